Background: an optimization exercise with open tools, aiming at small area, a short achievable clock period and few clock cycles. Do not read the settings as production practice. At most, simulation tests tie the RTL to the original design; equivalence was not proved. The runs stand in the order in which they began. Some may have run side by side, so a run need not build on the results above it, and the first need not be the original design. Not every run is shown, and edits may drop behaviour that the tests do not exercise. For run 3, only the layout was checked, not whether the RTL still works.

==> design.v <==
module gf2n_copro (
    input  wire        clk,
    input  wire        rst,      
    input  wire        sel,
    input  wire        wr,
    input  wire [13:0] addr,
    input  wire [63:0] wdata,
    output reg  [63:0] rdata,
    output wire        busy,
    output wire        done,
    output wire        err
);
    localparam [13:0] ADDR_CMD     = 14'h0000;
    localparam [13:0] ADDR_STATUS  = 14'h0001;
    localparam [13:0] ADDR_ERRINFO = 14'h0002;
    localparam [13:0] ADDR_A       = 14'h0004;
    localparam [13:0] ADDR_B       = 14'h0005;
    localparam [13:0] ADDR_M       = 14'h0006;
    localparam [13:0] ADDR_N       = 14'h0007;
    localparam [13:0] ADDR_RES     = 14'h0008;
    localparam [13:0] ADDR_RESA    = 14'h0009;
    localparam [13:0] ADDR_RESB    = 14'h000A;
    localparam [13:0] ADDR_TRCCNT  = 14'h000D;
    localparam [63:0] OP_REDUCE   = 64'd3;
    localparam [63:0] OP_MULTIPLY = 64'd4;
    localparam [63:0] OP_EVALUATE = 64'd5;
    localparam [1:0] CUR_ILLEGAL  = 2'd0;
    localparam [1:0] CUR_REDUCE   = 2'd1;
    localparam [1:0] CUR_MULTIPLY = 2'd2;
    localparam [1:0] CUR_EVALUATE = 2'd3;
    localparam [3:0] F_ILLEGAL   = 4'd1;
    localparam [3:0] F_DEGRANGE  = 4'd2;
    localparam [3:0] F_MODDEG    = 4'd7;
    localparam [3:0] F_NONCANON  = 4'd8;
    localparam [2:0] PH_IDLE  = 3'd0;
    localparam [2:0] PH_START = 3'd1;
    localparam [2:0] PH_REDA  = 3'd2;
    localparam [2:0] PH_REDB  = 3'd3;
    localparam [2:0] PH_MULT  = 3'd4;
    reg [63:0] reg_a, reg_b, reg_m, reg_n;
    reg [63:0] reg_res, reg_resa, reg_resb;
    reg [7:0]  trccnt;
    reg        st_done, st_err;
    reg [3:0]  st_errcode;
    reg        errinfo;
    reg [2:0]  phase;
    reg [1:0]  cur;
    reg [63:0] wv, wa, wb, acc;
    assign busy = (phase != PH_IDLE);
    assign done = st_done;
    assign err  = st_err;
    function [6:0] deg64;
        input [63:0] v;
        integer i;
        begin
            deg64 = 7'h7F;
            for (i = 0; i < 64; i = i + 1)
                if (v[i]) deg64 = i[6:0];
        end
    endfunction
    function ge_n;
        input [63:0] v;
        input [5:0]  n;
        reg   [6:0]  d;
        begin
            d = deg64(v);
            ge_n = (v != 64'd0) && (d[5:0] >= n);
        end
    endfunction
    wire [5:0] n6       = reg_n[5:0];
    wire       n_range  = (reg_n[63:6] != 58'd0);           
    wire [6:0] deg_m    = deg64(reg_m);
    wire       m_bad    = (reg_m == 64'd0) || (deg_m[5:0] != n6);
    wire       a_noncan = ge_n(reg_a, n6);
    wire       b_noncan = ge_n(reg_b, n6);
    wire [6:0]  deg_wv   = deg64(wv);
    wire        wv_high  = ge_n(wv, n6);
    wire [5:0]  r_shift  = deg_wv[5:0] - n6;
    wire [63:0] r_sm     = reg_m << r_shift;
    wire [63:0] r_nv     = wv ^ r_sm;
    wire [63:0] m_acc    = wb[0] ? (acc ^ wa) : acc;
    wire [63:0] m_as     = {wa[62:0], 1'b0};
    wire        m_ovf    = m_as[n6];
    wire [63:0] m_anext  = m_ovf ? (m_as ^ reg_m) : m_as;
    wire host_wr = sel && wr && !busy;
    always @(*) begin
        case (addr)
            ADDR_STATUS:  rdata = {56'd0, st_errcode, 1'b0, st_err, st_done, busy};
            ADDR_ERRINFO: rdata = {63'd0, errinfo};
            ADDR_A:       rdata = reg_a;
            ADDR_B:       rdata = reg_b;
            ADDR_M:       rdata = reg_m;
            ADDR_N:       rdata = reg_n;
            ADDR_RES:     rdata = reg_res;
            ADDR_RESA:    rdata = reg_resa;
            ADDR_RESB:    rdata = reg_resb;
            ADDR_TRCCNT:  rdata = {56'd0, trccnt};
            default:      rdata = 64'd0;
        endcase
    end
    always @(posedge clk) begin
        if (rst) begin
            reg_a      <= 64'd0;
            reg_b      <= 64'd0;
            reg_m      <= 64'd0;
            reg_n      <= 64'd0;
            reg_res    <= 64'd0;
            reg_resa   <= 64'd0;
            reg_resb   <= 64'd0;
            trccnt     <= 8'd0;
            st_done    <= 1'b0;
            st_err     <= 1'b0;
            st_errcode <= 4'd0;
            errinfo    <= 1'b0;
            phase      <= PH_IDLE;
        end else begin
            if (host_wr) begin
                case (addr)
                    ADDR_A: reg_a <= wdata;
                    ADDR_B: reg_b <= wdata;
                    ADDR_M: reg_m <= wdata;
                    ADDR_N: reg_n <= wdata;
                    ADDR_CMD: begin
                        case (wdata)
                            OP_REDUCE:   cur <= CUR_REDUCE;
                            OP_MULTIPLY: cur <= CUR_MULTIPLY;
                            OP_EVALUATE: cur <= CUR_EVALUATE;
                            default:     cur <= CUR_ILLEGAL;
                        endcase
                        phase      <= PH_START;
                        st_done    <= 1'b0;
                        st_err     <= 1'b0;
                        st_errcode <= 4'd0;
                        errinfo    <= 1'b0;
                    end
                    default: ;
                endcase
            end
            case (phase)
                PH_START: begin
                    if (cur == CUR_ILLEGAL) begin
                        st_errcode <= F_ILLEGAL;
                        st_err     <= 1'b1;
                        st_done    <= 1'b1;
                        phase      <= PH_IDLE;
                    end else begin
                        trccnt <= 8'd0;
                        if (n_range) begin
                            st_errcode <= F_DEGRANGE;
                            st_err     <= 1'b1;
                            st_done    <= 1'b1;
                            phase      <= PH_IDLE;
                        end else if (m_bad) begin
                            st_errcode <= F_MODDEG;
                            st_err     <= 1'b1;
                            st_done    <= 1'b1;
                            phase      <= PH_IDLE;
                        end else if (cur == CUR_MULTIPLY && (a_noncan || b_noncan)) begin
                            st_errcode <= F_NONCANON;
                            st_err     <= 1'b1;
                            st_done    <= 1'b1;
                            errinfo    <= !a_noncan;
                            phase      <= PH_IDLE;
                        end else if (cur == CUR_MULTIPLY) begin
                            wa    <= reg_a;
                            wb    <= reg_b;
                            acc   <= 64'd0;
                            phase <= PH_MULT;
                        end else begin
                            wv    <= reg_a;
                            phase <= PH_REDA;
                        end
                    end
                end
                PH_REDA, PH_REDB: begin
                    if (wv_high) begin
                        wv     <= r_nv;
                        trccnt <= trccnt + 8'd1;
                    end else if (phase == PH_REDA && cur == CUR_REDUCE) begin
                        reg_res <= wv;
                        st_done <= 1'b1;
                        phase   <= PH_IDLE;
                    end else if (phase == PH_REDA) begin
                        reg_resa <= wv;
                        wv       <= reg_b;
                        phase    <= PH_REDB;
                    end else begin
                        reg_resb <= wv;
                        wa       <= reg_resa;
                        wb       <= wv;
                        acc      <= 64'd0;
                        phase    <= PH_MULT;
                    end
                end
                PH_MULT: begin
                    if (wb != 64'd0) begin
                        acc    <= m_acc;
                        wa     <= m_anext;
                        wb     <= {1'b0, wb[63:1]};
                        trccnt <= trccnt + 8'd1;
                    end else begin
                        reg_res <= acc;
                        st_done <= 1'b1;
                        phase   <= PH_IDLE;
                    end
                end
                default: ;
            endcase
        end
    end
endmodule
==> run.sh <==
#!/bin/bash
# synth_recipe.tcl (not shown) runs the flow's synth.tcl, then flattens the netlist and writes it again
# the make line also repeats each setting of config.mk as NAME=value (left out here)
make -C /OpenROAD-flow-scripts/flow DESIGN_CONFIG=/design/flow/config.mk WORK_HOME=/design/flow/orfs CLKGATE_MAP_FILE= SYNTH_SCRIPT=/design/flow/synth_recipe.tcl finish
==> config.mk <==
export PLATFORM = sky130hd
export DESIGN_NAME = gf2n_copro
export DESIGN_NICKNAME = gf2n_copro
export VERILOG_FILES = /design/flow/design.v
export SDC_FILE = /design/flow/constraint.sdc
export NUM_CORES = 4
export LEC_CHECK = 0
export CAP_MARGIN = 20
export CORE_MARGIN = 2
export CORE_UTILIZATION = 40
export PLACE_DENSITY = 0.6
export SLEW_MARGIN = 20
==> constraint.sdc <==
create_clock -name core_clock -period 8.0 [get_ports {clk}]
set_input_delay 1.6000 -clock core_clock [delete_from_list [all_inputs] [get_ports {clk}]]
set_output_delay 1.6000 -clock core_clock [all_outputs]
set_load 0.01 [all_outputs]
==> flow_summary.rst, run 1 <==
.. list-table::
   :header-rows: 1

   * - Metric
     - Value
   * - Netlist area before placement
     - about 42000 sq um
   * - Largest delay share family, worst path
     - compound AO/OA/AOI/OAI gates
   * - Actual slew at the worst max-slew pin
     - 1300 ps
   * - Clock tree from TritonCTS
     - built
   * - Number of clock sinks seen by CTS
     - between 700 and 800
   * - Critical path launch point
     - wv[20]
   * - CTS root buffer
     - sky130_fd_sc_hd__clkbuf_16
   * - Share of synthesized area occupied by flip-flops and latches
     - 0.403
   * - DP HPWL
     - around 130 mm
   * - Die boundary width
     - 330 um
   * - Hold Crit Start
     - reg_resb[60]
   * - Hold slack final
     - ~450 ps
   * - Hold-fix buffers at CTS
     - 0
   * - Global-route wire length before repair
     - ~270 mm
   * - RSZ-0062 raised after global routing
     - false
   * - Violation count after the first detailed-route iteration
     - 6652
   * - Post-Synthesis Net Count
     - ~5200
   * - Row count
     - approximately 120
   * - Area added between synthesis and finish
     - 11.8%
   * - Number of pins exceeding their max-slew limit in the final report
     - 0
   * - Path category of the worst min-delay check
     - reg2reg
   * - Final weighted congestion in routability-driven placement
     - 1.02
   * - Die span in y
     - 330 um
   * - Initial antenna violation count
     - 13
   * - Final cell utilization of the core
     - 0.450
   * - Clock network latency to the later pin of the worst-skew pair
     - approximately 690 ps
   * - Remaining number of nets flagged by the antenna check after routing
     - 0
   * - Cts repair resizes
     - 0
   * - Synthesized area per cell
     - 8.30 sq um
   * - Effective utilization at floorplan
     - 0.403
   * - Detailed-route vias per instance
     - ~6.6
   * - Worst endpoint data arrival time
     - approximately 7600 ps
   * - Synthesis warning total
     - 1
   * - Top-level I/O count
     - between 100 and 150
   * - Slowest-stage cell, CP
     - sky130_fd_sc_hd__fa_2
   * - Final TNS setup
     - 0 ps
   * - Worst flop-to-flop path endpoint
     - wv[61]
   * - CTS Buffer Depth
     - 3
   * - Buffers added on ports
     - 148
   * - CTS H-Tree Depth
     - 3
   * - Slack of the critical path
     - between 900 and 1000 ps
   * - CP dominant cell by count
     - sky130_fd_sc_hd__a31oi_1
   * - Max transition margin
     - 0.126
   * - Total global-route track usage
     - 0.332
   * - Type of the worst setup path
     - reg2reg
   * - Number of max-cap violations
     - 0
   * - Number of synthesized register bits
     - between 700 and 800
   * - Launching element type of the critical path
     - register
   * - Post-synthesis instance total
     - 5106
   * - 1st-pass router iterations
     - 10
   * - Total inserted antenna cells
     - 0
   * - Highest Clock Rate
     - ~140 MHz
   * - Period Utilization, post-route
     - 0.882
   * - Crit path buffers/inverters
     - 1
   * - Final Hold Vio Count
     - 0
   * - Biggest fanout along the worst timing path
     - 31
   * - Most instantiated flip-flop cell in the synthesis netlist
     - sky130_fd_sc_hd__dfxtp_1
   * - Commonest cells after routing, fill and taps aside
     - sky130_fd_sc_hd__nand2_1 (1121), sky130_fd_sc_hd__a21oi_1 (515), sky130_fd_sc_hd__dfxtp_1 (465)
   * - Largest net degree at the start of global routing
     - roughly 200
   * - Synth top area share
     - 0.220
   * - Final setup vio count
     - 0
   * - FF-to-FF path depth
     - 16
   * - Fraction of final layout cells with drive strength greater than 1
     - 0.0801
   * - Tmin final
     - approximately 7100 ps
   * - Run status
     - timing/DRC/antenna clean
   * - Final setup skew
     - approximately 40 ps
   * - Core Footprint
     - between 100000 and 150000 sq um
   * - Fraction of registers with async set or reset after synthesis
     - 0
   * - Detailed-route via count
     - ~42000
   * - Number of buffers inserted by post-CTS setup repair
     - 0
   * - Average wire length per cell after detail routing
     - about 29 um
   * - Total global routing overflow
     - 0
   * - TritonCTS Buffers
     - 82
   * - Number of global-route vias before repair
     - ~38000
   * - Post-placement worst setup slack
     - 1210 ps
   * - Type of element capturing the critical path
     - register
   * - Layout net count
     - roughly 5000
   * - Reg-to-reg setup timing slack
     - approximately 950 ps
   * - List of cells traversed by the critical path
     - nor4_1, o311ai_0, a311o_1, a31oi_1, a31oi_1, o21ai_0, a31oi_1, fa_2, buf_4, mux4_2, mux2i_1, mux4_2, mux2i_1, xnor2_1, a211o_1, o21ai_0
   * - Instance count on the critical path
     - 16
   * - Cell type contributing the most total cell area after synthesis
     - sky130_fd_sc_hd__dfxtp_1
   * - Remaining DRCs
     - 0
   * - EDFF count, synth
     - 258
   * - Maximum cell stage delay along the critical path
     - 1120 ps
   * - Worst reg2reg path startpoint
     - wv[20]
   * - Register clock-pin slew on the reported worst setup and hold paths
     - 70 ps
   * - Final Routed Wirelength
     - 186 mm
   * - Most common cell after layout, fill and taps aside
     - sky130_fd_sc_hd__nand2_1
   * - Area contributors post-synth
     - sky130_fd_sc_hd__dfxtp_1 (22%), sky130_fd_sc_hd__edfxtp_1 (18%), sky130_fd_sc_hd__nand2_1 (10%)
   * - Data required time at the worst endpoint
     - roughly 8500 ps
   * - Number of distinct library cells after synthesis
     - 83
   * - Area of the die
     - 109000 sq um
   * - CP Capture Point
     - wv[61]
-- layout make-up --
type	count	area (sq um)
timing repair buffer	249	2360
fill	10215	57900
multi-input combinational	3789	23200
tap	1391	1740
clock inverter	31	314
sequential	724	17100
inverter	66	248
clock buffer	122	2480
-- cells in the mapped netlist (10+ instances only) --
cell type	n
sky130_fd_sc_hd__nand2_1	1127
sky130_fd_sc_hd__dfxtp_1	466
sky130_fd_sc_hd__xnor2_1	111
sky130_fd_sc_hd__a222oi_1	67
sky130_fd_sc_hd__o211ai_1	15
sky130_fd_sc_hd__mux2i_1	141
sky130_fd_sc_hd__nand2b_1	14
sky130_fd_sc_hd__o21ai_0	196
sky130_fd_sc_hd__buf_2	45
sky130_fd_sc_hd__a221oi_1	52
sky130_fd_sc_hd__buf_1	28
sky130_fd_sc_hd__nor3b_1	55
sky130_fd_sc_hd__nor2_1	324
sky130_fd_sc_hd__a211oi_1	14
sky130_fd_sc_hd__and3_1	26
sky130_fd_sc_hd__ha_1	19
sky130_fd_sc_hd__and2_1	14
sky130_fd_sc_hd__inv_1	64
sky130_fd_sc_hd__nand4_1	42
sky130_fd_sc_hd__nand3_1	130
sky130_fd_sc_hd__o31ai_1	29
sky130_fd_sc_hd__o21bai_1	16
sky130_fd_sc_hd__a31oi_1	54
sky130_fd_sc_hd__nor4_1	119
sky130_fd_sc_hd__clkbuf_1	436
sky130_fd_sc_hd__or4_1	34
sky130_fd_sc_hd__a311oi_1	69
sky130_fd_sc_hd__a2111oi_0	10
sky130_fd_sc_hd__a22oi_1	185
sky130_fd_sc_hd__edfxtp_1	258
sky130_fd_sc_hd__nor3_1	74
sky130_fd_sc_hd__mux4_2	100
sky130_fd_sc_hd__or3_1	10
sky130_fd_sc_hd__a221o_1	13
sky130_fd_sc_hd__xor2_1	39
sky130_fd_sc_hd__a21oi_1	516
sky130_fd_sc_hd__nor2b_1	64
-- per-stage QoR --
stage | std cells | instance area, sq um
after floorplan | 5106 | 42400
after global routing | 6372 | 47400
final | 6372 | 47400
after detailed placement | 6218 | 44600
after CTS | 6371 | 47400
after global placement | 6218 | 44600
-- worst min-delay path by stage --
stage | end | slack, ps | depth (start not counted)
6_report | reg_resb[60] | 450 | 2
5_1_grt | reg_resb[24] | 470 | 2
4_1_cts | reg_resb[62] | 450 | 2
3_5_place_dp | reg_resb[19] | 450 | 2
3_3_place_gp | reg_resb[19] | 440 | 2
2_1_floorplan | reg_resb[10] | 440 | 2
-- worst min-delay path: cells and delay by family, from the launching register on --
kind | cells | cell delay [ps]
and+or+nand+nor | 1 | 50
AOI/OAI and AO/OA | 1 | 50
DFF | 1 | 310
-- routing by layer --
| layer | wire length (um) | part of all wire | vias to the layer above | GRT usage |
|---|---|---|---|---|
| li1 | - | - | 18155 | - |
| met5 | 134 | 0.00072 | - | 0 |
| met1 | 73200 | 0.39 | 20500 | 0.448 |
| met4 | 10000 | 0.054 | 20 | 0.162 |
| met3 | 20400 | 0.11 | 515 | 0.0668 |
| met2 | 81900 | 0.44 | 2680 | 0.507 |
-- cell families (layout without fill, tap and decap cells) --
family	count (synthesis)	in the layout	synth area share
DFF	724	724	0.403
adders and majority gates	20	20	0.00608
xor gates and xnor gates	150	150	0.0310
and+or+nand+nor	2053	2053	0.215
AOI/OAI and AO/OA	1314	1314	0.199
buffers and inverters	593	468	0.0561
muxes	252	252	0.0895
Testbench counts, summed over its fixed seeds: cycles 54,416.
Power of run 1 is not shown: the default activity estimate is doubtful for this run.
==> run 2: changes to the inputs <==
==> design.v (replaced) <==
module gf2n_copro (
    input  wire        clk,
    input  wire        rst,      
    input  wire        sel,
    input  wire        wr,
    input  wire [13:0] addr,
    input  wire [63:0] wdata,
    output reg  [63:0] rdata,
    output wire        busy,
    output wire        done,
    output wire        err
);
    localparam [13:0] ADDR_CMD     = 14'h0000;
    localparam [13:0] ADDR_STATUS  = 14'h0001;
    localparam [13:0] ADDR_ERRINFO = 14'h0002;
    localparam [13:0] ADDR_A       = 14'h0004;
    localparam [13:0] ADDR_B       = 14'h0005;
    localparam [13:0] ADDR_M       = 14'h0006;
    localparam [13:0] ADDR_N       = 14'h0007;
    localparam [13:0] ADDR_RES     = 14'h0008;
    localparam [13:0] ADDR_RESA    = 14'h0009;
    localparam [13:0] ADDR_RESB    = 14'h000A;
    localparam [13:0] ADDR_TRCCNT  = 14'h000D;
    localparam [63:0] OP_REDUCE   = 64'd3;
    localparam [63:0] OP_MULTIPLY = 64'd4;
    localparam [63:0] OP_EVALUATE = 64'd5;
    localparam [3:0] F_ILLEGAL   = 4'd1;
    localparam [3:0] F_DEGRANGE  = 4'd2;
    localparam [3:0] F_MODDEG    = 4'd7;
    localparam [3:0] F_NONCANON  = 4'd8;
    localparam [2:0] PH_IDLE = 3'd0;
    localparam [2:0] PH_REDA = 3'd1;
    localparam [2:0] PH_REDB = 3'd2;
    localparam [2:0] PH_MULT = 3'd3;
    localparam [2:0] PH_WAIT = 3'd4;
    reg [63:0] reg_a, reg_b, reg_m, reg_n;
    reg [63:0] reg_res, reg_resa, reg_resb;
    reg [7:0]  trccnt;
    reg        st_done, st_err;
    reg [3:0]  st_errcode;
    reg        errinfo;
    reg [2:0]  phase;
    reg        is_red, is_mul;    
    reg [2:0]  slot;              
    reg        seen;              
    reg [63:0] wa;                
    reg [15:1] u;                 
    reg [1:0]  u_wait;            
    assign busy = (phase != PH_IDLE);
    assign done = st_done;
    assign err  = st_err;
    wire [5:0] n6    = reg_n[5:0];
    wire [6:0] lw    = 7'd64 - {1'b0, n6};      
    wire [3:0] q_nx  = lw[6:3];                 
    wire [2:0] o_nx  = lw[2:0];
    wire [2:0] lh_nx = (lw + 7'd15) >> 4;       
    reg  [3:0] q;
    reg  [2:0] oi;                              
    reg        n_zero;                          
    reg  [1:0] r0;
    reg  [3:0] keep16;                          
    reg  [2:0] pre_sh;                          
    wire [2:0] p0    = 3'd7 - q[2:0];
    wire [63:0] mf   = n_zero ? 64'd0 : (reg_m << {q[2:0], 3'b000});
    wire [63:0] ge_mask;    
    genvar gi;
    generate
        for (gi = 0; gi < 64; gi = gi + 1) begin : g_mask
            assign ge_mask[gi] = (gi >= n6);
        end
    endgenerate
    wire [63:0] eq_mask = ge_mask & ~{ge_mask[62:0], 1'b0};
    wire       n_range  = (reg_n[63:6] != 58'd0);
    wire       m_bad    = ((reg_m & ge_mask) != eq_mask);
    wire       a_noncan = ((reg_a & ge_mask) != 64'd0);
    wire       b_noncan = ((reg_b & ge_mask) != 64'd0);
    reg  [14:0] mtop;                           
    function [15:0] smul;
        input [15:0] x, y;
        integer i, j;
        begin
            smul = 16'd0;
            for (i = 0; i < 16; i = i + 1)
                for (j = 0; j < 16 - i; j = j + 1)
                    smul[i + j] = smul[i + j] ^ (x[i] & y[j]);
        end
    endfunction
    function [15:0] ssq;
        input [15:0] x;
        integer i;
        begin
            ssq = 16'd0;
            for (i = 0; i < 8; i = i + 1)
                ssq[2 * i] = x[i];
        end
    endfunction
    wire [15:0] mser = {mtop[0], mtop[1], mtop[2], mtop[3], mtop[4], mtop[5],
                        mtop[6], mtop[7], mtop[8], mtop[9], mtop[10], mtop[11],
                        mtop[12], mtop[13], mtop[14], 1'b1};
    wire [15:0] u2   = {14'd0, mtop[14], 1'b1};
    wire [15:0] u4   = smul(mser & 16'h000F, ssq(u2)) & 16'h000F;
    wire [15:0] u8   = smul(mser & 16'h00FF, ssq(u4)) & 16'h00FF;
    wire [15:0] u_nx = smul(mser, ssq(u8));
    wire        in_idle  = (phase == PH_IDLE);
    wire host_wr = sel && wr && !busy;
    wire cmd_wr  = host_wr && (addr == ADDR_CMD);
    wire        mode_mul = (phase == PH_MULT);
    wire [63:0] s_in     = in_idle ? wa : reg_res;
    wire [63:0] mplr = is_mul ? reg_b : reg_resb;
    wire [7:0]  bmul = mode_mul ? mplr[{slot, 3'b000} +: 8] : 8'd0;
    reg  [15:0] chr;
    wire        fin_a   = (phase == PH_REDA && slot == 3'd0) ||
                          (in_idle && cmd_wr && r0 == 2'd0);
    wire        nx_b    = fin_a || phase == PH_REDB;
    wire [1:0]  nx_idx  = (fin_a || (in_idle && !cmd_wr) || phase == PH_WAIT) ? r0 :
                          in_idle ? (r0 - 2'd1) : (slot[1:0] - 2'd1);
    wire [63:0] nx_src  = nx_b ? reg_b : reg_a;
    wire [15:0] chr_nx  = nx_src[{nx_idx, 4'b0000} +: 16];
    wire [15:0] ch16    = chr;
    wire [63:0] pre_src  = (phase == PH_REDA || (in_idle && cmd_wr)) ? reg_b : reg_a;
    wire [63:0] pre_kept = pre_src & {{16{keep16[3]}}, {16{keep16[2]}},
                                      {16{keep16[1]}}, {16{keep16[0]}}};
    wire [63:0] pre_val  = ({64{pre_sh[0]}} & pre_kept) |
                           ({64{pre_sh[1]}} & {8'd0, pre_kept[63:8]}) |
                           ({64{pre_sh[2]}} & {16'd0, pre_kept[63:16]});
    reg  [79:0] ins;
    integer si;
    always @(*) begin
        ins = 80'd0;
        for (si = 0; si < 9; si = si + 1)
            if (q == si) ins[si*8 +: 16] = ch16;
    end
    wire [79:0] v16 = {s_in, 16'd0} | ins;
    wire [7:0]  wtop = wa[49 + oi +: 8];        
    reg  [14:0] ptop;
    integer pt;
    always @(*) begin
        ptop = 15'd0;
        for (pt = 0; pt < 8; pt = pt + 1)
            if (bmul[pt]) ptop = ptop ^ ({7'd0, wtop} << pt);
    end
    wire [7:0]  stop8 = reg_res[49 + oi +: 8];  
    wire [7:0]  hm    = stop8 ^ {1'b0, ptop[14:8]};   
    wire [22:0] v16_top = v16[79:57];
    wire [15:0] h16  = v16_top[oi +: 16];       
    wire [15:0] h    = mode_mul ? {8'd0, hm} : h16;
    wire [15:0] uu   = {u, 1'b1};
    reg  [15:0] c;      
    integer d, e;
    always @(*) begin
        c = 16'd0;
        for (d = 0; d < 16; d = d + 1)
            for (e = 0; e <= d; e = e + 1)
                c[d] = c[d] ^ (h[15 - e] & uu[d - e]);
    end
    wire [63:0] opa  = mode_mul ? wa : {mf[55:0], 8'd0};
    wire [7:0]  bita;
    genvar gb;
    generate
        for (gb = 0; gb < 8; gb = gb + 1) begin : g_bita
            assign bita[gb] = mode_mul ? bmul[gb] : c[7 - gb];
        end
    endgenerate
    reg [63:0] seta, setb;
    integer fi;
    always @(*) begin
        seta = 64'd0;
        setb = 64'd0;
        for (fi = 0; fi < 8; fi = fi + 1) begin
            if (bita[fi])   seta = seta ^ (opa << fi);
            if (c[15 - fi]) setb = setb ^ (mf << fi);
        end
    end
    wire [63:0] base  = mode_mul ? {reg_res[55:0], 8'd0} : v16[63:0];
    wire [63:0] s_new = base ^ seta ^ setb;
    wire [63:0] s_out = n_zero ? 64'd0 : (s_new >> {q[2:0], 3'b000});
    function [2:0] pop4;
        input [3:0] x;
        reg a, b;
        begin
            a = x[0] ^ x[1];
            b = x[2] ^ x[3];
            pop4 = {x[0] & x[1] & x[2] & x[3],
                    (a & b) | ((x[0] & x[1]) ^ (x[2] & x[3])),
                    a ^ b};
        end
    endfunction
    reg  [3:0] blen;
    integer bi;
    always @(*) begin
        blen = 4'd0;
        for (bi = 0; bi < 8; bi = bi + 1)
            if (bmul[bi]) blen = bi + 1;
    end
    wire [3:0]  mcnt     = seen ? 4'd8 : blen;
    wire [11:0] step_cnt = mode_mul ? {6'd0, mcnt[3] ? 6'o44 : {3'd0, mcnt[2:0]}}
                                    : {pop4(c[15:12]), pop4(c[11:8]),
                                       pop4(c[7:4]), pop4(c[3:0])};
    reg  [11:0] pend;
    wire [7:0]  trc_sum = trccnt + {5'd0, pend[2:0]} + {5'd0, pend[5:3]}
                                 + {5'd0, pend[8:6]} + {5'd0, pend[11:9]};
    always @(*) begin
        case (addr)
            ADDR_STATUS:  rdata = {56'd0, st_errcode, 1'b0, st_err, st_done, busy};
            ADDR_ERRINFO: rdata = {63'd0, errinfo};
            ADDR_A:       rdata = reg_a;
            ADDR_B:       rdata = reg_b;
            ADDR_M:       rdata = reg_m;
            ADDR_N:       rdata = reg_n;
            ADDR_RES:     rdata = reg_res;
            ADDR_RESA:    rdata = reg_resa;
            ADDR_RESB:    rdata = reg_resb;
            ADDR_TRCCNT:  rdata = {56'd0, trc_sum};
            default:      rdata = 64'd0;
        endcase
    end
    wire op_red = (wdata == OP_REDUCE);
    wire op_mul = (wdata == OP_MULTIPLY);
    wire op_evl = (wdata == OP_EVALUATE);
    wire n_wr   = host_wr && (addr == ADDR_N);
    wire m_wr   = host_wr && (addr == ADDR_M);
    wire a_wr   = host_wr && (addr == ADDR_A);
    wire u_ok   = (u_wait == 2'd0);
    task start_mult;
        begin
            reg_res <= 64'd0;
            seen    <= 1'b0;
            slot    <= p0;
            if (n_zero) begin
                st_done <= 1'b1;
                phase   <= PH_IDLE;
            end else
                phase   <= PH_MULT;
        end
    endtask
    task finish_a;
        input k_red, k_mul;
        begin
            if (k_red) begin
                reg_res <= s_out;
                st_done <= 1'b1;
                phase   <= PH_IDLE;
            end else if (k_mul) begin
                wa      <= s_new;
                start_mult;
            end else begin
                reg_resa <= s_out;
                wa       <= s_new;
                reg_res  <= pre_val;            
                slot     <= {1'b0, r0};
                phase    <= PH_REDB;
            end
        end
    endtask
    always @(posedge clk) begin
        q      <= q_nx;
        oi     <= 3'd7 - o_nx;
        n_zero <= (q_nx == 4'd8);
        r0     <= lh_nx[1:0] - 2'd1;
        keep16 <= {lh_nx <= 3'd3, lh_nx <= 3'd2, lh_nx == 3'd1, 1'b0};
        pre_sh <= q_nx[0] ? 3'b010 : ((o_nx == 3'd0) ? 3'b001 : 3'b100);
        mtop   <= mf[42 + oi +: 15];
        u      <= u_nx[15:1];
        if (rst || n_wr)
            u_wait <= 2'd3;
        else if (m_wr)
            u_wait <= 2'd2;
        else if ((a_wr || cmd_wr || (busy && phase != PH_WAIT)) && u_wait != 2'd3)
            u_wait <= 2'd1;                     
        else if (u_wait != 2'd0)
            u_wait <= u_wait - 2'd1;
        if (rst) begin
            reg_a      <= 64'd0;
            reg_b      <= 64'd0;
            reg_m      <= 64'd0;
            reg_n      <= 64'd0;
            reg_res    <= 64'd0;
            reg_resa   <= 64'd0;
            reg_resb   <= 64'd0;
            trccnt     <= 8'd0;
            pend       <= 12'd0;
            st_done    <= 1'b0;
            st_err     <= 1'b0;
            st_errcode <= 4'd0;
            errinfo    <= 1'b0;
            phase      <= PH_IDLE;
        end else begin
            if (host_wr) begin
                case (addr)
                    ADDR_A: reg_a <= wdata;
                    ADDR_B: reg_b <= wdata;
                    ADDR_M: reg_m <= wdata;
                    ADDR_N: reg_n <= wdata;
                    default: ;
                endcase
            end
            trccnt <= trc_sum;
            pend   <= 12'd0;
            chr    <= chr_nx;
            if (in_idle)
                wa <= pre_val;                  
            if (cmd_wr) begin
                st_done    <= 1'b0;
                st_err     <= 1'b0;
                st_errcode <= 4'd0;
                errinfo    <= 1'b0;
                if (!(op_red || op_mul || op_evl)) begin
                    st_errcode <= F_ILLEGAL;
                    st_err     <= 1'b1;
                    st_done    <= 1'b1;
                end else if (n_range) begin
                    trccnt     <= 8'd0;
                    st_errcode <= F_DEGRANGE;
                    st_err     <= 1'b1;
                    st_done    <= 1'b1;
                end else if (m_bad) begin
                    trccnt     <= 8'd0;
                    st_errcode <= F_MODDEG;
                    st_err     <= 1'b1;
                    st_done    <= 1'b1;
                end else if (op_mul && (a_noncan || b_noncan)) begin
                    trccnt     <= 8'd0;
                    st_errcode <= F_NONCANON;
                    st_err     <= 1'b1;
                    st_done    <= 1'b1;
                    errinfo    <= !a_noncan;
                end else begin
                    is_red <= op_red;
                    is_mul <= op_mul;
                    trccnt <= 8'd0;
                    if (!u_ok) begin
                        phase   <= PH_WAIT;
                    end else begin
                        pend <= step_cnt;
                        if (r0 == 2'd0)
                            finish_a(op_red, op_mul);
                        else begin
                            reg_res <= s_new;
                            slot    <= {1'b0, r0 - 2'd1};
                            phase   <= PH_REDA;
                        end
                    end
                end
            end
            case (phase)
                PH_WAIT: begin
                    reg_res <= pre_val;
                    if (u_ok) begin
                        slot    <= {1'b0, r0};
                        phase   <= PH_REDA;
                    end
                end
                PH_REDA, PH_REDB: begin
                    pend <= step_cnt;
                    if (slot == 3'd0) begin
                        if (phase == PH_REDA)
                            finish_a(is_red, is_mul);
                        else begin
                            reg_resb <= s_out;
                            start_mult;
                        end
                    end else begin
                        reg_res <= s_new;
                        slot    <= slot - 3'd1;
                    end
                end
                PH_MULT: begin
                    pend <= step_cnt;
                    seen <= seen || (bmul != 8'd0);
                    if (slot == 3'd0) begin
                        reg_res <= s_out;
                        st_done <= 1'b1;
                        phase   <= PH_IDLE;
                    end else begin
                        reg_res <= s_new;
                        slot    <= slot - 3'd1;
                    end
                end
                default: ;
            endcase
        end
    end
endmodule
==> flow_summary.rst, run 2 <==
.. list-table::
   :header-rows: 1

   * - Metric
     - Value
   * - CTS H-Tree Depth
     - 3 (unchanged)
   * - Clock tree from TritonCTS
     - built
   * - Number of clock sinks seen by CTS
     - 612 (-15%)
   * - Final setup vio count
     - 0 (unchanged)
   * - Detailed-route vias per instance
     - 7.15 (+8.8%)
   * - Share of synthesized area occupied by flip-flops and latches
     - 0.211 (-0.192)
   * - Register clock-pin slew on the reported worst setup and hold paths
     - 60 ps (about the same)
   * - Post-placement worst setup slack
     - 349 ps (-860 ps)
   * - Final cell utilization of the core
     - 0.475 (+0.0248)
   * - RSZ-0062 raised after global routing
     - false
   * - Final weighted congestion in routability-driven placement
     - 1.15 (+13%)
   * - Commonest cells after routing, fill and taps aside
     - sky130_fd_sc_hd__nand2_1 (1570), sky130_fd_sc_hd__nor2_1 (1159), sky130_fd_sc_hd__a21oi_1 (858)
   * - Row count
     - 144 (+21%)
   * - Post-synthesis instance total
     - 8365 (+64%)
   * - Remaining DRCs
     - 0 (unchanged)
   * - Number of max-cap violations
     - 0 (unchanged)
   * - Biggest fanout along the worst timing path
     - 20 (-35%)
   * - Buffers added on ports
     - 148 (unchanged)
   * - Cts repair resizes
     - 0 (unchanged)
   * - CTS Buffer Depth
     - 3 (unchanged)
   * - Die boundary width
     - 398 um (+21%)
   * - Type of element capturing the critical path
     - register
   * - Violation count after the first detailed-route iteration
     - 15482 (+130%)
   * - DP HPWL
     - 358 mm (+180%)
   * - Hold-fix buffers at CTS
     - 0 (unchanged)
   * - Synthesized area per cell
     - 7.44 sq um (-10%)
   * - Final setup skew
     - 35.1 ps (-5.15 ps)
   * - Detailed-route via count
     - 77359 (+85%)
   * - Layout net count
     - 8794 (+75%)
   * - Final Hold Vio Count
     - 0 (unchanged)
   * - Filler cells
     - 15513 (+52%)
   * - Final standard cell count with taps included and fillers excluded
     - 10821 (+70%)
   * - Average wire length per cell after detail routing
     - 43.0 um (+48%)
   * - Number of pins exceeding their max-slew limit in the final report
     - 0 (unchanged)
   * - Highest Clock Rate
     - 129 MHz (-9.3%)
   * - Run status
     - timing/DRC/antenna clean
   * - Post-Synthesis Net Count
     - 8495 (+63%)
   * - Synthesis warning total
     - 1 (unchanged)
   * - Most common cell after layout, fill and taps aside
     - sky130_fd_sc_hd__nand2_1
   * - Global-route wire length before repair
     - 618 mm (+130%)
   * - Remaining number of nets flagged by the antenna check after routing
     - 0 (unchanged)
   * - Data required time at the worst endpoint
     - 8650 ps (+140 ps)
   * - 1st-pass router iterations
     - 10 (unchanged)
   * - Period Utilization, post-route
     - 0.972 (+0.0904)
   * - Worst endpoint data arrival time
     - 8420 ps (+860 ps)
   * - Actual slew at the worst max-slew pin
     - 1410 ps (+115 ps)
   * - Core Footprint
     - 154000 sq um (+47%)
   * - Most frequent cells after synthesis
     - sky130_fd_sc_hd__nand2_1 (1581), sky130_fd_sc_hd__nor2_1 (1176), sky130_fd_sc_hd__a21oi_1 (861), sky130_fd_sc_hd__dfxtp_1 (526), sky130_fd_sc_hd__xnor2_1 (525)
   * - Tmin final
     - 7780 ps (+723 ps)
   * - Path category of the worst min-delay check
     - reg2reg
   * - CTS root buffer
     - sky130_fd_sc_hd__clkbuf_16
   * - Number of global-route vias before repair
     - 69649 (+84%)
   * - Most instantiated flip-flop cell in the synthesis netlist
     - sky130_fd_sc_hd__dfxtp_1
   * - Cell type contributing the most total cell area after synthesis
     - sky130_fd_sc_hd__dfxtp_1
   * - Area added between synthesis and finish
     - 17.8%
   * - Top-level I/O count
     - 149 (unchanged)
   * - Initial antenna violation count
     - 67 (+54)
   * - Number of buffers inserted by post-CTS setup repair
     - 0 (unchanged)
   * - Final Routed Wirelength
     - 465 mm (+150%)
   * - Cells on Worst Hold Path
     - 2 (unchanged)
   * - Most instantiated library cell after synthesis
     - sky130_fd_sc_hd__nand2_1
   * - Area of the die
     - 159000 sq um (+46%)
   * - Slack of the critical path
     - 225 ps (-723 ps)
   * - Number of synthesized register bits
     - 612 (-15%)
   * - Number of distinct library cells after synthesis
     - 104 (+25%)
   * - Type of the worst setup path
     - reg2reg
   * - Die span in y
     - 398 um (+21%)
   * - Final TNS setup
     - 0 ps (unchanged)
   * - Synth top area share
     - 0.169 (-0.0508)
   * - Register Area
     - 13100 sq um (-23%)
   * - EDFF count, synth
     - 86 (-67%)
   * - TritonCTS Buffers
     - 80 (-2.4%)
   * - Max transition margin
     - 0.0578 (-0.0684)
   * - Clock network latency to the later pin of the worst-skew pair
     - 740 ps (+50 ps)
   * - Fraction of final layout cells with drive strength greater than 1
     - 0.141 (+0.0606)
   * - Total global-route track usage
     - 0.566 (+0.234)
   * - Fraction of registers with async set or reset after synthesis
     - 0 (unchanged)
   * - Effective utilization at floorplan
     - 0.403 (+0.000675)
   * - Netlist area before placement
     - 62200 sq um (+47%)
   * - Area contributors post-synth
     - sky130_fd_sc_hd__dfxtp_1 (17%), sky130_fd_sc_hd__xnor3_1 (9.6%), sky130_fd_sc_hd__nand2_1 (9.5%)
   * - Multi-input gate area in the final layout
     - 46200 sq um (+99%)
   * - Launching element type of the critical path
     - register
   * - Placed instance count
     - 10621 (+71%)
   * - Largest net degree at the start of global routing
     - 167 (-16%)
   * - Total global routing overflow
     - 0 (unchanged)
   * - FF-to-FF path depth
     - 23 (+7)
-- run 2: cell types whose count changed after synthesis, moves of 67 or more --
cell                       previous run  this run
sky130_fd_sc_hd__a21oi_1            516       861
sky130_fd_sc_hd__a22oi_1            185       252
sky130_fd_sc_hd__buf_1               28        95
sky130_fd_sc_hd__clkbuf_1           436       524
sky130_fd_sc_hd__edfxtp_1           258        86
sky130_fd_sc_hd__mux2_2               9        87
sky130_fd_sc_hd__nand2_1           1127      1581
sky130_fd_sc_hd__nand3_1            130       215
sky130_fd_sc_hd__nor2_1             324      1176
sky130_fd_sc_hd__o21ai_0            196       366
sky130_fd_sc_hd__xnor2_1            111       525
sky130_fd_sc_hd__xnor3_1              0       265
sky130_fd_sc_hd__xor2_1              39       111
-- run 2: final timing paths --
kind           startpoint           end  slack (ps)
max reg2reg       chr[12]  reg_resb[43]         220
max               chr[12]  reg_resb[43]         220
min reg2reg  reg_resa[38]  reg_resa[38]         450
min          reg_resa[38]  reg_resa[38]         450
-- run 2: worst max-delay path, stage by stage, from the launching register on --
cell	delay [ps]
sky130_fd_sc_hd__edfxtp_1	950
sky130_fd_sc_hd__a221oi_1	690
sky130_fd_sc_hd__a221oi_1	190
sky130_fd_sc_hd__buf_4	190
sky130_fd_sc_hd__a221oi_4	590
sky130_fd_sc_hd__buf_4	480
sky130_fd_sc_hd__a211oi_1	90
sky130_fd_sc_hd__o21ai_1	410
sky130_fd_sc_hd__buf_12	240
sky130_fd_sc_hd__inv_1	90
sky130_fd_sc_hd__buf_4	210
sky130_fd_sc_hd__o21ai_0	270
sky130_fd_sc_hd__xnor2_1	130
sky130_fd_sc_hd__xnor2_1	220
sky130_fd_sc_hd__xnor2_1	120
sky130_fd_sc_hd__xnor2_1	490
sky130_fd_sc_hd__xnor3_1	420
sky130_fd_sc_hd__xnor3_1	610
sky130_fd_sc_hd__a222oi_1	190
sky130_fd_sc_hd__buf_4	240
sky130_fd_sc_hd__nor2_1	370
sky130_fd_sc_hd__buf_4	250
sky130_fd_sc_hd__nand2_1	60
sky130_fd_sc_hd__a21oi_1	160
-- run 2: kinds of logic (layout without fill, tap and decap cells) --
logic type	count (synthesis)	in the layout	share of synthesized area
muxes	341	341	0.0744
AOI/OAI and AO/OA	2297	2297	0.236
buffers and inverters	792	1157	0.0513
DFF	612	612	0.211
xor gates and xnor gates	927	927	0.195
other	0	47	0
adders and majority gates	50	50	0.0109
and+or+nand+nor	3346	3346	0.222
-- run 2: final cells by class --
class,count,area share
Antenna cell,47,0.00160
Clock buffer,112,0.0322
Clock inverter,36,0.00582
Inverter,75,0.00391
Multi-Input combinational cell,6961,0.631
Sequential cell,612,0.179
Tap cell,2044,0.0349
Timing Repair Buffer,934,0.111
-- run 2: through the flow --
step                      instance area, sq um  hold slack [ps]
after floorplan                          62200              382
after global placement                   70300              441
after detailed placement                 70300              443
after CTS                                73100              450
after global routing                     73200              471
final                                    73300              451
-- run 2: per-layer routing --
| metal | part of all wire | up-vias | GRT usage |
|---|---|---|---|
| met5 | 0.00055 | - | 0 |
| met1 | 0.35 | 37505 | 0.670 |
| met3 | 0.15 | 2126 | 0.257 |
| li1 | - | 30268 | - |
| met2 | 0.38 | 7424 | 0.765 |
| met4 | 0.11 | 36 | 0.491 |
Testbench counts for the RTL of run 2, summed over its fixed seeds: cycles 16,160.
Power of run 2 is not shown: the default activity estimate is doubtful for this run.
==> run 3: changes to the inputs <==
--- a/design.v
+++ b/design.v
@@ -35,2 +35,3 @@
     localparam [2:0] PH_WAIT = 3'd4;
+    localparam [2:0] PH_CNT  = 3'd5;
     reg [63:0] reg_a, reg_b, reg_m, reg_n;
@@ -107,5 +108,9 @@
     wire        mode_mul = (phase == PH_MULT);
-    wire [63:0] s_in     = in_idle ? wa : reg_res;
+    wire [63:0] s_in     = wa;
+    reg  [7:0]  mbr;
     wire [63:0] mplr = is_mul ? reg_b : reg_resb;
-    wire [7:0]  bmul = mode_mul ? mplr[{slot, 3'b000} +: 8] : 8'd0;
+    wire [2:0]  mb_idx = slot - 3'd1;
+    wire [7:0]  mbr_nx = mplr[{mb_idx, 3'b000} +: 8];
+    wire [7:0]  mb_first = reg_b[{p0, 3'b000} +: 8];    
+    wire [7:0]  bmul = mode_mul ? mbr : 8'd0;
     reg  [15:0] chr;
@@ -133,3 +138,3 @@
     wire [79:0] v16 = {s_in, 16'd0} | ins;
-    wire [7:0]  wtop = wa[49 + oi +: 8];        
+    wire [7:0]  wtop = reg_res[49 + oi +: 8];   
     reg  [14:0] ptop;
@@ -141,3 +146,3 @@
     end
-    wire [7:0]  stop8 = reg_res[49 + oi +: 8];  
+    wire [7:0]  stop8 = wa[49 + oi +: 8];       
     wire [7:0]  hm    = stop8 ^ {1'b0, ptop[14:8]};   
@@ -155,3 +160,3 @@
     end
-    wire [63:0] opa  = mode_mul ? wa : {mf[55:0], 8'd0};
+    wire [63:0] opa  = mode_mul ? reg_res : {mf[55:0], 8'd0};
     wire [7:0]  bita;
@@ -173,16 +178,5 @@
     end
-    wire [63:0] base  = mode_mul ? {reg_res[55:0], 8'd0} : v16[63:0];
+    wire [63:0] base  = mode_mul ? {wa[55:0], 8'd0} : v16[63:0];
     wire [63:0] s_new = base ^ seta ^ setb;
     wire [63:0] s_out = n_zero ? 64'd0 : (s_new >> {q[2:0], 3'b000});
-    function [2:0] pop4;
-        input [3:0] x;
-        reg a, b;
-        begin
-            a = x[0] ^ x[1];
-            b = x[2] ^ x[3];
-            pop4 = {x[0] & x[1] & x[2] & x[3],
-                    (a & b) | ((x[0] & x[1]) ^ (x[2] & x[3])),
-                    a ^ b};
-        end
-    endfunction
     reg  [3:0] blen;
@@ -194,9 +188,11 @@
     end
-    wire [3:0]  mcnt     = seen ? 4'd8 : blen;
-    wire [11:0] step_cnt = mode_mul ? {6'd0, mcnt[3] ? 6'o44 : {3'd0, mcnt[2:0]}}
-                                    : {pop4(c[15:12]), pop4(c[11:8]),
-                                       pop4(c[7:4]), pop4(c[3:0])};
-    reg  [11:0] pend;
-    wire [7:0]  trc_sum = trccnt + {5'd0, pend[2:0]} + {5'd0, pend[5:3]}
-                                 + {5'd0, pend[8:6]} + {5'd0, pend[11:9]};
+    wire [3:0]  mcnt = mode_mul ? (seen ? 4'd8 : blen) : 4'd0;
+    reg  [15:0] pend;
+    reg  [4:0]  ppop;
+    always @(*) begin
+        ppop = 5'd0;
+        for (bi = 0; bi < 16; bi = bi + 1)
+            ppop = ppop + {4'd0, pend[bi]};
+    end
+    wire [7:0]  trc_nx = trccnt + {3'd0, ppop} + {4'd0, mcnt};
     always @(*) begin
@@ -212,3 +208,3 @@
             ADDR_RESB:    rdata = reg_resb;
-            ADDR_TRCCNT:  rdata = {56'd0, trc_sum};
+            ADDR_TRCCNT:  rdata = {56'd0, trccnt};
             default:      rdata = 64'd0;
@@ -225,9 +221,8 @@
         begin
-            reg_res <= 64'd0;
+            wa      <= 64'd0;
             seen    <= 1'b0;
             slot    <= p0;
-            if (n_zero) begin
-                st_done <= 1'b1;
-                phase   <= PH_IDLE;
-            end else
+            if (n_zero)
+                phase   <= PH_CNT;
+            else
                 phase   <= PH_MULT;
@@ -240,6 +235,6 @@
                 reg_res <= s_out;
-                st_done <= 1'b1;
-                phase   <= PH_IDLE;
+                phase   <= PH_CNT;
             end else if (k_mul) begin
-                wa      <= s_new;
+                reg_res <= s_new;
+                mbr     <= mb_first;
                 start_mult;
@@ -247,4 +242,4 @@
                 reg_resa <= s_out;
-                wa       <= s_new;
-                reg_res  <= pre_val;            
+                reg_res  <= s_new;
+                wa       <= pre_val;            
                 slot     <= {1'b0, r0};
@@ -280,3 +275,3 @@
             trccnt     <= 8'd0;
-            pend       <= 12'd0;
+            pend       <= 16'd0;
             st_done    <= 1'b0;
@@ -296,5 +291,6 @@
             end
-            trccnt <= trc_sum;
-            pend   <= 12'd0;
+            trccnt <= trc_nx;
+            pend   <= 16'd0;
             chr    <= chr_nx;
+            mbr    <= mbr_nx;
             if (in_idle)
@@ -333,3 +329,3 @@
                     end else begin
-                        pend <= step_cnt;
+                        pend <= c;
                         if (r0 == 2'd0)
@@ -337,3 +333,3 @@
                         else begin
-                            reg_res <= s_new;
+                            wa      <= s_new;
                             slot    <= {1'b0, r0 - 2'd1};
@@ -345,4 +341,8 @@
             case (phase)
+                PH_CNT: begin                   
+                    st_done <= 1'b1;
+                    phase   <= PH_IDLE;
+                end
                 PH_WAIT: begin
-                    reg_res <= pre_val;
+                    wa      <= pre_val;
                     if (u_ok) begin
@@ -353,3 +353,3 @@
                 PH_REDA, PH_REDB: begin
-                    pend <= step_cnt;
+                    pend <= c;
                     if (slot == 3'd0) begin
@@ -359,2 +359,3 @@
                             reg_resb <= s_out;
+                            mbr      <= s_new[63:56];   
                             start_mult;
@@ -362,3 +363,3 @@
                     end else begin
-                        reg_res <= s_new;
+                        wa      <= s_new;
                         slot    <= slot - 3'd1;
@@ -367,3 +368,2 @@
                 PH_MULT: begin
-                    pend <= step_cnt;
                     seen <= seen || (bmul != 8'd0);
@@ -374,3 +374,3 @@
                     end else begin
-                        reg_res <= s_new;
+                        wa      <= s_new;
                         slot    <= slot - 3'd1;
--- a/config.mk
+++ b/config.mk
@@ -9,4 +9,5 @@
 export CORE_MARGIN = 2
-export CORE_UTILIZATION = 40
-export PLACE_DENSITY = 0.6
+export CORE_UTILIZATION = 55
+export PLACE_DENSITY = 0.7
+export SETUP_SLACK_MARGIN = 2.5
 export SLEW_MARGIN = 20
==> flow_summary.rst, run 3 <==
.. list-table::
   :header-rows: 1

   * - Metric
     - Value
   * - Most instantiated flip-flop cell in the synthesis netlist
     - sky130_fd_sc_hd__dfxtp_1
   * - Netlist area before placement
     - 63600 sq um (+2.2%)
   * - Hold-fix buffers at CTS
     - 0 (unchanged)
   * - Row count
     - 124 (-14%)
   * - Synthesized area per cell
     - 7.26 sq um (-2.3%)
   * - TritonCTS Buffers
     - 75 (-6.3%)
   * - Number of distinct library cells after synthesis
     - 112 (+7.7%)
   * - CTS root buffer
     - sky130_fd_sc_hd__clkbuf_16
   * - Largest net degree at the start of global routing
     - 100
   * - Die span in y
     - 344 um (-14%)
   * - Die boundary width
     - 344 um (-14%)
   * - CTS H-Tree Depth
     - 3 (unchanged)
   * - Synthesis warning total
     - 1 (unchanged)
   * - Total global routing overflow
     - approximately 870
   * - Most instantiated library cell after synthesis
     - sky130_fd_sc_hd__nand2_1
   * - Number of global-route vias before repair
     - about 90000
   * - Effective utilization at floorplan
     - 0.555 (+0.152)
   * - CTS Buffer Depth
     - 3 (unchanged)
   * - Run status
     - stopped before the end
   * - Fraction of registers with async set or reset after synthesis
     - 0 (unchanged)
   * - Area contributors post-synth
     - sky130_fd_sc_hd__dfxtp_1 (17%), sky130_fd_sc_hd__xnor2_1 (10%), sky130_fd_sc_hd__nand2_1 (10%)
   * - Exit stage
     - global routing
   * - Final weighted congestion in routability-driven placement
     - 1.22 (+6.3%)
   * - Global-route wire length before repair
     - between 700 and 800 mm
   * - Most frequent cells after synthesis
     - sky130_fd_sc_hd__nand2_1 (1694), sky130_fd_sc_hd__nor2_1 (1132), sky130_fd_sc_hd__a21oi_1 (941), sky130_fd_sc_hd__xnor2_1 (739), sky130_fd_sc_hd__clkbuf_1 (553)
   * - Number of clock sinks seen by CTS
     - 624 (+2.0%)
   * - Number of synthesized register bits
     - 624 (+2.0%)
   * - DP HPWL
     - 299 mm (-17%)
   * - Share of synthesized area occupied by flip-flops and latches
     - 0.211 (+0.000459)
   * - Total global-route track usage
     - 0.847
   * - Post-Synthesis Net Count
     - 8897 (+4.7%)
   * - EDFF count, synth
     - 94 (+9.3%)
   * - Synth top area share
     - 0.167 (-0.00242)
   * - Err
     - [ERROR GRT-0116] Global routing finished with congestion. Check the congestion regions in the DRC Viewer.
   * - Post-synthesis instance total
     - 8756 (+4.7%)
   * - Top-level I/O count
     - 149 (unchanged)
   * - Buffers added on ports
     - 148 (unchanged)
   * - Cell type contributing the most total cell area after synthesis
     - sky130_fd_sc_hd__dfxtp_1
==> run 3: cell count changes after synthesis, moves of 65 or more <==
| cell | before | now |
|---|---|---|
| sky130_fd_sc_hd__nor3_1 | 66 | 139 |
| sky130_fd_sc_hd__mux2i_1 | 163 | 228 |
| sky130_fd_sc_hd__o21ai_0 | 366 | 436 |
| sky130_fd_sc_hd__xnor3_1 | 265 | 121 |
| sky130_fd_sc_hd__nand2_1 | 1581 | 1694 |
| sky130_fd_sc_hd__a21oi_1 | 861 | 941 |
| sky130_fd_sc_hd__xnor2_1 | 525 | 739 |
==> run 3: logic make-up after synthesis <==
family | after synthesis | synth area share
multiplexers | 387 | 0.0808
XOR/XNOR | 1042 | 0.178
buffers and inverters | 846 | 0.0564
adder cells (fa/ha/maj) | 59 | 0.0130
AO/OA/AOI/OAI | 2419 | 0.243
AND/OR/NAND/NOR | 3379 | 0.217
flip-flops | 624 | 0.211
==> run 3: through the flow <==
stage,std cells,setup slack [ps],hold slack [ps],utilization,instance area (sq um)
3_5_place_dp,10151,646,451,0.594,68100
4_1_cts,10819,2050,459,0.710,81300
2_1_floorplan,8756,1840,382,-,63700
3_3_place_gp,10149,335,439,0.594,68000
==> run 3: per-layer routing <==
| metal | overflow | GRT usage |
|---|---|---|
| met5 | 1 | 0.419 |
| met4 | 363 | 0.832 |
| met3 | 12 | 0.750 |
| met2 | 478 | 0.964 |
| met1 | 12 | 0.854 |
==> run 3: timing repair <==
action,CTS
setup buffers,490
endpoints found under the setup margin,372
cloned,45
pin swaps,521
resized for setup,1480
==> run 3: how the worst max path moves through the flow <==
stage	slack, ps	endpoint	startpoint
floorplan	1840	trccnt[6]	phase[0]
global placement	340	reg_res[19]	wdata[34]
detailed placement	650	reg_res[19]	wdata[34]
CTS	2050	reg_res[31]	q[3]
==> run 4: changes to the inputs <==
--- a/design.v
+++ b/design.v
@@ -116,6 +116,6 @@
     reg  [15:0] chr;
-    wire        fin_a   = (phase == PH_REDA && slot == 3'd0) ||
-                          (in_idle && cmd_wr && r0 == 2'd0);
+    wire        fin_a   = (phase == PH_REDA && slot == 3'd0);
     wire        nx_b    = fin_a || phase == PH_REDB;
-    wire [1:0]  nx_idx  = (fin_a || (in_idle && !cmd_wr) || phase == PH_WAIT) ? r0 :
+    wire [1:0]  nx_idx  = (fin_a || (in_idle && !(cmd_wr && r0 != 2'd0)) ||
+                           phase == PH_WAIT) ? r0 :
                           in_idle ? (r0 - 2'd1) : (slot[1:0] - 2'd1);
@@ -124,3 +124,3 @@
     wire [15:0] ch16    = chr;
-    wire [63:0] pre_src  = (phase == PH_REDA || (in_idle && cmd_wr)) ? reg_b : reg_a;
+    wire [63:0] pre_src  = (phase == PH_REDA) ? reg_b : reg_a;
     wire [63:0] pre_kept = pre_src & {{16{keep16[3]}}, {16{keep16[2]}},
@@ -197,20 +197,28 @@
     wire [7:0]  trc_nx = trccnt + {3'd0, ppop} + {4'd0, mcnt};
+    reg  [63:0] rd_lo;
     always @(*) begin
-        case (addr)
-            ADDR_STATUS:  rdata = {56'd0, st_errcode, 1'b0, st_err, st_done, busy};
-            ADDR_ERRINFO: rdata = {63'd0, errinfo};
-            ADDR_A:       rdata = reg_a;
-            ADDR_B:       rdata = reg_b;
-            ADDR_M:       rdata = reg_m;
-            ADDR_N:       rdata = reg_n;
-            ADDR_RES:     rdata = reg_res;
-            ADDR_RESA:    rdata = reg_resa;
-            ADDR_RESB:    rdata = reg_resb;
-            ADDR_TRCCNT:  rdata = {56'd0, trccnt};
-            default:      rdata = 64'd0;
+        case (addr[3:0])
+            4'h1:    rd_lo = {56'd0, st_errcode, 1'b0, st_err, st_done, busy};
+            4'h2:    rd_lo = {63'd0, errinfo};
+            4'h4:    rd_lo = reg_a;
+            4'h5:    rd_lo = reg_b;
+            4'h6:    rd_lo = reg_m;
+            4'h7:    rd_lo = reg_n;
+            4'h8:    rd_lo = reg_res;
+            4'h9:    rd_lo = reg_resa;
+            4'hA:    rd_lo = reg_resb;
+            4'hD:    rd_lo = {56'd0, trccnt};
+            default: rd_lo = 64'd0;
         endcase
     end
-    wire op_red = (wdata == OP_REDUCE);
-    wire op_mul = (wdata == OP_MULTIPLY);
-    wire op_evl = (wdata == OP_EVALUATE);
+    wire addr_hi0 = (addr[13:4] == 10'd0);
+    always @(*) rdata = addr_hi0 ? rd_lo : 64'd0;
+    wire op_lo  = (wdata[63:3] == 61'd0);
+    wire op_red = op_lo && (wdata[2:0] == 3'd3);
+    wire op_mul = op_lo && (wdata[2:0] == 3'd4);
+    wire op_evl = op_lo && (wdata[2:0] == 3'd5);
+    wire legal  = op_red || op_mul || op_evl;
+    wire ok_re  = !n_range && !m_bad;                   
+    wire ok_mu  = ok_re && !a_noncan && !b_noncan;      
+    wire go     = cmd_wr && (((op_red || op_evl) && ok_re) || (op_mul && ok_mu));
     wire n_wr   = host_wr && (addr == ADDR_N);
@@ -219,32 +227,30 @@
     wire u_ok   = (u_wait == 2'd0);
-    task start_mult;
-        begin
-            wa      <= 64'd0;
-            seen    <= 1'b0;
-            slot    <= p0;
-            if (n_zero)
-                phase   <= PH_CNT;
-            else
-                phase   <= PH_MULT;
-        end
-    endtask
-    task finish_a;
-        input k_red, k_mul;
-        begin
-            if (k_red) begin
-                reg_res <= s_out;
-                phase   <= PH_CNT;
-            end else if (k_mul) begin
-                reg_res <= s_new;
-                mbr     <= mb_first;
-                start_mult;
-            end else begin
-                reg_resa <= s_out;
-                reg_res  <= s_new;
-                wa       <= pre_val;            
-                slot     <= {1'b0, r0};
-                phase    <= PH_REDB;
-            end
-        end
-    endtask
+    wire r0z     = (r0 == 2'd0);
+    wire cstep   = cmd_wr && u_ok && !r0z;
+    wire in_reda = (phase == PH_REDA);
+    wire in_redb = (phase == PH_REDB);
+    wire last    = (slot == 3'd0);
+    wire fin_ra  = in_reda && last;                     
+    wire fin_rb  = in_redb && last;                     
+    wire fin_mu  = mode_mul && last;                    
+    wire k_evl   = !is_red && !is_mul;
+    wire w_step  = cstep || ((in_reda || in_redb) && !last) || mode_mul;
+    wire w_pre   = (in_idle && !cstep) || phase == PH_WAIT || (fin_ra && k_evl);
+    wire w_zero  = (fin_ra && is_mul) || fin_rb;
+    wire [63:0] wa_d = ({64{w_step}} & s_new) | ({64{w_pre}} & pre_val);
+    wire r_out   = !rst && ((fin_ra && is_red) || fin_mu);
+    wire r_new   = !rst && fin_ra && !is_red;           
+    wire ra_out  = !rst && fin_ra && k_evl;
+    wire rb_out  = !rst && fin_rb;
+    wire [63:0] res_d = ({64{r_out}} & s_out) | ({64{r_new}} & s_new);
+    always @(posedge clk) begin
+        if (w_step || w_pre || w_zero)
+            wa <= wa_d;
+        if (rst || r_out || r_new)
+            reg_res <= res_d;
+        if (rst || ra_out)
+            reg_resa <= {64{ra_out}} & s_out;
+        if (rst || rb_out)
+            reg_resb <= {64{rb_out}} & s_out;
+    end
     always @(posedge clk) begin
@@ -266,2 +272,5 @@
             u_wait <= u_wait - 2'd1;
+        chr  <= chr_nx;
+        mbr  <= mbr_nx;
+        pend <= {16{(go && cstep) || in_reda || in_redb}} & c;
         if (rst) begin
@@ -271,5 +280,2 @@
             reg_n      <= 64'd0;
-            reg_res    <= 64'd0;
-            reg_resa   <= 64'd0;
-            reg_resb   <= 64'd0;
             trccnt     <= 8'd0;
@@ -292,8 +298,6 @@
             trccnt <= trc_nx;
-            pend   <= 16'd0;
-            chr    <= chr_nx;
-            mbr    <= mbr_nx;
-            if (in_idle)
-                wa <= pre_val;                  
             if (cmd_wr) begin
+                is_red     <= op_red;
+                is_mul     <= op_mul;
+                slot       <= r0z ? 3'd0 : {1'b0, r0 - 2'd1};
                 st_done    <= 1'b0;
@@ -302,3 +306,5 @@
                 errinfo    <= 1'b0;
-                if (!(op_red || op_mul || op_evl)) begin
+                if (legal)
+                    trccnt <= 8'd0;
+                if (!legal) begin
                     st_errcode <= F_ILLEGAL;
@@ -307,3 +313,2 @@
                 end else if (n_range) begin
-                    trccnt     <= 8'd0;
                     st_errcode <= F_DEGRANGE;
@@ -312,3 +317,2 @@
                 end else if (m_bad) begin
-                    trccnt     <= 8'd0;
                     st_errcode <= F_MODDEG;
@@ -317,3 +321,2 @@
                 end else if (op_mul && (a_noncan || b_noncan)) begin
-                    trccnt     <= 8'd0;
                     st_errcode <= F_NONCANON;
@@ -322,30 +325,11 @@
                     errinfo    <= !a_noncan;
-                end else begin
-                    is_red <= op_red;
-                    is_mul <= op_mul;
-                    trccnt <= 8'd0;
-                    if (!u_ok) begin
-                        phase   <= PH_WAIT;
-                    end else begin
-                        pend <= c;
-                        if (r0 == 2'd0)
-                            finish_a(op_red, op_mul);
-                        else begin
-                            wa      <= s_new;
-                            slot    <= {1'b0, r0 - 2'd1};
-                            phase   <= PH_REDA;
-                        end
-                    end
                 end
+                if (go)
+                    phase <= u_ok ? PH_REDA : PH_WAIT;
             end
             case (phase)
-                PH_CNT: begin                   
-                    st_done <= 1'b1;
-                    phase   <= PH_IDLE;
-                end
                 PH_WAIT: begin
-                    wa      <= pre_val;
                     if (u_ok) begin
-                        slot    <= {1'b0, r0};
-                        phase   <= PH_REDA;
+                        slot  <= {1'b0, r0};
+                        phase <= PH_REDA;
                     end
@@ -353,14 +337,17 @@
                 PH_REDA, PH_REDB: begin
-                    pend <= c;
-                    if (slot == 3'd0) begin
-                        if (phase == PH_REDA)
-                            finish_a(is_red, is_mul);
-                        else begin
-                            reg_resb <= s_out;
-                            mbr      <= s_new[63:56];   
-                            start_mult;
-                        end
+                    if (!last)
+                        slot <= slot - 3'd1;
+                    else if (in_reda && is_red)
+                        phase <= PH_CNT;
+                    else if (in_reda && !is_mul) begin
+                        slot  <= {1'b0, r0};
+                        phase <= PH_REDB;
                     end else begin
-                        wa      <= s_new;
-                        slot    <= slot - 3'd1;
+                        if (is_mul && in_reda)
+                            mbr <= mb_first;
+                        else
+                            mbr <= s_new[63:56];        
+                        seen  <= 1'b0;
+                        slot  <= p0;
+                        phase <= n_zero ? PH_CNT : PH_MULT;
                     end
@@ -369,11 +356,13 @@
                     seen <= seen || (bmul != 8'd0);
-                    if (slot == 3'd0) begin
-                        reg_res <= s_out;
+                    if (!last)
+                        slot <= slot - 3'd1;
+                    else begin
                         st_done <= 1'b1;
                         phase   <= PH_IDLE;
-                    end else begin
-                        wa      <= s_new;
-                        slot    <= slot - 3'd1;
                     end
                 end
+                PH_CNT: begin                   
+                    st_done <= 1'b1;
+                    phase   <= PH_IDLE;
+                end
                 default: ;
--- a/config.mk
+++ b/config.mk
@@ -9,5 +9,6 @@
 export CORE_MARGIN = 2
-export CORE_UTILIZATION = 55
-export PLACE_DENSITY = 0.7
-export SETUP_SLACK_MARGIN = 2.5
+export CORE_UTILIZATION = 40
+export PLACE_DENSITY = 0.6
+export SETUP_SLACK_MARGIN = 3.0
 export SLEW_MARGIN = 20
+export TNS_END_PERCENT = 0
==> flow_summary.rst, run 4 <==
.. list-table::
   :header-rows: 1

   * - Metric
     - Value
   * - Run status
     - timing/DRC/antenna clean
   * - Final Hold Vio Count
     - 0
   * - Clock tree from TritonCTS
     - built
   * - Top-level I/O count
     - 149 (unchanged)
   * - Area of the die
     - roughly 150000 sq um
   * - Reg-to-reg setup timing slack
     - about 1900 ps
   * - Maximum cell stage delay along the critical path
     - between 600 and 700 ps
   * - Initial antenna violation count
     - 59
   * - Largest net degree at the start of global routing
     - roughly 100
   * - Most common cell after layout, fill and taps aside
     - sky130_fd_sc_hd__nand2_1
   * - Path category of the worst min-delay check
     - reg2reg
   * - Placed instance count
     - 9017 (-11%)
   * - CTS root buffer
     - sky130_fd_sc_hd__clkbuf_16
   * - Hold-fix buffers at CTS
     - 0 (unchanged)
   * - Hold Crit Start
     - reg_b[29]
   * - EDFF count, synth
     - 262 (+180%)
   * - Share of synthesized area occupied by flip-flops and latches
     - 0.262 (+0.0511)
   * - Synthesized area per cell
     - 8.08 sq um (+11%)
   * - CTS Buffer Depth
     - 3 (unchanged)
   * - Highest Clock Rate
     - 163 MHz
   * - Total global routing overflow
     - 0
   * - Worst reg2reg path startpoint
     - q[0]
   * - Crit path buffers/inverters
     - 5
   * - CP dominant cell by count
     - sky130_fd_sc_hd__xnor2_1
   * - Layout net count
     - between 7000 and 8000
   * - Violation count after the first detailed-route iteration
     - between 10000 and 15000
   * - Launching element type of the critical path
     - register
   * - Register clock-pin slew on the reported worst setup and hold paths
     - about 60 ps
   * - Max transition margin
     - 0.0630
   * - Netlist area before placement
     - 57600 sq um (-9.4%)
   * - Global-route wire length before repair
     - ~520 mm
   * - Type of the worst setup path
     - reg2reg
   * - Detailed-route via count
     - ~67000
   * - Largest delay share family, worst path
     - buffers and inverters
   * - Post-Synthesis Net Count
     - 7273 (-18%)
   * - Most instantiated flip-flop cell in the synthesis netlist
     - sky130_fd_sc_hd__dfxtp_1
   * - Worst flop-to-flop path endpoint
     - reg_res[45]
   * - TritonCTS Buffers
     - 76 (+1.3%)
   * - Commonest cells after routing, fill and taps aside
     - sky130_fd_sc_hd__nand2_1 (1078), sky130_fd_sc_hd__nor2_1 (1052), sky130_fd_sc_hd__xnor2_1 (676)
   * - Die span in y
     - 384 um (+11%)
   * - Number of max-cap violations
     - 0
   * - Remaining DRCs
     - 0
   * - Tmin final
     - between 6000 and 7000 ps
   * - Average wire length per cell after detail routing
     - 41.0 um
   * - Number of clock sinks seen by CTS
     - 624 (unchanged)
   * - Area added between synthesis and finish
     - 22.3%
   * - Biggest fanout along the worst timing path
     - 87
   * - FF-to-FF path depth
     - 20
   * - Buffers added on ports
     - 148 (unchanged)
   * - Type of element capturing the critical path
     - register
   * - Final TNS setup
     - 0 ps
   * - Number of pins exceeding their max-slew limit in the final report
     - 0
   * - Fraction of registers with async set or reset after synthesis
     - 0 (unchanged)
   * - Actual slew at the worst max-slew pin
     - 1390 ps
   * - Fraction of final layout cells with drive strength greater than 1
     - 0.187
   * - Worst endpoint data arrival time
     - approximately 6700 ps
   * - Row count
     - 139 (+12%)
   * - Post-synthesis instance total
     - 7130 (-19%)
   * - Final weighted congestion in routability-driven placement
     - 1.17 (-4.5%)
   * - Final setup vio count
     - 0
   * - Final Routed Wirelength
     - about 390 mm
   * - Core Footprint
     - approximately 140000 sq um
   * - List of cells traversed by the critical path
     - buf_12, inv_2, buf_4, mux2i_1, nand2_1, nor2_1, a21oi_1, buf_4, nor2_1, xnor2_1, xnor2_1, xnor2_1, xnor2_1, xnor2_1, xnor3_2, mux2_2, nor2_2, a21oi_1, buf_4, o22ai_1
   * - Period Utilization, post-route
     - 0.768
   * - Synth top area share
     - 0.137 (-0.0303)
   * - Hold slack final
     - ~460 ps
   * - RSZ-0062 raised after global routing
     - true
   * - 1st-pass router iterations
     - 14
   * - Number of synthesized register bits
     - 624 (unchanged)
   * - Final standard cell count with taps included and fillers excluded
     - about 9400
   * - Clock network latency to the later pin of the worst-skew pair
     - roughly 750 ps
   * - Detailed-route vias per instance
     - approximately 7.1
   * - Remaining number of nets flagged by the antenna check after routing
     - 0
   * - Total global-route track usage
     - 0.512
   * - CTS H-Tree Depth
     - 3 (unchanged)
   * - Cell type contributing the most total cell area after synthesis
     - sky130_fd_sc_hd__edfxtp_1
   * - DP HPWL
     - 266 mm (-11%)
   * - Cells on Worst Hold Path
     - 2
   * - Number of global-route vias before repair
     - between 60000 and 70000
   * - Most frequent cells after synthesis
     - sky130_fd_sc_hd__nand2_1 (1089), sky130_fd_sc_hd__nor2_1 (1073), sky130_fd_sc_hd__xnor2_1 (706), sky130_fd_sc_hd__a21oi_1 (681), sky130_fd_sc_hd__clkbuf_1 (414)
   * - Die boundary width
     - 384 um (+11%)
   * - Synthesis warning total
     - 1 (unchanged)
   * - Min-Delay Endpoint
     - reg_b[29]
   * - Final setup skew
     - 60.7 ps
   * - Data required time at the worst endpoint
     - 8510 ps
   * - Most instantiated library cell after synthesis
     - sky130_fd_sc_hd__nand2_1
   * - Effective utilization at floorplan
     - 0.402 (-0.153)
   * - Area contributors post-synth
     - sky130_fd_sc_hd__edfxtp_1 (14%), sky130_fd_sc_hd__dfxtp_1 (13%), sky130_fd_sc_hd__xnor2_1 (11%)
   * - Number of distinct library cells after synthesis
     - 101 (-9.8%)
   * - Slowest-stage cell, CP
     - sky130_fd_sc_hd__inv_2
[run 4: how the worst max path moves through the flow]
stage	start	endpoint	slack [ps]	cells after the start
floorplan	phase[0]	trccnt[6]	1150	27
global placement	q[3]	reg_resa[27]	1000	17
detailed placement	q[3]	reg_resa[50]	920	17
CTS	q[2]	reg_resa[1]	2240	22
global route	q[2]	reg_res[15]	1870	22
finish	q[0]	reg_res[45]	1850	20
[run 4: cell type report]
type / count / area [sq um]
clock buffers: 107 / 2120
diodes: 49 / 123
well taps: 1903 / 2380
repair buffers: 814 / 7650
inverters: 93 / 368
clock inverters: 35 / 487
fillers: 13839 / 72800
flip-flops and latches: 624 / 15200
multi-input cells: 5820 / 42200
[run 4: through the flow]
step           worst slack [ps]  utilization  instance area [sq um]
2_1_floorplan              1150            -                  57600
3_3_place_gp               1000        0.438                  62800
3_5_place_dp                924        0.438                  62800
4_1_cts                    2240        0.490                  70200
5_1_grt                    1870        0.491                  70400
6_report                   1850        0.492                  70500
[run 4: cells by family (layout without fill, tap and decap cells)]
logic type / Yosys count / in the layout / share of synthesized area
buffers and inverters: 694 / 1049 / 0.0507
XOR/XNOR: 1012 / 1015 / 0.199
adder cells (fa/ha/maj): 62 / 62 / 0.0150
multiplexers: 312 / 312 / 0.0822
other: 0 / 49 / 0
flip-flops: 624 / 624 / 0.262
AND/OR/NAND/NOR: 2675 / 2680 / 0.194
AO/OA/AOI/OAI: 1751 / 1751 / 0.197
[run 4: worst register-to-register path: stages (launching register included)]
cell	delay, ps
sky130_fd_sc_hd__dfxtp_4	370
sky130_fd_sc_hd__buf_12	180
sky130_fd_sc_hd__inv_2	810
sky130_fd_sc_hd__buf_4	390
sky130_fd_sc_hd__mux2i_1	600
sky130_fd_sc_hd__nand2_1	590
sky130_fd_sc_hd__nor2_1	240
sky130_fd_sc_hd__a21oi_1	60
sky130_fd_sc_hd__buf_4	210
sky130_fd_sc_hd__nor2_1	130
sky130_fd_sc_hd__xnor2_1	160
sky130_fd_sc_hd__xnor2_1	160
sky130_fd_sc_hd__xnor2_1	160
sky130_fd_sc_hd__xnor2_1	120
sky130_fd_sc_hd__xnor2_1	240
sky130_fd_sc_hd__xnor3_2	560
sky130_fd_sc_hd__mux2_2	370
sky130_fd_sc_hd__nor2_2	190
sky130_fd_sc_hd__a21oi_1	100
sky130_fd_sc_hd__buf_4	190
sky130_fd_sc_hd__o22ai_1	120
[run 4: repair_timing]
action                                  CTS  global route
pin swaps                               167             3
endpoints found under the setup margin  433           437
setup buffers                           206             3
gates resized for setup                 588             9
gates cloned                             25             0
[run 4: metal layers]
metal / up-vias / GRT usage / part of all wire
li1: 25940 / - / -
met1: 31907 / 0.593 / 0.33
met2: 6890 / 0.685 / 0.38
met3: 2090 / 0.254 / 0.17
met4: 40 / 0.457 / 0.12
met5: - / 0.0214 / 0.0014
Testbench counts for the RTL of run 4, summed over its fixed seeds: cycles 16,511.
Power of run 4 is not shown: the default activity estimate is doubtful for this run.
==> run 5: changes to the inputs <==
--- a/design.v
+++ b/design.v
@@ -118,7 +118,8 @@
     wire        nx_b    = fin_a || phase == PH_REDB;
-    wire [1:0]  nx_idx  = (fin_a || (in_idle && !(cmd_wr && r0 != 2'd0)) ||
-                           phase == PH_WAIT) ? r0 :
-                          in_idle ? (r0 - 2'd1) : (slot[1:0] - 2'd1);
+    wire [1:0]  nx_idx  = (fin_a || in_idle || phase == PH_WAIT) ? r0
+                                                                 : (slot[1:0] - 2'd1);
     wire [63:0] nx_src  = nx_b ? reg_b : reg_a;
-    wire [15:0] chr_nx  = nx_src[{nx_idx, 4'b0000} +: 16];
+    wire [1:0]  r0m1    = r0 - 2'd1;
+    wire [15:0] chr_nx  = (in_idle && cmd_wr && r0 != 2'd0) ? reg_a[{r0m1, 4'b0000} +: 16]
+                                                           : nx_src[{nx_idx, 4'b0000} +: 16];
     wire [15:0] ch16    = chr;
@@ -130,10 +131,17 @@
                            ({64{pre_sh[2]}} & {16'd0, pre_kept[63:16]});
-    reg  [79:0] ins;
-    integer si;
-    always @(*) begin
-        ins = 80'd0;
-        for (si = 0; si < 9; si = si + 1)
-            if (q == si) ins[si*8 +: 16] = ch16;
-    end
+    function [79:0] place;
+        input [15:0] ch;
+        integer si;
+        begin
+            place = 80'd0;
+            for (si = 0; si < 9; si = si + 1)
+                if (q == si) place[si*8 +: 16] = ch;
+        end
+    endfunction
+    wire [79:0] ins = place(ch16);
     wire [79:0] v16 = {s_in, 16'd0} | ins;
+    reg  [15:0] insw;
+    wire [79:0] ins_nx = place(chr_nx);
+    wire [22:0] ins_nx_top = ins_nx[79:57];
+    wire [15:0] insw_nx = ins_nx_top[oi +: 16];
     wire [7:0]  wtop = reg_res[49 + oi +: 8];   
@@ -146,6 +154,5 @@
     end
-    wire [7:0]  stop8 = wa[49 + oi +: 8];       
-    wire [7:0]  hm    = stop8 ^ {1'b0, ptop[14:8]};   
-    wire [22:0] v16_top = v16[79:57];
-    wire [15:0] h16  = v16_top[oi +: 16];       
+    reg  [15:0] sw;
+    wire [7:0]  hm    = sw[15:8] ^ {1'b0, ptop[14:8]};   
+    wire [15:0] h16  = sw | insw;               
     wire [15:0] h    = mode_mul ? {8'd0, hm} : h16;
@@ -181,11 +188,16 @@
     wire [63:0] s_out = n_zero ? 64'd0 : (s_new >> {q[2:0], 3'b000});
-    reg  [3:0] blen;
+    function [3:0] blen8;
+        input [7:0] x;
+        integer i;
+        begin
+            blen8 = 4'd0;
+            for (i = 0; i < 8; i = i + 1)
+                if (x[i]) blen8 = i + 1;
+        end
+    endfunction
+    reg  [3:0]  mblen;                          
     integer bi;
-    always @(*) begin
-        blen = 4'd0;
-        for (bi = 0; bi < 8; bi = bi + 1)
-            if (bmul[bi]) blen = bi + 1;
-    end
-    wire [3:0]  mcnt = mode_mul ? (seen ? 4'd8 : blen) : 4'd0;
+    wire [3:0]  mcnt = mode_mul ? (seen ? 4'd8 : mblen) : 4'd0;
     reg  [15:0] pend;
+    reg         pend_ok;                        
     reg  [4:0]  ppop;
@@ -196,3 +208,3 @@
     end
-    wire [7:0]  trc_nx = trccnt + {3'd0, ppop} + {4'd0, mcnt};
+    wire [7:0]  trc_nx = trccnt + ({3'd0, ppop} & {8{pend_ok}}) + {4'd0, mcnt};
     reg  [63:0] rd_lo;
@@ -245,5 +257,9 @@
     wire [63:0] res_d = ({64{r_out}} & s_out) | ({64{r_new}} & s_new);
+    wire [15:0] sw_d = ({16{w_step}} & s_new[41 + oi +: 16]) |
+                       ({16{w_pre}}  & pre_val[41 + oi +: 16]);
     always @(posedge clk) begin
-        if (w_step || w_pre || w_zero)
+        if (w_step || w_pre || w_zero) begin
             wa <= wa_d;
+            sw <= sw_d;
+        end
         if (rst || r_out || r_new)
@@ -273,4 +289,7 @@
         chr  <= chr_nx;
-        mbr  <= mbr_nx;
-        pend <= {16{(go && cstep) || in_reda || in_redb}} & c;
+        insw <= insw_nx;
+        mbr     <= mbr_nx;
+        mblen   <= blen8(mbr_nx);
+        pend    <= c;
+        pend_ok <= (go && cstep) || in_reda || in_redb;
         if (rst) begin
@@ -281,3 +300,3 @@
             trccnt     <= 8'd0;
-            pend       <= 16'd0;
+            pend_ok    <= 1'b0;
             st_done    <= 1'b0;
@@ -345,6 +364,9 @@
                     end else begin
-                        if (is_mul && in_reda)
-                            mbr <= mb_first;
-                        else
-                            mbr <= s_new[63:56];        
+                        if (is_mul && in_reda) begin
+                            mbr   <= mb_first;
+                            mblen <= blen8(mb_first);
+                        end else begin
+                            mbr   <= s_new[63:56];      
+                            mblen <= blen8(s_new[63:56]);
+                        end
                         seen  <= 1'b0;
==> flow_summary.rst, run 5 <==
.. list-table::
   :header-rows: 1

   * - Metric
     - Value
   * - List of cells traversed by the critical path
     - buf_4, mux4_2, mux2i_1, or2_2, o21ai_0, nand2_1, xor2_1, xnor2_1, xnor3_1, xnor2_2, xnor2_1, xnor3_2, buf_4, or3_1, o21ai_2, o21ai_4, o32ai_1
   * - Data required time at the worst endpoint
     - 8500 ps (about the same)
   * - Netlist area before placement
     - 59200 sq um (+2.7%)
   * - Fraction of registers with async set or reset after synthesis
     - 0 (unchanged)
   * - Period Utilization, post-route
     - 0.746 (-0.0227)
   * - TritonCTS Buffers
     - 82 (+7.9%)
   * - Average wire length per cell after detail routing
     - 42.7 um (+4.2%)
   * - Synth top area share
     - 0.137 (+0.000463)
   * - Total global routing overflow
     - 0 (unchanged)
   * - Worst flop-to-flop path endpoint
     - reg_res[31]
   * - Final Routed Wirelength
     - 412 mm (+6.5%)
   * - Slowest-stage cell, CP
     - sky130_fd_sc_hd__dfxtp_1
   * - Most instantiated flip-flop cell in the synthesis netlist
     - sky130_fd_sc_hd__dfxtp_1
   * - Global-route wire length before repair
     - 549 mm (+5.1%)
   * - Final weighted congestion in routability-driven placement
     - 1.11 (-5.1%)
   * - Crit path buffers/inverters
     - 2 (-3)
   * - Most instantiated library cell after synthesis
     - sky130_fd_sc_hd__nand2_1
   * - Area contributors post-synth
     - sky130_fd_sc_hd__edfxtp_1 (14%), sky130_fd_sc_hd__dfxtp_1 (13%), sky130_fd_sc_hd__xnor2_1 (11%)
   * - Die boundary width
     - 389 um (+1.3%)
   * - CTS root buffer
     - sky130_fd_sc_hd__clkbuf_16
   * - Core Footprint
     - 147000 sq um (+2.8%)
   * - Commonest cells after routing, fill and taps aside
     - sky130_fd_sc_hd__nand2_1 (1148), sky130_fd_sc_hd__nor2_1 (1062), sky130_fd_sc_hd__xnor2_1 (705)
   * - CTS H-Tree Depth
     - 3 (unchanged)
   * - Highest Clock Rate
     - 168 MHz (+3.1%)
   * - Cell type contributing the most total cell area after synthesis
     - sky130_fd_sc_hd__edfxtp_1
   * - Detailed-route vias per instance
     - 7.02 (-0.79%)
   * - Worst endpoint data arrival time
     - 6460 ps (-200 ps)
   * - Most frequent cells after synthesis
     - sky130_fd_sc_hd__nand2_1 (1159), sky130_fd_sc_hd__nor2_1 (1084), sky130_fd_sc_hd__xnor2_1 (739), sky130_fd_sc_hd__a21oi_1 (576), sky130_fd_sc_hd__clkbuf_1 (403)
   * - Final setup vio count
     - 0 (unchanged)
   * - Remaining number of nets flagged by the antenna check after routing
     - 0 (unchanged)
   * - Biggest fanout along the worst timing path
     - 10 (-89%)
   * - Violation count after the first detailed-route iteration
     - 12454 (-7.6%)
   * - Type of the worst setup path
     - reg2reg
   * - Layout net count
     - 7723 (+2.0%)
   * - FF-to-FF path depth
     - 17 (-15%)
   * - Tmin final
     - 5960 ps (-182 ps)
   * - Type of element capturing the critical path
     - register
   * - Largest delay share family, worst path
     - XOR/XNOR gates
   * - Row count
     - 141 (+1.4%)
   * - Register clock-pin slew on the reported worst setup and hold paths
     - 60 ps (about the same)
   * - RSZ-0062 raised after global routing
     - true
   * - Min-Delay Endpoint
     - reg_b[54]
   * - Detailed-route via count
     - 67813 (+1.4%)
   * - Post-synthesis instance total
     - 7367 (+3.3%)
   * - Area added between synthesis and finish
     - 19.9%
   * - Clock network latency to the later pin of the worst-skew pair
     - 730 ps (-20 ps)
   * - Remaining DRCs
     - 0 (unchanged)
   * - Filler cells
     - 14517 (+4.9%)
   * - Path category of the worst min-delay check
     - reg2reg
   * - Number of clock sinks seen by CTS
     - 652 (+4.5%)
   * - Clock tree from TritonCTS
     - built
   * - Number of synthesized register bits
     - 652 (+4.5%)
   * - Number of max-cap violations
     - 0 (unchanged)
   * - Final Hold Vio Count
     - 0 (unchanged)
   * - Total global-route track usage
     - 0.529 (+0.0172)
   * - Effective utilization at floorplan
     - 0.402 (about the same)
   * - Worst reg2reg path startpoint
     - reg_m[28]
   * - DP HPWL
     - 303 mm (+14%)
   * - Number of global-route vias before repair
     - 61623 (+1.7%)
   * - Number of distinct library cells after synthesis
     - 102 (+0.99%)
   * - Cells on Worst Hold Path
     - 2 (unchanged)
   * - Area of the die
     - 151000 sq um (+2.7%)
   * - Max transition margin
     - 0.115 (+0.0524)
   * - Buffers added on ports
     - 148 (unchanged)
   * - Final setup skew
     - 42.0 ps (-18.7 ps)
   * - Reg-to-reg setup timing slack
     - 2040 ps (+180 ps)
   * - Launching element type of the critical path
     - register
   * - Actual slew at the worst max-slew pin
     - 1310 ps (-80.1 ps)
   * - Largest net degree at the start of global routing
     - 114 (+9.6%)
   * - Post-Synthesis Net Count
     - 7495 (+3.1%)
   * - Initial antenna violation count
     - 52 (-12%)
   * - Synthesis warning total
     - 1 (unchanged)
   * - Top-level I/O count
     - 149 (unchanged)
   * - Maximum cell stage delay along the critical path
     - 1070 ps (+400 ps)
   * - Most common cell after layout, fill and taps aside
     - sky130_fd_sc_hd__nand2_1
   * - Hold Crit Start
     - reg_b[54]
   * - Number of pins exceeding their max-slew limit in the final report
     - 0 (unchanged)
   * - EDFF count, synth
     - 270 (+3.1%)
   * - Die span in y
     - 389 um (+1.3%)
   * - Synthesized area per cell
     - 8.03 sq um (-0.60%)
   * - Fraction of final layout cells with drive strength greater than 1
     - 0.172 (-0.0148)
   * - CTS Buffer Depth
     - 3 (unchanged)
   * - 1st-pass router iterations
     - 13 (-1)
   * - Share of synthesized area occupied by flip-flops and latches
     - 0.266 (+0.00391)
   * - Final TNS setup
     - 0 ps (unchanged)
   * - Run status
     - timing/DRC/antenna clean
   * - Final cell utilization of the core
     - 0.482 (-0.0100)
[run 5: changes by cell type after synthesis, moves of 33 or more]
cell	before	now
sky130_fd_sc_hd__xnor2_1	706	739
sky130_fd_sc_hd__a31oi_1	77	117
sky130_fd_sc_hd__a21oi_1	681	576
sky130_fd_sc_hd__nand3_1	76	123
sky130_fd_sc_hd__xnor3_1	175	139
sky130_fd_sc_hd__mux2i_1	131	181
sky130_fd_sc_hd__nand2_1	1089	1159
sky130_fd_sc_hd__nor2b_1	78	32
sky130_fd_sc_hd__o21ai_0	181	214
[run 5: how the worst max path moves through the flow]
stage | start | end | cells past startpoint
after CTS | phase[0] | reg_resa[4] | 24
after detailed placement | addr[9] | insw[15] | 10
after global placement | oi[0] | sw[12] | 18
final | reg_m[28] | reg_res[31] | 17
after floorplan | addr[9] | s_in[0] | 13
after global routing | reg_res[62] | sw[12] | 21
[run 5: cells by family after synthesis]
group           after synthesis  share of synthesized area
xor+xnor                   1028                      0.186
mux                         394                     0.0977
compound gates             1732                      0.190
flops                       652                      0.266
fa+ha+maj                    46                     0.0116
simple gates               2795                      0.198
buf+inv                     720                     0.0499
[run 5: through the flow]
| stage | worst slack, ps | cells | hold WS, ps | area [sq um] |
|---|---|---|---|---|
| 2_1_floorplan | 1670 | 7367 | 382 | 59200 |
| 3_3_place_gp | 980 | 9263 | 444 | 64300 |
| 3_5_place_dp | 1130 | 9264 | 450 | 64300 |
| 4_1_cts | 2380 | 9576 | 457 | 70400 |
| 5_1_grt | 2130 | 9597 | 488 | 70800 |
| 6_report | 2040 | 9655 | 458 | 71000 |
[run 5: worst register-to-register path, stage by stage (launching register included)]
cell                      delay [ps]
sky130_fd_sc_hd__dfxtp_1        1070
sky130_fd_sc_hd__buf_4           380
sky130_fd_sc_hd__mux4_2          330
sky130_fd_sc_hd__mux2i_1         110
sky130_fd_sc_hd__or2_2           470
sky130_fd_sc_hd__o21ai_0         380
sky130_fd_sc_hd__nand2_1         130
sky130_fd_sc_hd__xor2_1          180
sky130_fd_sc_hd__xnor2_1         300
sky130_fd_sc_hd__xnor3_1         350
sky130_fd_sc_hd__xnor2_2         230
sky130_fd_sc_hd__xnor2_1         150
sky130_fd_sc_hd__xnor3_2         550
sky130_fd_sc_hd__buf_4           230
sky130_fd_sc_hd__or3_1           340
sky130_fd_sc_hd__o21ai_2          90
sky130_fd_sc_hd__o21ai_4         120
sky130_fd_sc_hd__o32ai_1         310
[run 5: metal layers]
| layer | GRT usage | up-vias | part of all wire |
|---|---|---|---|
| li1 | - | 26666 | - |
| met4 | 0.496 | 12 | 0.12 |
| met3 | 0.203 | 1873 | 0.14 |
| met1 | 0.628 | 32817 | 0.35 |
| met2 | 0.726 | 6445 | 0.39 |
| met5 | 0.00542 | - | 0.00019 |
[run 5: area by class of cell]
cell class | count | area [sq um] | area share
repair buffers | 742 | 6740 | 0.0949
diodes | 62 | 155 | 0.00219
multi-input cells | 6002 | 42600 | 0.600
clock buffers | 109 | 2290 | 0.0323
flip-flops and latches | 652 | 15800 | 0.223
well taps | 1930 | 2410 | 0.0340
clock inverters | 43 | 526 | 0.00741
inverters | 115 | 459 | 0.00647
[run 5: what timing repair did]
| item | CTS | global route |
|---|---|---|
| pin swaps | 64 | 30 |
| gates cloned | 18 | 0 |
| hold endpoints to repair | 0 | 0 |
| endpoints found under the setup margin | 451 | 437 |
| setup buffers | 142 | 15 |
| hold buffers | 0 | 0 |
| resized for setup | 472 | 52 |
Testbench counts for the RTL of run 5, summed over its fixed seeds: cycles 16,511.
Power of run 5 is not shown: the default activity estimate is doubtful for this run.
==> run 6: changes to the inputs <==
--- a/design.v
+++ b/design.v
@@ -209,20 +209,35 @@
     wire [7:0]  trc_nx = trccnt + ({3'd0, ppop} & {8{pend_ok}}) + {4'd0, mcnt};
-    reg  [63:0] rd_lo;
+    reg  [63:0] rd_g1, rd_g2;
+    reg  [7:0]  rd_g0, rd_g3;
     always @(*) begin
-        case (addr[3:0])
-            4'h1:    rd_lo = {56'd0, st_errcode, 1'b0, st_err, st_done, busy};
-            4'h2:    rd_lo = {63'd0, errinfo};
-            4'h4:    rd_lo = reg_a;
-            4'h5:    rd_lo = reg_b;
-            4'h6:    rd_lo = reg_m;
-            4'h7:    rd_lo = reg_n;
-            4'h8:    rd_lo = reg_res;
-            4'h9:    rd_lo = reg_resa;
-            4'hA:    rd_lo = reg_resb;
-            4'hD:    rd_lo = {56'd0, trccnt};
-            default: rd_lo = 64'd0;
+        case (addr[1:0])
+            2'd1:    rd_g0 = {st_errcode, 1'b0, st_err, st_done, busy};
+            2'd2:    rd_g0 = {7'd0, errinfo};
+            default: rd_g0 = 8'd0;
         endcase
+        case (addr[1:0])
+            2'd0:    rd_g1 = reg_a;
+            2'd1:    rd_g1 = reg_b;
+            2'd2:    rd_g1 = reg_m;
+            default: rd_g1 = reg_n;
+        endcase
+        case (addr[1:0])
+            2'd0:    rd_g2 = reg_res;
+            2'd1:    rd_g2 = reg_resa;
+            2'd2:    rd_g2 = reg_resb;
+            default: rd_g2 = 64'd0;
+        endcase
+        rd_g3 = (addr[1:0] == 2'd1) ? trccnt : 8'd0;
     end
     wire addr_hi0 = (addr[13:4] == 10'd0);
-    always @(*) rdata = addr_hi0 ? rd_lo : 64'd0;
+    always @(*) begin
+        case (addr[3:2])
+            2'd0:    rdata = {56'd0, rd_g0};
+            2'd1:    rdata = rd_g1;
+            2'd2:    rdata = rd_g2;
+            default: rdata = {56'd0, rd_g3};
+        endcase
+        if (!addr_hi0)
+            rdata = 64'd0;
+    end
     wire op_lo  = (wdata[63:3] == 61'd0);
==> flow_summary.rst, run 6 <==
.. list-table::
   :header-rows: 1

   * - Metric
     - Value
   * - Run status
     - timing/DRC/antenna clean
   * - Number of pins exceeding their max-slew limit in the final report
     - 0 (unchanged)
   * - Worst flop-to-flop path endpoint
     - reg_res[44]
   * - Launching element type of the critical path
     - register
   * - Initial antenna violation count
     - 37 (-29%)
   * - List of cells traversed by the critical path
     - buf_4, nor2_2, buf_4, nand2_4, o21ai_0, xor2_1, xnor2_1, xnor2_1, xnor2_1, xnor2_1, xnor2_1, xnor3_1, xor2_1, xnor2_2, xnor2_4, buf_6, a21o_1, o21ai_0, buf_4, o21ai_0
   * - Type of element capturing the critical path
     - register
   * - Detailed-route vias per instance
     - 6.91 (-1.6%)
   * - Synthesis warning total
     - 1 (unchanged)
   * - Row count
     - 142 (+0.71%)
   * - Tmin final
     - 6070 ps (+106 ps)
   * - Data required time at the worst endpoint
     - 8430 ps (-70 ps)
   * - Total global-route track usage
     - 0.521 (-0.00751)
   * - Hold-fix buffers at CTS
     - 0 (unchanged)
   * - Crit path buffers/inverters
     - 4 (+2)
   * - Final setup skew
     - 92.3 ps (+50.3 ps)
   * - Path category of the worst min-delay check
     - reg2reg
   * - Die boundary width
     - 393 um (+1.2%)
   * - CTS H-Tree Depth
     - 3 (unchanged)
   * - Clock tree from TritonCTS
     - built
   * - Final Hold Vio Count
     - 0 (unchanged)
   * - Worst endpoint data arrival time
     - 6500 ps (+40 ps)
   * - Netlist area before placement
     - 60600 sq um (+2.4%)
   * - Effective utilization at floorplan
     - 0.404 (+0.00175)
   * - Number of clock sinks seen by CTS
     - 652 (unchanged)
   * - CTS Buffer Depth
     - 3 (unchanged)
   * - Violation count after the first detailed-route iteration
     - 12035 (-3.4%)
   * - Register clock-pin slew on the reported worst setup and hold paths
     - 60 ps (about the same)
   * - Number of distinct library cells after synthesis
     - 101 (-0.98%)
   * - Most common cell after layout, fill and taps aside
     - sky130_fd_sc_hd__nor2_1
   * - Largest net degree at the start of global routing
     - 187 (+64%)
   * - Number of synthesized register bits
     - 652 (unchanged)
   * - Clock network latency to the later pin of the worst-skew pair
     - 770 ps (+40 ps)
   * - Highest Clock Rate
     - 165 MHz (-1.7%)
   * - DP HPWL
     - 297 mm (-1.9%)
   * - Area contributors post-synth
     - sky130_fd_sc_hd__edfxtp_1 (13%), sky130_fd_sc_hd__dfxtp_1 (13%), sky130_fd_sc_hd__xnor2_1 (9.5%)
   * - Min-Delay Endpoint
     - reg_m[14]
   * - Most instantiated flip-flop cell in the synthesis netlist
     - sky130_fd_sc_hd__dfxtp_1
   * - FF-to-FF path depth
     - 20 (+3)
   * - Top-level I/O count
     - 149 (unchanged)
   * - Fraction of registers with async set or reset after synthesis
     - 0 (unchanged)
   * - Final weighted congestion in routability-driven placement
     - 1.10 (-0.61%)
   * - 1st-pass router iterations
     - 12 (-1)
   * - Share of synthesized area occupied by flip-flops and latches
     - 0.260 (-0.00614)
   * - Average wire length per cell after detail routing
     - 41.3 um (-3.3%)
   * - Final cell utilization of the core
     - 0.483 (+0.000982)
   * - Final Routed Wirelength
     - 413 mm (+0.20%)
   * - Remaining number of nets flagged by the antenna check after routing
     - 0 (unchanged)
   * - CP dominant cell by count
     - sky130_fd_sc_hd__xnor2_1
   * - Layout net count
     - 8019 (+3.8%)
   * - Post-Synthesis Net Count
     - 7803 (+4.1%)
   * - Worst reg2reg path startpoint
     - q[2]
   * - Buffers added on ports
     - 148 (unchanged)
   * - Largest delay share family, worst path
     - XOR/XNOR gates
   * - Commonest cells after routing, fill and taps aside
     - sky130_fd_sc_hd__nor2_1 (1265), sky130_fd_sc_hd__nand2_1 (1230), sky130_fd_sc_hd__xnor2_1 (632)
   * - Critical path launch point
     - q[2]
   * - Type of the worst setup path
     - reg2reg
   * - RSZ-0062 raised after global routing
     - true
   * - Actual slew at the worst max-slew pin
     - 1260 ps (-54.3 ps)
   * - Number of global-route vias before repair
     - 63483 (+3.0%)
   * - Reg-to-reg setup timing slack
     - 1930 ps (-110 ps)
   * - Biggest fanout along the worst timing path
     - 18 (+8)
   * - Most frequent cells after synthesis
     - sky130_fd_sc_hd__nor2_1 (1287), sky130_fd_sc_hd__nand2_1 (1250), sky130_fd_sc_hd__xnor2_1 (660), sky130_fd_sc_hd__a21oi_1 (615), sky130_fd_sc_hd__clkbuf_1 (447)
   * - Cell type contributing the most total cell area after synthesis
     - sky130_fd_sc_hd__edfxtp_1
   * - Max transition margin
     - 0.152 (+0.0366)
   * - Die span in y
     - 393 um (+1.2%)
   * - Remaining DRCs
     - 0 (unchanged)
   * - Most instantiated library cell after synthesis
     - sky130_fd_sc_hd__nor2_1
   * - Cells on Worst Hold Path
     - 2 (unchanged)
   * - Final TNS setup
     - 0 ps (unchanged)
   * - Final setup vio count
     - 0 (unchanged)
   * - Synthesized area per cell
     - 7.90 sq um (-1.7%)
   * - Period Utilization, post-route
     - 0.759 (+0.0133)
   * - Number of max-cap violations
     - 0 (unchanged)
   * - Global-route wire length before repair
     - 551 mm (+0.45%)
   * - Total global routing overflow
     - 0 (unchanged)
   * - Synth top area share
     - 0.134 (-0.00316)
   * - Area of the die
     - 155000 sq um (+2.3%)
   * - Slowest-stage cell, CP
     - sky130_fd_sc_hd__o21ai_0
   * - Area added between synthesis and finish
     - 19.6%
   * - Post-synthesis instance total
     - 7671 (+4.1%)
   * - Hold Crit Start
     - reg_m[14]
   * - CTS root buffer
     - sky130_fd_sc_hd__clkbuf_16
   * - TritonCTS Buffers
     - 83 (+1.2%)
   * - Detailed-route via count
     - 69089 (+1.9%)
   * - Fraction of final layout cells with drive strength greater than 1
     - 0.166 (-0.00595)
   * - Maximum cell stage delay along the critical path
     - 820 ps (-250 ps)
   * - Core Footprint
     - 150000 sq um (+1.9%)
   * - EDFF count, synth
     - 270 (unchanged)
[run 6: changes by cell type after synthesis, moves of 79 or more]
cell,change
sky130_fd_sc_hd__a31oi_1,-79
sky130_fd_sc_hd__o21ai_0,+98
sky130_fd_sc_hd__nor2_1,+203
sky130_fd_sc_hd__nand2_1,+91
sky130_fd_sc_hd__a22oi_1,-115
sky130_fd_sc_hd__xnor2_1,-79
[run 6: how the worst max path moves through the flow]
stage | slack (ps) | end | cells after the start
final | 1930 | reg_res[44] | 20
after global routing | 2000 | reg_res[36] | 22
after CTS | 2450 | reg_res[36] | 21
after detailed placement | 990 | sw[15] | 17
after global placement | 230 | phase[2] | 19
after floorplan | 1680 | s_in[0] | 11
[run 6: per-layer routing]
metal  GRT usage  wire [um]  vias up
met5           0         82        -
met3       0.177      55400     1825
li1            -          -    27593
met1       0.623     144000    33584
met2       0.727     164000     6075
met4       0.493      49800       12
[run 6: cells by family (layout without fill, tap and decap cells)]
| group | count (synthesis) | after routing | synth area share |
|---|---|---|---|
| xor gates and xnor gates | 990 | 992 | 0.181 |
| other | 0 | 28 | 0 |
| and+or+nand+nor | 3051 | 3065 | 0.208 |
| buffers and inverters | 765 | 1034 | 0.0529 |
| AOI/OAI and AO/OA | 1777 | 1777 | 0.190 |
| adders and majority gates | 50 | 50 | 0.0122 |
| DFF | 652 | 652 | 0.260 |
| muxes | 386 | 386 | 0.0965 |
[run 6: tightest hold or removal path: cells and delay by family, from the launching register on]
kind,cells,cell delay (ps)
compound gates,1,50
flops,1,310
simple gates,1,50
[run 6: layout make-up]
type / count / area, sq um
Antenna cell: 28 / 70.1
Multi-Input combinational cell: 6270 / 43500
Fill cell: 14982 / 77700
Timing Repair Buffer: 756 / 7200
Clock inverter: 41 / 537
Clock buffer: 113 / 2320
Inverter: 124 / 480
Tap cell: 2016 / 2520
Sequential cell: 652 / 15800
[run 6: metrics by stage]
stage	setup slack [ps]	hold slack [ps]	cells	instance area, sq um
2_1_floorplan	1680	382	7671	60700
3_3_place_gp	225	442	9608	65500
3_5_place_dp	990	447	9609	65500
4_1_cts	2450	455	9963	72300
5_1_grt	2000	472	9975	72400
6_report	1930	457	10000	72500
[run 6: what timing repair did]
action,in CTS,in global routing
pin swaps,105,6
setup endpoints to repair,443,422
hold endpoints to repair,0,0
gates resized for setup,420,13
cloned,28,0
setup buffers,172,8
Testbench counts for the RTL of run 6, summed over its fixed seeds: cycles 16,511.
Power of run 6 is not shown: the default activity estimate is doubtful for this run.

port drivers added, routing unchanged:
The results above use ideal ports. As a check the final layouts listed here were re-extracted and re-timed, cells and wires unchanged.
Step 1 sets driving cells, clkbuf_16 on the clock port and buf_2 on the other inputs (assumed; they add their load-dependent delay and slew).
Step 2 adds t to the input delays and takes it off the output delays; t is the mean of the earliest and latest rising clock arrival at the registers after step 1. Input paths then give back, and output paths get back, about the clock's delay inside the block.
Slacks: ideal ports / drivers / drivers and shift; pairs: ideal ports / drivers.
run	t, ns	setup WS [ns]	worst setup path after step 2
run 1	0.746	0.948 / 0.948 / 0.948	register to register
run 2	0.811	0.225 / 0.225 / 0.225	register to register
run 4	0.806	1.853 / 1.853 / 1.853	register to register
run 5	0.796	2.035 / 2.035 / 1.646	input to register
run 6	0.819	1.929 / 1.929 / 1.386	input to register
After both steps every run listed still meets setup and hold. The setup slack of run 6, which loses most, moves by 0.000 ns with the drivers and by -0.543 ns with both steps.
